This is an optimization exercise on Yosys and OpenROAD, whose aim is small area, not a production implementation.
The RTL was checked by simulation tests, not by an equivalence proof against the original design.
The runs stand in the order in which they began. Some may have run side by side, so a run need not build on the results above it, and the first need not be the original design.
Some runs may be left out. An edit can pass the tests and still lose a function that they never use.
No activity file was given, so power comes from the tool's default toggle rates.

File: config.mk
export PLATFORM = sky130hd
export DESIGN_NAME = aqtc_td
export DESIGN_NICKNAME = aqtc_td
export VERILOG_FILES = /design/flow/design.v
export SDC_FILE = /design/flow/constraint.sdc
export NUM_CORES = 4
export LEC_CHECK = 0
export CAP_MARGIN = 20
export CORE_MARGIN = 2
export CORE_UTILIZATION = 40
export SLEW_MARGIN = 20
File: run.sh
#!/bin/bash
# synth_recipe.tcl (not shown) runs the flow's synth.tcl, then flattens the netlist and writes it again
# the make line also repeats each setting of config.mk as NAME=value (left out here)
make -C /OpenROAD-flow-scripts/flow DESIGN_CONFIG=/design/flow/config.mk WORK_HOME=/design/flow/orfs CLKGATE_MAP_FILE= SYNTH_SCRIPT=/design/flow/synth_recipe.tcl finish
File: design.v
module aqtc_fmul #(
    parameter [31:0] T = 32'h3DCCCCCD
) (
    input  wire [30:0] a,
    output reg  [30:0] p
);
    localparam [7:0]  ET = T[30:23];
    localparam [23:0] MT = {1'b1, T[22:0]};
    wire [7:0]  ea     = a[30:23];
    wire        a_inf  = (ea == 8'hFF);
    wire [23:0] ma     = (ea == 8'd0) ? {1'b0, a[22:0]} : {1'b1, a[22:0]};
    wire [7:0]  ea_eff = (ea == 8'd0) ? 8'd1 : ea;
    wire [47:0] prod   = ma * MT;
    reg [5:0] lz;
    integer i;
    always @(*) begin
        lz = 6'd0;
        for (i = 0; i < 48; i = i + 1)
            if (prod[i]) lz = i[5:0];
    end
    wire signed [10:0] er = $signed({5'd0, lz}) + $signed({3'd0, ea_eff})
                          + $signed({3'd0, ET}) - 11'sd173;
    wire        normal = (er >= 11'sd1);
    wire [10:0] sh_sub = 11'd151 - {3'd0, ea_eff} - {3'd0, ET};
    wire [10:0] sh_nrm = {5'd0, lz} - 11'd23;
    wire [10:0] shift  = normal ? sh_nrm : sh_sub;
    reg  [47:0] m, rem, half;
    reg  [31:0] bits;
    always @(*) begin
        if (shift >= 11'd48) begin
            m    = 48'd0;
            rem  = prod;
            half = (shift == 11'd48) ? 48'h8000_0000_0000 : 48'd0;
        end else begin
            m    = prod >> shift;
            rem  = prod & ((48'd1 << shift) - 48'd1);
            half = (shift == 11'd0) ? 48'd0 : (48'd1 << (shift - 11'd1));
        end
        if (shift > 11'd48)
            half = 48'hFFFF_FFFF_FFFF;    
        if (shift != 11'd0 && (rem > half || (rem == half && m[0])))
            m = m + 48'd1;
        if (normal)
            bits = {er[8:0] - 9'd1, 23'd0} + m[31:0];
        else
            bits = m[31:0];
        if (a_inf || (normal && er >= 11'sd255) || bits >= 32'h7F80_0000)
            p = 31'h7F80_0000;
        else
            p = bits[30:0];
    end
endmodule
module aqtc_td (
    input  wire        clk,
    input  wire        rst,
    input  wire        in_valid,
    input  wire [31:0] in_sample,
    output reg         out_valid,
    output reg         out_nan,
    output reg  [8:0]  out_nanidx,
    output reg         out_res,
    output reg  [2:0]  out_code,
    output reg  [2:0]  out_idx
);
    localparam [31:0] TD_T1    = 32'h3DCCCCCD;    
    localparam [31:0] TD_T2    = 32'h3D99999A;    
    localparam [31:0] TD_T3    = 32'h3D4CCCCD;    
    localparam [30:0] TD_FLOOR = 31'h3B480000;    
    reg  [8:0]  cnt;
    reg  [30:0] peak [0:7];
    reg         nan_seen;
    reg  [8:0]  nan_j;
    wire [30:0] mag    = in_sample[30:0];
    wire        is_nan = (mag > 31'h7F800000);
    wire [2:0]  seg    = cnt[8:6];
    wire        first  = (cnt[5:0] == 6'd0);
    wire [30:0] npeak  = (first || mag > peak[seg]) ? mag : peak[seg];
    wire        nnan   = (cnt == 9'd0) ? is_nan : (nan_seen || is_nan);
    wire [8:0]  nnanj  = (nan_seen && cnt != 9'd0) ? nan_j : cnt;
    reg         done;
    reg  [30:0] snap [0:7];
    reg         snap_nan;
    reg  [8:0]  snap_nanj;
    integer k;
    always @(posedge clk) begin
        if (rst) begin
            cnt      <= 9'd0;
            nan_seen <= 1'b0;
            nan_j    <= 9'd0;
            done     <= 1'b0;
        end else begin
            done <= 1'b0;
            if (in_valid) begin
                cnt        <= cnt + 9'd1;
                peak[seg]  <= npeak;
                nan_seen   <= nnan;
                nan_j      <= nnanj;
                if (cnt == 9'd511) begin
                    done <= 1'b1;
                    for (k = 0; k < 7; k = k + 1)
                        snap[k] <= peak[k];
                    snap[7]   <= npeak;
                    snap_nan  <= nnan;
                    snap_nanj <= nnanj;
                end
            end
        end
    end
    function [30:0] max2;
        input [30:0] x, y;
        max2 = (x > y) ? x : y;
    endfunction
    wire [30:0] h0 = max2(max2(snap[0], snap[1]), max2(snap[2], snap[3]));
    wire [30:0] h1 = max2(max2(snap[4], snap[5]), max2(snap[6], snap[7]));
    wire [30:0] q1 = max2(snap[2], snap[3]);
    wire [30:0] q2 = max2(snap[4], snap[5]);
    wire [30:0] q3 = max2(snap[6], snap[7]);
    wire [30:0] p_h1, p_q2, p_q3, p_e4, p_e5, p_e6, p_e7;
    aqtc_fmul #(.T(TD_T1)) u_m1  (.a(h1),      .p(p_h1));
    aqtc_fmul #(.T(TD_T2)) u_m22 (.a(q2),      .p(p_q2));
    aqtc_fmul #(.T(TD_T2)) u_m23 (.a(q3),      .p(p_q3));
    aqtc_fmul #(.T(TD_T3)) u_m34 (.a(snap[4]), .p(p_e4));
    aqtc_fmul #(.T(TD_T3)) u_m35 (.a(snap[5]), .p(p_e5));
    aqtc_fmul #(.T(TD_T3)) u_m36 (.a(snap[6]), .p(p_e6));
    aqtc_fmul #(.T(TD_T3)) u_m37 (.a(snap[7]), .p(p_e7));
    reg       d_res;
    reg [2:0] d_code, d_idx;
    always @(*) begin
        d_res  = 1'b1;
        d_code = 3'd0;
        d_idx  = 3'd0;
        if (h0 < TD_FLOOR || h1 < TD_FLOOR) begin
            d_res = 1'b0; d_code = 3'd4; d_idx = 3'd0;
        end else if (p_h1 > h0) begin
            d_code = 3'd1; d_idx = 3'd1;
        end else if (p_q2 > q1) begin
            d_code = 3'd2; d_idx = 3'd2;
        end else if (p_q3 > q2) begin
            d_code = 3'd2; d_idx = 3'd3;
        end else if (p_e4 > snap[3]) begin
            d_code = 3'd3; d_idx = 3'd4;
        end else if (p_e5 > snap[4]) begin
            d_code = 3'd3; d_idx = 3'd5;
        end else if (p_e6 > snap[5]) begin
            d_code = 3'd3; d_idx = 3'd6;
        end else if (p_e7 > snap[6]) begin
            d_code = 3'd3; d_idx = 3'd7;
        end else begin
            d_res = 1'b0; d_code = 3'd0; d_idx = 3'd0;
        end
    end
    always @(posedge clk) begin
        if (rst) begin
            out_valid  <= 1'b0;
            out_nan    <= 1'b0;
            out_nanidx <= 9'd0;
            out_res    <= 1'b0;
            out_code   <= 3'd0;
            out_idx    <= 3'd0;
        end else begin
            out_valid  <= done;
            out_nan    <= snap_nan;
            out_nanidx <= snap_nan ? snap_nanj : 9'd0;
            out_res    <= snap_nan ? 1'b0 : d_res;
            out_code   <= snap_nan ? 3'd0 : d_code;
            out_idx    <= snap_nan ? 3'd0 : d_idx;
        end
    end
endmodule
File: constraint.sdc
create_clock -name core_clock -period 30.0 [get_ports {clk}]
set_input_delay 6.0000 -clock core_clock [delete_from_list [all_inputs] [get_ports {clk}]]
set_output_delay 6.0000 -clock core_clock [all_outputs]
set_load 0.01 [all_outputs]
==> flow_summary_export.csv, run 1 <==
group,metric,value,unit
route,drt-pass1-iter-count,10,
clock_tree,cts_tree,"built",
place,dp_hpwl,550000,um
sta,tightest_slew,1.18,ns
worst_hold_path,hp-class,"flop to flop",
sta,setup_violations,0,
worst_setup_path,critPathMaxStageDelay,0.71,ns
worst_setup_path,cp.arrival,29.21,ns
synthesis,ys_seq_area_share,9.41,%
synthesis,ys_ff_latch,547,
synthesis,synth-compound-area-share,20.9,%
final_layout,multiInputGateArea,140000,um2
final_layout,area_delta_synth_final,6.41,%
synthesis,yosysUniqueCellTypes,141,
sta,skew,0.0431,ns
route,via_per_inst,6.09,
sta,slew_headroom,20.7,%
sta,hold_viol,0,
worst_setup_path,crit_path_frequent_cell,"a21oi_1",
floorplan,die_h,656,um
clock_tree,path_clk_slew,0.09,ns
sta,min_period_over_period,95.8,%
synthesis,muxShareOfSynthArea,3.94,%
grt,track_usage,29.7,%
worst_setup_path,worstPathRequired,30.48,ns
final_layout,fin_nets,24700,
synthesis,syn-cell-area,170000,um2
final_layout,layout_common_cells,"inv_1 (3,047), ha_1 (2,651), fa_1 (1,518)",
synthesis,synthAdderAreaFrac,37.4,%
place,dp_slack,1.25,ns
route,wl_per_cell,25.2,um
clock_tree,cts_max_level,2,
floorplan,dieArea,431000,um2
sta,final_max_slew_viol_count,0,
place,dp_cells,26100,
place,io_buffers,51,
grt,grt_pass1_wl,989000,um
synthesis,synthSimpleGateAreaFrac,15.7,%
final_layout,final_common_cell,"inv_1",
clock_tree,clock_path_buffers,3,
final_layout,drive_above_1_share,6.25,%
worst_setup_path,critPathMaxFanout,23,
status,status,"timing/DRC/antenna clean",
worst_setup_path,critPathLaunchType,"flop",
place,globalplace.congestion,1.06,
place,dpl_cell_area,179000,um2
floorplan,ios,53,
grt,gr-total-overflow,0,
final_layout,final_cell_area,181000,um2
grt,antenna_found_initial,15,
synthesis,synth_nets,24800,
clock_tree,clock_sinks,547,
floorplan,core_area,424000,um2
sta,max_freq,34.8,MHz
grt,grt_pass1_vias,155000,
route,drt_iter0_drc,17300,
synthesis,synth_ff_type,"edfxtp_1",
clock_tree,cts_hold_buffers,0,
synthesis,async_flop_share,0,%
grt,grt_max_degree,172,
final_layout,nFillCells,42800,
floorplan,rows,239,
final_layout,finalNonFillerCells,26200,
synthesis,synth-edff-count,506,
flow_run,cap_violations,0,
clock_tree,clkLatencyLatePin,0.62,ns
route,vias,159000,
worst_setup_path,crit_slowest_cell,"a311oi_2",
clock_tree,cts-root-buf,"clkbuf_16",
synthesis,synth-xor-area-share,3.91,%
synthesis,syn-instance-count,20600,
synthesis,syn_avg_cell_area,8.25,um2
synthesis,synth_comb_area_leader,"adder cells",
sta,layout_setup_ws,1.26,ns
sta,layout_min_cycle_time,28.74,ns
clock_tree,cts_inserted_buffers,47,
route,drc_errors,0,
synthesis,yosysWarnings,6,
worst_setup_path,setup.worst_path.class,"flop to flop",
route,drt_wl_total,658000,um
worst_setup_path,timing.critical_path.to_type,"flop",
final_layout,seq_area,16000,um2
floorplan,initial_core_util,40.2,%
floorplan,die_x,656,um
route,ant_nets,0,
-- routing by layer --
layer / track usage (%) / vias up / wire length (um)
met5: 0 / - / 83
met4: 12.2 / 14 / 32900
met3: 4.91 / 1384 / 56700
met2: 47.3 / 7324 / 291000
met1: 39.8 / 77700 / 278000
li1: - / 73000 / -
-- metrics by stage --
stage	hold slack (ns)	setup TNS, ns	util, %
global route	0.442	-0.0221	42.7
finish	0.420	0	42.7
CTS	0.431	0	42.7
floorplan	0.414	0	-
global placement	0.425	0	42.3
detailed placement	0.427	0	42.3
-- sequential cells by signal, summed over array words and instances, names as in the netlist, named ones only --
name and cells:
cnt 9, done 1, nan_j 9, nan_seen 1, out_code 3, out_idx 3, out_nan 1, out_nanidx 9
out_res 1, out_valid 1, peak 248, snap 248, snap_nan 1, snap_nanj 9
-- cell usage after synthesis, types with 470 or more instances --
library cell / number / area, um2
nand2_1: 1162 / 4360
inv_1: 3048 / 11400
fa_1: 1518 / 30400
nor2_1: 1384 / 5190
o21ai_0: 938 / 4690
ha_1: 2652 / 33200
a21oi_1: 1460 / 7310
edfxtp_1: 506 / 15200
xnor2_1: 502 / 4400
clkbuf_1: 591 / 2220
nand3_1: 514 / 2570
nor3_1: 470 / 2350
-- layout make-up --
type,instances,share of cell area (%)
Multi-Input combinational cell,16200,77.3
Sequential cell,547,8.85
Inverter,3063,6.35
Tap cell,5663,3.91
Timing Repair Buffer,628,2.70
Clock buffer,53,0.662
Clock inverter,34,0.247
Antenna cell,7,0.00967
-- critical path, delay by kind of cell (launching register included) --
| family | cells | cell delay, ns |
|---|---|---|
| XOR/XNOR | 6 | 1.56 |
| AO/OA/AOI/OAI | 46 | 10.14 |
| adder cells (fa/ha/maj) | 15 | 6.04 |
| AND/OR/NAND/NOR | 32 | 8.23 |
| multiplexers | 1 | 0.39 |
| buffers and inverters | 8 | 1.51 |
| flip-flops | 1 | 0.64 |
-- timing repair --
action / in CTS / in global routing
setup endpoints to repair: 0 / 6
gates resized for setup: 0 / 35
setup buffers: 0 / 11
hold endpoints to repair: 0 / 0
-- worst paths after layout --
kind / endpoint / cells past startpoint / slack [ns] / startpoint
max: out_res / 108 / 1.26 / snap[4][29]
min: snap[1][26] / 0 / 0.42 / peak[1][26]
max reg2reg: out_res / 108 / 1.26 / snap[4][29]
min reg2reg: snap[1][26] / 0 / 0.42 / peak[1][26]
-- kinds of logic (layout without fill, tap and decap cells) --
logic type,count (synthesis),count (layout)
adders and majority gates,4173,4173
xor gates and xnor gates,760,760
DFF,547,547
AOI/OAI and AO/OA,5336,5336
buffers and inverters,3903,3778
muxes,531,531
and+or+nand+nor,5370,5370
other,0,7
Power of run 1 is not shown: the default activity estimate is doubtful for this run.
==> inputs of run 2 (changes only) <==
==> design.v (replaced) <==
module aqtc_fcmp (
    input  wire [30:0] b,
    input  wire [30:0] a,
    input  wire        t2,
    input  wire        t3,
    output wire        gt
);
    wire [7:0]  ea = a[30:23];
    wire [7:0]  eb = b[30:23];
    wire        an = |ea;
    wire        bn = |eb;
    wire [23:0] ma = {an, a[22:0]};
    wire [23:0] mb = {bn, b[22:0]};
    wire [9:0] x = {2'b0, ea[7:1], ea[0] | ~an};
    wire [9:0] y = ~{2'b0, eb[7:1], eb[0] | ~bn};
    reg  [9:0] d; reg c; integer i;
    always @(*) begin
        c = 1'b1;
        for (i = 0; i < 10; i = i + 1) begin
            d[i] = x[i] ^ y[i] ^ c;
            c = (x[i] & y[i]) | (c & (x[i] ^ y[i]));
        end
    end
    reg [9:0] j; reg c2; reg [9:0] z;
    always @(*) begin
        z = {7'd0, 1'b1, 1'b0, t3};
        c2 = 1'b0;
        for (i = 0; i < 10; i = i + 1) begin
            j[i] = d[i] ^ z[i] ^ c2;
            c2 = (d[i] & z[i]) | (c2 & (d[i] ^ z[i]));
        end
    end
    wire        jneg = j[9];
    wire        jbig = ~j[9] & ((|j[8:3]) | (j[2] & j[1]));
    reg [25:0] mb3; reg c3;
    wire [25:0] p = {2'b0, mb}, q = {1'b0, mb, 1'b0};
    always @(*) begin
        c3 = mb[23];
        for (i = 0; i < 26; i = i + 1) begin
            mb3[i] = p[i] ^ q[i] ^ c3;
            c3 = (p[i] & q[i]) | (c3 & (p[i] ^ q[i]));
        end
    end
    wire [27:0] lh  = t2 ? {mb3, mb[22:21]} : {mb, 2'b00, mb[23:22]};
    wire        sticky = t2 ? |mb[20:0] : |mb[21:0];
    reg [27:0] r5; reg c4;
    wire [27:0] u = {3'b0, ma, 1'b1}, v = {1'b0, ma, 1'b1, 2'b0};
    always @(*) begin
        c4 = 1'b0;
        for (i = 0; i < 28; i = i + 1) begin
            r5[i] = u[i] ^ v[i] ^ c4;
            c4 = (u[i] & v[i]) | (c4 & (u[i] ^ v[i]));
        end
    end
    wire [32:0] r5s = {5'd0, r5} << j[2:0];
    wire        big = |r5s[32:28];
    reg g, e;
    always @(*) begin
        g = 1'b0; e = 1'b1;
        for (i = 0; i < 28; i = i + 1) begin
            g = (lh[i] & ~r5s[i]) | (~(lh[i] ^ r5s[i]) & g);
            e = e & ~(lh[i] ^ r5s[i]);
        end
    end
    assign gt = ~(&ea) & ((&eb) | jneg | (~jbig & ~big & (g | (e & (sticky | a[0])))));
endmodule
module aqtc_td (
    input  wire        clk,
    input  wire        rst,
    input  wire        in_valid,
    input  wire [31:0] in_sample,
    output reg         out_valid,
    output wire        out_nan,
    output wire [8:0]  out_nanidx,
    output wire        out_res,
    output wire [2:0]  out_code,
    output wire [2:0]  out_idx
);
    localparam [30:0] TD_FLOOR = 31'h3B480000;    
    function gt31;    
        input [30:0] x, y;
        integer n;
        begin
            gt31 = 1'b0;
            for (n = 0; n < 31; n = n + 1)
                gt31 = (x[n] & ~y[n]) | (~(x[n] ^ y[n]) & gt31);
        end
    endfunction
    reg  [8:0]  r;         
    reg  [30:0] E, P, Q, H;
    reg         post, t1, hi1;
    reg  [2:0]  best;
    reg         pn, nseen;
    reg  [8:0]  nj;
    wire [30:0] mag   = in_sample[30:0];
    wire        first = (r[5:0] == 6'd63);
    wire        bnd   = in_valid & (r[5:0] == 6'd62);
    wire        s_gt  = gt31(mag, E);
    wire        e_gt_h = gt31(E, H);
    wire        e_gt_p = gt31(E, P);
    wire [30:0] F     = s_gt ? mag : E;           
    wire [2:0]  seg   = r[8:6];                   
    wire [30:0] cb = bnd ? F : (post ? E : P);
    wire [30:0] ca = bnd ? P : (post ? Q : H);
    wire        cgt;
    aqtc_fcmp u_cmp (.b(cb), .a(ca), .t2(post), .t3(bnd), .gt(cgt));
    wire        act   = (r[8] & (bnd | post)) | t1;
    wire [2:0]  cur   = bnd ? seg : (post ? (r[7] ? 3'd3 : 3'd2) : 3'd1);
    wire        take  = act & cgt & ((best == 3'd0) | (cur < best));
    always @(posedge clk) begin
        if (in_valid)
            E <= (first | s_gt) ? mag : E;
        if (post) begin
            P <= E;
            if (seg == 3'd3 || seg == 3'd5)
                Q <= e_gt_p ? E : P;
            if (!r[8] && (seg == 3'd0 || e_gt_h))
                H <= E;
        end
        if (post && seg == 3'd3)
            best <= 3'd0;
        else if (take)
            best <= cur;
        if (post && r[8])
            hi1 <= (seg != 3'd4 && hi1) | ~gt31(TD_FLOOR, E);
    end
    always @(posedge clk) begin
        if (rst) begin
            r         <= 9'h1FF;
            post      <= 1'b0;
            t1        <= 1'b0;
            out_valid <= 1'b0;
            pn        <= 1'b0;
        end else begin
            if (in_valid)
                r <= r + 9'd1;
            post      <= bnd;
            t1        <= post & r[8];
            out_valid <= post & (seg == 3'd7);
            pn        <= in_valid & (mag[30:23] == 8'hFF) & (|mag[22:0]);
        end
    end
    wire nclr = rst | out_valid;
    always @(posedge clk) begin
        nseen <= (~nclr & nseen) | pn;
        if (pn & (nclr | ~nseen))
            nj <= r;
        else if (nclr)
            nj <= 9'd0;
    end
    wire [2:0] fin    = (cgt & t1) ? 3'd1 : best;
    wire       silent = gt31(TD_FLOOR, H) | ~hi1;
    assign out_nan    = nseen;
    assign out_nanidx = nj;
    assign out_res    = ~nseen & ~silent & (fin != 3'd0);
    assign out_code   = nseen ? 3'd0 : silent ? 3'd4 :
                        (fin == 3'd0) ? 3'd0 : (fin == 3'd1) ? 3'd1 :
                        (fin[2:1] == 2'b01) ? 3'd2 : 3'd3;
    assign out_idx    = (nseen | silent) ? 3'd0 : fin;
endmodule
==> run 2 against run 1 <==
  * Die area shrank 92%
  * Core utilization is 2.5 points higher
  * Clock skew down 0.037 ns
  * Setup slack better by 1.8 ns
  * Hold slack gained 0.043 ns
  * Critical path type is now primary input to output port
  * Critical endpoint is now out_code[0]
  * Highest routed layer is now met4
==> flow_summary_export.csv, run 2 <==
group,metric,value,unit
clock_tree,clkLatencyLatePin,0.44,ns
clock_tree,cts_max_level,4,
worst_setup_path,critPathMaxStageDelay,0.55,ns
synthesis,yosysWarnings,2,
synthesis,muxShareOfSynthArea,11.5,%
worst_setup_path,cp.arrival,20.90,ns
sta,slew_headroom,32.2,%
worst_setup_path,rr_startpoint,"E[30]",
final_layout,final_common_cell,"ha_1",
sta,min_period_over_period,89.7,%
grt,grt_pass1_wl,52300,um
synthesis,synth_comb_area_leader,"adder cells",
worst_setup_path,crit_path_frequent_cell,"fa_1",
worst_setup_path,worstPathRequired,24.00,ns
sta,final_max_slew_viol_count,0,
clock_tree,clock_path_buffers,2,
worst_hold_path,hp-class,"flop to flop",
route,vias,9559,
synthesis,synth-edff-count,103,
clock_tree,cts_tree,"built",
worst_setup_path,setup.worst_path.class,"primary input to output port",
floorplan,die_h,182,um
sta,fin_setup_tns,0,ns
synthesis,yosysUniqueCellTypes,76,
worst_setup_path,critPathMaxFanout,46,
sta,max_freq,37.2,MHz
route,drt_iter0_drc,589,
grt,gr-total-overflow,0,
sta,skew,0.00578,ns
sta,whs,0.463,ns
synthesis,synth-xor-area-share,0.556,%
floorplan,initial_core_util,40.3,%
worst_setup_path,r2r_cells,50,
status,status,"timing/DRC/antenna clean",
final_layout,layout_common_cells,"ha_1 (149), inv_1 (131), edfxtp_1 (103), mux2i_1 (103), nand2_1 (100)",
synthesis,synth_top_cell_by_area,"edfxtp_1",
synthesis,synthAdderAreaFrac,23.0,%
synthesis,yosysMostFrequentCell,"ha_1",
worst_setup_path,cp_num_buf_inv,7,
clock_tree,post_cts_resized,0,
synthesis,synthTopCellsByCount,"ha_1 (149), inv_1 (132), edfxtp_1 (103), mux2i_1 (103), nand2_1 (100)",
pwr,power_density,97.0,nW/um2
synthesis,async_flop_share,0,%
clock_tree,clock_sinks,151,
synthesis,synth-compound-area-share,15.3,%
place,dp_hpwl,25300,um
floorplan,ios,53,
synthesis,synth_ff_type,"edfxtp_1",
worst_setup_path,endpoint,"out_code[0]",
final_layout,area_delta_synth_final,12.4,%
worst_setup_path,timing.critical_path.to_type,"output port",
route,via_per_inst,5.54,
sta,setup_violations,0,
synthesis,syn-cell-area,12600,um2
sta,tightest_slew,1.01,ns
place,io_buffers,51,
route,drt-pass1-iter-count,5,
worst_setup_path,ff2ff_setup_slack,15.48,ns
flow_run,cap_violations,0,
floorplan,dieArea,33000,um2
route,drt_wl_total,33000,um
final_layout,antenna_cells,0,
clock_tree,cts_hold_buffers,0,
clock_tree,cts-root-buf,"clkbuf_16",
worst_setup_path,crit_cells,51,
final_layout,drive_above_1_share,8.53,%
route,wl_per_cell,19.1,um
grt,track_usage,20.4,%
worst_setup_path,rr_endpoint,"best[2]",
clock_tree,path_clk_slew,0.06,ns
grt,grt_pass1_vias,9391,
synthesis,ys_seq_area_share,32.2,%
grt,antenna_found_initial,1,
synthesis,synth_top_area_share,24.5,%
clock_tree,cts_setup_buffers,0,
synthesis,syn-instance-count,1277,
sta,rsz0062_at_grt,"false",
synthesis,synthSimpleGateAreaFrac,11.6,%
grt,grt_max_degree,76,
pwr,p_leak,5.86,nW
floorplan,rows,65,
clock_tree,cts_inserted_buffers,17,
synthesis,synth_nets,1513,
floorplan,die_x,182,um
synthesis,synth_area_leaders,"edfxtp_1 (25%), ha_1 (15%), fa_1 (8.3%)",
worst_setup_path,cp-startpoint,"in_sample[12]",
route,ant_nets,0,
sta,hold_viol,0,
pwr,vdd_drop_max,0.0456,mV
synthesis,syn_avg_cell_area,9.87,um2
worst_setup_path,critPathLaunchType,"primary input",
place,globalplace.congestion,0.893,
route,drc_errors,0,
floorplan,core_area,31300,um2
sta,layout_min_cycle_time,26.90,ns
worst_setup_path,cp_top_family,"adder cells",
synthesis,ys_ff_latch,151,
final_layout,fin_nets,1548,
worst_setup_path,crit_slowest_cell,"clkdlybuf4s50_1",
==> run 2: power by group <==
group	switching, mW	leakage [nW]	internal (mW)	total [mW]
combinational	0.495	4.22	0.361	0.857
clock	0.0889	0.290	0.129	0.218
sequential	0.0286	1.36	0.270	0.299
total	0.613	5.86	0.761	1.37
==> run 2: cell type report <==
type	instances	area (um2)
Sequential cell	151	4060
Clock inverter	11	123
Timing Repair Buffer	73	676
Tap cell	402	503
Clock buffer	21	470
Multi-Input combinational cell	936	7840
Inverter	133	500
Fill cell	2990	17100
==> run 2: worst reg2reg max path, delay by kind of cell, from the launching register on <==
family	cells	cell delay (ns)
adders and majority gates	26	9.72
AOI/OAI and AO/OA	11	1.97
buffers and inverters	6	1.04
and+or+nand+nor	6	1.00
DFF	1	0.52
muxes	1	0.18
==> run 2: worst min path at each step <==
stage | start | to | depth (start not counted) | slack, ns
4_1_cts | pn | nseen | 1 | 0.47
2_1_floorplan | pn | nseen | 1 | 0.40
3_3_place_gp | pn | nseen | 1 | 0.44
5_1_grt | pn | nseen | 1 | 0.48
3_5_place_dp | pn | nseen | 1 | 0.45
6_report | pn | nseen | 1 | 0.46
==> run 2: cell families (layout without fill, tap and decap cells) <==
family	after synthesis	in the layout
simple gates	299	299
compound gates	294	294
fa+ha+maj	201	201
buf+inv	190	238
flops	151	151
mux	134	134
xor+xnor	8	8
==> run 2: routing by layer <==
metal	vias to the layer above	GRT usage, %	share of wire (%)
li1	4694	-	-
met1	4605	29.8	49
met2	222	31.2	44
met3	38	3.15	5.2
met4	0	6.37	2.0
met5	-	0	0
==> run 2: metrics by stage <==
stage / std cells / total power, mW / instance area (um2) / utilization, % / setup slack [ns]
6_report: 1727 / 1.37 / 14200 / 45.2 / 3.10
4_1_cts: 1727 / 1.38 / 14200 / 45.2 / 3.06
3_5_place_dp: 1695 / 1.16 / 13600 / 43.3 / 3.08
5_1_grt: 1727 / 1.50 / 14200 / 45.2 / 2.47
2_1_floorplan: 1277 / 0.929 / 12600 / - / 5.51
3_3_place_gp: 1695 / 1.13 / 13600 / 43.3 / 3.31
==> inputs of run 3 (changes only) <==
--- a/design.v
+++ b/design.v
@@ -56,11 +56,10 @@
     wire        big = |r5s[32:28];
-    reg g, e;
+    wire tie = sticky | a[0];
+    reg g;
     always @(*) begin
-        g = 1'b0; e = 1'b1;
-        for (i = 0; i < 28; i = i + 1) begin
-            g = (lh[i] & ~r5s[i]) | (~(lh[i] ^ r5s[i]) & g);
-            e = e & ~(lh[i] ^ r5s[i]);
-        end
+        g = tie;
+        for (i = 0; i < 28; i = i + 1)
+            g = r5s[i] ? (lh[i] & g) : (lh[i] | g);
     end
-    assign gt = ~(&ea) & ((&eb) | jneg | (~jbig & ~big & (g | (e & (sticky | a[0])))));
+    assign gt = ~(&ea) & ((&eb) | jneg | (~jbig & ~big & g));
 endmodule
@@ -72,4 +71,4 @@
     output reg         out_valid,
-    output wire        out_nan,
-    output wire [8:0]  out_nanidx,
+    output reg         out_nan,
+    output reg  [8:0]  out_nanidx,
     output wire        out_res,
@@ -85,3 +84,3 @@
             for (n = 0; n < 31; n = n + 1)
-                gt31 = (x[n] & ~y[n]) | (~(x[n] ^ y[n]) & gt31);
+                gt31 = y[n] ? (x[n] & gt31) : (x[n] | gt31);
         end
@@ -90,7 +89,7 @@
     reg  [30:0] E, P, Q, H;
-    reg         post, t1, hi1;
+    reg         post, t1, t2, hi0, hi1;
     reg  [2:0]  best;
-    reg         pn, nseen;
-    reg  [8:0]  nj;
+    reg         z0, z1;
     wire [30:0] mag   = in_sample[30:0];
+    wire [8:0]  rn    = r + 9'd1;            
     wire        first = (r[5:0] == 6'd63);
@@ -98,11 +97,13 @@
     wire        s_gt  = gt31(mag, E);
-    wire        e_gt_h = gt31(E, H);
-    wire        e_gt_p = gt31(E, P);
+    wire        e_ge_fl = ~gt31(TD_FLOOR, E);
     wire [30:0] F     = s_gt ? mag : E;           
     wire [2:0]  seg   = r[8:6];                   
+    wire [2:0]  ps    = first ? r[8:6] : r[8:6] - 3'd1;
     wire [30:0] cb = bnd ? F : (post ? E : P);
-    wire [30:0] ca = bnd ? P : (post ? Q : H);
+    wire [30:0] ca = bnd ? P : (t1 ? H : Q);
     wire        cgt;
     aqtc_fcmp u_cmp (.b(cb), .a(ca), .t2(post), .t3(bnd), .gt(cgt));
-    wire        act   = (r[8] & (bnd | post)) | t1;
+    wire        p_gt_a = gt31(P, ca);
+    wire        t1c   = t1 & ps[2];
+    wire        act   = (r[8] & (bnd | post)) | t1c;
     wire [2:0]  cur   = bnd ? seg : (post ? (r[7] ? 3'd3 : 3'd2) : 3'd1);
@@ -112,9 +113,9 @@
             E <= (first | s_gt) ? mag : E;
-        if (post) begin
+        if (post)
             P <= E;
-            if (seg == 3'd3 || seg == 3'd5)
-                Q <= e_gt_p ? E : P;
-            if (!r[8] && (seg == 3'd0 || e_gt_h))
-                H <= E;
-        end
+        if (t1 && !ps[2] && (ps == 3'd0 || p_gt_a))
+            H <= P;
+        if ((post && (seg == 3'd3 || seg == 3'd5)) ||
+            (t2 && (ps == 3'd3 || ps == 3'd5) && p_gt_a))
+            Q <= P;
         if (post && seg == 3'd3)
@@ -123,4 +124,6 @@
             best <= cur;
+        if (post && !r[8])
+            hi0 <= (seg != 3'd0 && hi0) | e_ge_fl;
         if (post && r[8])
-            hi1 <= (seg != 3'd4 && hi1) | ~gt31(TD_FLOOR, E);
+            hi1 <= (seg != 3'd4 && hi1) | e_ge_fl;
     end
@@ -131,30 +134,35 @@
             t1        <= 1'b0;
+            t2        <= 1'b0;
             out_valid <= 1'b0;
-            pn        <= 1'b0;
         end else begin
             if (in_valid)
-                r <= r + 9'd1;
+                r <= rn;
             post      <= bnd;
-            t1        <= post & r[8];
-            out_valid <= post & (seg == 3'd7);
-            pn        <= in_valid & (mag[30:23] == 8'hFF) & (|mag[22:0]);
+            t1        <= post;
+            t2        <= t1;
+            out_valid <= t1 & (ps == 3'd7);
         end
     end
-    wire nclr = rst | out_valid;
+    wire       is_nan = (mag[30:23] == 8'hFF) & (|mag[22:0]);
     always @(posedge clk) begin
-        nseen <= (~nclr & nseen) | pn;
-        if (pn & (nclr | ~nseen))
-            nj <= r;
-        else if (nclr)
-            nj <= 9'd0;
+        if (in_valid) begin
+            if (rn == 9'd0)
+                z0 <= is_nan;
+            if (rn == 9'd1)
+                z1 <= is_nan;
+            if (rn == 9'd2) begin
+                out_nan    <= z0 | z1 | is_nan;
+                out_nanidx <= z0 ? 9'd0 : z1 ? 9'd1 : is_nan ? 9'd2 : 9'd0;
+            end else if ((rn[8:2] != 7'd0 || rn[1:0] == 2'd3) && is_nan && !out_nan) begin
+                out_nan    <= 1'b1;
+                out_nanidx <= rn;
+            end
+        end
     end
-    wire [2:0] fin    = (cgt & t1) ? 3'd1 : best;
-    wire       silent = gt31(TD_FLOOR, H) | ~hi1;
-    assign out_nan    = nseen;
-    assign out_nanidx = nj;
-    assign out_res    = ~nseen & ~silent & (fin != 3'd0);
-    assign out_code   = nseen ? 3'd0 : silent ? 3'd4 :
-                        (fin == 3'd0) ? 3'd0 : (fin == 3'd1) ? 3'd1 :
-                        (fin[2:1] == 2'b01) ? 3'd2 : 3'd3;
-    assign out_idx    = (nseen | silent) ? 3'd0 : fin;
+    wire       silent   = ~hi0 | ~hi1;
+    assign out_res  = ~out_nan & ~silent & (best != 3'd0);
+    assign out_code = out_nan ? 3'd0 : silent ? 3'd4 :
+                      (best == 3'd0) ? 3'd0 : (best == 3'd1) ? 3'd1 :
+                      (best[2:1] == 2'b01) ? 3'd2 : 3'd3;
+    assign out_idx  = (out_nan | silent) ? 3'd0 : best;
 endmodule
==> flow/run.sh (new file) <==
#!/bin/bash
# Standard ORFS layout, with an area-oriented ABC mapping script, no
# pre-ABC adder extraction and the smallest buffer on the ports.
set -euo pipefail
here=$(pwd)
rm -rf "$here/scripts"
cp -r "$FLOW_HOME/scripts" "$here/scripts"
cp "$here/flow/abc_area.script" "$here/scripts/abc_speed.script"
export SCRIPTS_DIR="$here/scripts"
export ADDER_MAP_FILE=
export BUFFER_PORTS_ARGS="-buffer_cell sky130_fd_sc_hd__buf_1"
bash standard.sh > "$here/standard.log" 2>&1
==> flow/abc_area.script (new file) <==
strash
balance
rewrite
refactor
balance
rewrite
rewrite -z
balance
refactor -z
rewrite -z
balance
dch -f
amap
topo
stime -c
==> standard.sh (new file) <==
#!/bin/bash
# synth_recipe.tcl (not shown) runs the flow's synth.tcl, then flattens the netlist and writes it again
# the make line also repeats each setting of config.mk as NAME=value (left out here)
make -C /OpenROAD-flow-scripts/flow DESIGN_CONFIG=/design/flow/config.mk WORK_HOME=/design/flow/orfs CLKGATE_MAP_FILE= SYNTH_SCRIPT=/design/flow/synth_recipe.tcl "${@:-finish}"
--- a/config.mk
+++ b/config.mk
@@ -9,3 +9,4 @@
 export CORE_MARGIN = 2
-export CORE_UTILIZATION = 40
+export CORE_UTILIZATION = 60
+export CTS_BUF_LIST = sky130_fd_sc_hd__clkbuf_8
 export SLEW_MARGIN = 20
removed: run.sh
==> run 3 against run 2 <==
  * Still clean on timing, DRC and antenna
  * Hold slack gained 0.029 ns
  * Design area shrank 24%
  * Global-route usage grew 9.6 points
  * Via count grew 1.1%
  * Maximum frequency grew 22%
  * Core utilization grew 23 points
  * Setup slack gained 4.9 ns
  * Die area shrank 47%
  * Largest power group unchanged
==> flow_summary_export.csv, run 3 <==
group,metric,value,unit
worst_hold_path,hold_end,"H[7]",
worst_hold_path,hp-class,"flop to flop",
grt,grt_pass1_wl,42000,um
final_layout,drive_above_1_share,4.50,%
flow_run,cap_violations,0,
pwr,p_seq_share,32.6,%
grt,use_met3,5.13,%
synthesis,syn-instance-count,1189,
pwr,vdd_drop_max,0.0476,mV
route,drt_wl_total,26400,um
worst_hold_path,holdPathStages,0,
place,io_buffers,51,
route,via_per_inst,6.42,
sta,hold_viol,0,
clock_tree,post_cts_resized,0,
clock_tree,cts_max_level,4,
floorplan,ios,53,
worst_setup_path,setup.worst_path.class,"primary input to flop",
worst_setup_path,rr_endpoint,"best[0]",
route,ant_nets,0,
worst_setup_path,crit_path_frequent_cell,"a21oi_1",
worst_setup_path,critPathMaxFanout,32,
synthesis,yosysUniqueCellTypes,38,
sta,slew_headroom,39.8,%
place,globalplace.congestion,0.955,
pwr,power_density,81.9,nW/um2
clock_tree,cts_tree,"built",
worst_setup_path,crit_slowest_cell,"a2111oi_0",
worst_setup_path,timing.critical_path.to_type,"flop",
synthesis,async_flop_share,0,%
pwr,p_leak,3.56,nW
clock_tree,cts_hold_buffers,0,
clock_tree,clkLatencyLatePin,0.47,ns
route,vias,9662,
floorplan,dieArea,17300,um2
route,wl_per_cell,17.5,um
synthesis,synth_ff_type,"edfxtp_1",
synthesis,yosysMostFrequentCell,"nor2_1",
pwr,clockPowerShare,19.8,%
final_layout,antenna_cells,0,
synthesis,syn-cell-area,9760,um2
worst_setup_path,r2r_cells,121,
route,drt_iter0_drc,803,
synthesis,yosysWarnings,2,
sta,skew,0.0167,ns
floorplan,rows,46,
synthesis,ys_seq_area_share,42.5,%
grt,gr-total-overflow,0,
grt,track_usage,30.0,%
final_layout,fin_nets,1310,
pwr,p_total,0.886,mW
worst_setup_path,rr_startpoint,"E[1]",
sta,layout_min_cycle_time,21.96,ns
synthesis,synth-edff-count,107,
grt,grt_pass1_vias,8485,
synthesis,synthTopCellsByCount,"nor2_1 (186), o21ai_0 (145), clkinv_1 (136)",
sta,setup_violations,0,
synthesis,synth_area_leaders,"edfxtp_1 (33%), dfxtp_1 (9.6%), o21ai_0 (7.4%)",
sta,tightest_slew,0.896,ns
synthesis,syn_avg_cell_area,8.21,um2
clock_tree,cts_setup_buffers,0,
clock_tree,clock_path_buffers,2,
place,dpl_cell_area,10400,um2
synthesis,synth_nets,1224,
grt,grt_max_degree,67,
sta,final_max_slew_viol_count,0,
worst_setup_path,cp.arrival,22.32,ns
grt,antenna_found_initial,0,
final_layout,final_common_cell,"nor2_1",
floorplan,die_h,132,um
grt,grt.met2_usage,47.5,%
pwr,p_int,0.512,mW
sta,whs,0.492,ns
place,dp_slack,7.94,ns
synthesis,synth_top_cell_by_area,"edfxtp_1",
status,status,"timing/DRC/antenna clean",
place,dp_hpwl,18000,um
worst_setup_path,critPathMaxStageDelay,0.66,ns
worst_setup_path,worstPathRequired,30.36,ns
pwr,share_comb_of_total_power,47.7,%
sta,layout_setup_ws,8.04,ns
worst_setup_path,critPathLaunchType,"primary input",
worst_hold_path,worstHoldStart,"P[7]",
pwr,netSwitchingFraction,42.2,%
final_layout,layout_common_cells,"nor2_1 (185), o21ai_0 (143), clkinv_1 (134)",
grt,grt_use_met1,42.3,%
sta,min_period_over_period,73.2,%
clock_tree,cts_inserted_buffers,17,
worst_setup_path,ff2ff_setup_slack,13.35,ns
grt,busiest_layer,"met2",
sta,fin_setup_tns,0,ns
floorplan,initial_core_util,61.5,%
pwr,p_sw,0.374,mW
route,drc_errors,0,
clock_tree,path_clk_slew,0.09,ns
final_layout,final_cell_area,10800,um2
route,drt-pass1-iter-count,5,
sta,rsz0062_at_grt,"false",
clock_tree,clock_sinks,154,
final_layout,area_delta_synth_final,10.9,%
synthesis,synth_top_area_share,32.9,%
floorplan,core_area,15900,um2
synthesis,ys_ff_latch,154,
floorplan,die_x,132,um
sta,max_freq,45.5,MHz
final_layout,nFillCells,1360,
clock_tree,cts-root-buf,"clkbuf_8",
run 3: cell types whose count changed after synthesis, moves of 52 or more:
cell	delta
a21oi_1	+52
clkinv_1	+135
fa_1	-52
ha_1	-149
inv_1	-132
mux2i_1	-103
nor2_1	+112
o22ai_1	+76
run 3: how the worst max path moves through the flow:
stage	from	end	slack, ns	depth (start not counted)
global route	in_sample[2]	best[1]	5.85	123
global placement	in_sample[2]	best[2]	8.20	122
detailed placement	in_sample[2]	best[0]	7.94	122
floorplan	in_sample[2]	best[0]	7.33	115
finish	in_sample[2]	best[0]	8.04	122
CTS	in_sample[2]	best[1]	8.28	123
run 3: metrics by stage:
step	utilization [%]	std cells
2_1_floorplan	-	1189
3_3_place_gp	65.4	1472
3_5_place_dp	65.4	1472
4_1_cts	68.2	1504
5_1_grt	68.2	1504
6_report	68.2	1504
run 3: area by class of cell:
class	instances	area, um2	area share [%]
inverter	136	510	4.71
tap	216	270	2.50
clock inverter	15	205	1.90
timing repair buffer	67	312	2.88
clock buffer	17	234	2.16
sequential	154	4160	38.4
multi-input combinational	899	5140	47.5
run 3: critical path, delay by kind of cell:
kind,cells,cell delay (ns)
compound gates,80,10.73
buf+inv,10,2.74
simple gates,32,2.84
run 3: power groups by stage:
| stage | Combinational (mW) | Clock [mW] | Sequential (mW) |
|---|---|---|---|
| floorplan | 0.330 | 0 | 0.287 |
| global placement | 0.405 | 0 | 0.292 |
| detailed placement | 0.413 | 0 | 0.293 |
| CTS | 0.415 | 0.176 | 0.288 |
| global route | 0.471 | 0.184 | 0.294 |
| finish | 0.423 | 0.175 | 0.289 |
run 3: per-layer routing:
metal	routed length (um)	share of wire, %
met3	2100	8.0
met4	639	2.4
met2	11800	45
met5	0	0
met1	11900	45
run 3: cell families (layout without fill, tap and decap cells):
logic type,count (synthesis),count (layout),synth area share (%)
compound gates,560,560,37.8
flops,154,154,42.5
buf+inv,136,235,5.23
simple gates,339,339,14.5
==> inputs of run 4 (changes only) <==
--- a/config.mk
+++ b/config.mk
@@ -7,6 +7,6 @@
 export LEC_CHECK = 0
-export CAP_MARGIN = 20
+export CAP_MARGIN = 5
 export CORE_MARGIN = 2
-export CORE_UTILIZATION = 60
+export CORE_UTILIZATION = 65
 export CTS_BUF_LIST = sky130_fd_sc_hd__clkbuf_8
-export SLEW_MARGIN = 20
+export SLEW_MARGIN = 5
==> run 4 against run 3 <==
  * Core utilization up 5.3 points
  * Register-to-register slack improved by 0.10 ns
  * Combinational power fell by 1%
  * Global-route usage rose by 2.4 points
  * Sequential power about the same
  * Design area down 1.1%
  * Sequential share of layout area is 0.41 points higher
  * Area after synthesis did not move
  * Largest cell class unchanged
  * Largest power group unchanged
  * Highest routed layer unchanged
==> flow_summary_export.csv, run 4 <==
group,metric,value,unit
status,status,"timing/DRC/antenna clean",
floorplan,rows,44,
worst_hold_path,hold_end,"H[0]",
grt,grt_pass1_vias,8907,
clock_tree,cts_tree,"built",
synthesis,synth_nets,1224,
pwr,power_density,80.2,nW/um2
worst_setup_path,critPathMaxStageDelay,0.65,ns
grt,gr-total-overflow,0,
clock_tree,cts_hold_buffers,0,
route,drt-pass1-iter-count,5,
clock_tree,post_cts_resized,0,
worst_hold_path,holdPathStages,0,
place,dp_hpwl,17900,um
worst_setup_path,timing.critical_path.to_type,"flop",
final_layout,fin_nets,1308,
synthesis,async_flop_share,0,%
grt,track_usage,32.5,%
clock_tree,path_clk_slew,0.09,ns
route,drc_errors,0,
sta,hold_viol,0,
synthesis,synth_ff_type,"edfxtp_1",
worst_setup_path,setup.worst_path.class,"primary input to flop",
floorplan,dieArea,16000,um2
route,ant_nets,0,
route,via_per_inst,6.62,
clock_tree,cts_inserted_buffers,17,
worst_setup_path,cp_num_buf_inv,8,
route,vias,9732,
place,globalplace.congestion,0.851,
floorplan,die_h,127,um
sta,min_period_over_period,72.9,%
synthesis,synth_top_cell_by_area,"edfxtp_1",
clock_tree,cts-root-buf,"clkbuf_8",
synthesis,yosysWarnings,2,
final_layout,final_cell_area,10700,um2
floorplan,die_x,127,um
final_layout,drive_above_1_share,4.35,%
sta,rsz0062_at_grt,"false",
synthesis,ys_seq_area_share,42.5,%
synthesis,yosysUniqueCellTypes,38,
sta,fin_setup_tns,0,ns
synthesis,syn_avg_cell_area,8.21,um2
synthesis,yosysMostFrequentCell,"nor2_1",
clock_tree,clkLatencyLatePin,0.47,ns
clock_tree,cts_setup_buffers,0,
synthesis,synth-edff-count,107,
sta,final_max_slew_viol_count,0,
worst_setup_path,cp.arrival,22.23,ns
place,io_buffers,51,
route,wl_per_cell,17.4,um
grt,grt_max_degree,63,
worst_hold_path,hp-class,"flop to flop",
synthesis,syn-instance-count,1189,
synthesis,ys_ff_latch,154,
final_layout,fin_util,73.4,%
sta,layout_min_cycle_time,21.88,ns
worst_setup_path,cp_top_family,"compound AO/OA/AOI/OAI gates",
final_layout,nFillCells,1120,
worst_setup_path,r2r_cells,121,
worst_setup_path,crit_path_frequent_cell,"a21oi_1",
floorplan,core_area,14600,um2
sta,slew_headroom,36.7,%
sta,max_freq,45.7,MHz
pwr,p_leak,3.53,nW
clock_tree,clock_path_buffers,2,
floorplan,ios,53,
synthesis,synth_area_leaders,"edfxtp_1 (33%), dfxtp_1 (9.6%), o21ai_0 (7.4%)",
flow_run,cap_violations,0,
sta,skew,0.0101,ns
final_layout,area_delta_synth_final,9.71,%
worst_setup_path,critPathMaxFanout,30,
place,dpl_cell_area,10300,um2
final_layout,layout_common_cells,"nor2_1 (185), o21ai_0 (143), clkinv_1 (134)",
final_layout,seq_area,4160,um2
sta,setup_violations,0,
worst_setup_path,critPathLaunchType,"primary input",
worst_setup_path,crit_slowest_cell,"clkinv_1",
route,drt_iter0_drc,825,
pwr,vdd_drop_max,0.0459,mV
sta,tightest_slew,0.944,ns
synthesis,synthTopCellsByCount,"nor2_1 (186), o21ai_0 (145), clkinv_1 (136)",
worst_setup_path,rr_startpoint,"E[1]",
synthesis,synth_top_area_share,32.9,%
worst_hold_path,worstHoldStart,"P[0]",
grt,antenna_found_initial,0,
final_layout,final_common_cell,"nor2_1",
floorplan,initial_core_util,66.9,%
clock_tree,cts_max_level,4,
worst_setup_path,rr_endpoint,"best[1]",
clock_tree,clock_sinks,154,
worst_setup_path,ff2ff_setup_slack,13.45,ns
route,drt_wl_total,25600,um
final_layout,multiInputGateArea,5140,um2
grt,grt_pass1_wl,42200,um
worst_setup_path,worstPathRequired,30.36,ns
synthesis,syn-cell-area,9760,um2
[run 4: cell types whose count changed in the layout (fill, tap and decap cells not counted), sizes merged]
| cell | before | now |
|---|---|---|
| clkinv | 138 | 143 |
| inv | 9 | 6 |
| buf | 67 | 65 |
| bufinv | 3 | 1 |
| diode | 0 | 1 |
[run 4: worst max-delay path by stage]
| stage | startpoint | to | slack [ns] | cells after the start |
|---|---|---|---|---|
| floorplan | in_sample[2] | best[0] | 7.33 | 115 |
| detailed placement | in_sample[2] | best[1] | 7.81 | 121 |
| global route | in_sample[2] | best[1] | 5.84 | 121 |
| global placement | in_sample[2] | best[2] | 8.26 | 120 |
| CTS | in_sample[2] | best[1] | 8.20 | 121 |
| finish | in_sample[2] | best[1] | 8.12 | 121 |
[run 4: metal layers]
layer / global-route usage, % / routed length (um) / vias to the layer above
met5: 0 / 0 / -
met4: 12.4 / 678 / 0
met3: 4.85 / 1860 / 70
met2: 53.3 / 12000 / 422
met1: 43.7 / 11100 / 4436
li1: - / - / 4804
[run 4: kinds of logic after synthesis]
group           synth area share [%]
simple gates                    14.5
flops                           42.5
buf+inv                         5.23
compound gates                  37.8
[run 4: through the flow]
step | cells | setup slack (ns) | total power [mW] | hold slack, ns
6_report | 1471 | 8.12 | 0.859 | 0.491
5_1_grt | 1470 | 5.84 | 0.923 | 0.510
4_1_cts | 1470 | 8.20 | 0.853 | 0.488
3_5_place_dp | 1438 | 7.81 | 0.703 | 0.464
3_3_place_gp | 1438 | 8.26 | 0.692 | 0.460
2_1_floorplan | 1189 | 7.33 | 0.617 | 0.450
[run 4: power breakdown]
group	switching, mW	internal, mW	total (mW)
Sequential	0.0259	0.264	0.290
Clock	0.0843	0.0669	0.151
Combinational	0.256	0.162	0.418
Total	0.367	0.492	0.859
[run 4: cell type report]
cell class / instances / share of cell area (%)
clock buffers: 17 / 2.18
flip-flops and latches: 154 / 38.8
clock inverters: 15 / 1.33
repair buffers: 65 / 2.77
inverters: 136 / 4.77
multi-input cells: 899 / 48.0
well taps: 184 / 2.15
diodes: 1 / 0.0234
==> inputs of run 5 (changes only) <==
--- a/design.v
+++ b/design.v
@@ -89,3 +89,3 @@
     reg  [30:0] E, P, Q, H;
-    reg         post, t1, t2, hi0, hi1;
+    reg         post, t1, hi0, hi1;
     reg  [2:0]  best;
@@ -118,3 +118,3 @@
         if ((post && (seg == 3'd3 || seg == 3'd5)) ||
-            (t2 && (ps == 3'd3 || ps == 3'd5) && p_gt_a))
+            (!t1 && (ps == 3'd3 || ps == 3'd5) && p_gt_a))
             Q <= P;
@@ -134,3 +134,2 @@
             t1        <= 1'b0;
-            t2        <= 1'b0;
             out_valid <= 1'b0;
@@ -141,3 +140,2 @@
             t1        <= post;
-            t2        <= t1;
             out_valid <= t1 & (ps == 3'd7);
==> run 5 against run 4 <==
  * Combinational power increased by 22%
  * Sequential cell count shrank 1
  * Non-clock buffer count up 2
  * Sequential power up 2%
  * Maximum frequency fell by 5.1%
  * Total power grew 13%
  * Critical path depth increased by 1
  * Clock power grew 8%
  * Area after synthesis is 0.22% lower
  * Global-route usage is 0.41 points higher
  * Highest routed layer unchanged
  * Setup slack got worse by 1.2 ns
  * Core utilization rose by 0.14 points
==> flow_summary_export.csv, run 5 <==
group,metric,value,unit
status,status,"timing/DRC/antenna clean",
place,dp_slack,6.92,ns
worst_setup_path,cp-startpoint,"in_sample[2]",
grt,gr-total-overflow,0,
grt,antenna_found_initial,1,
worst_hold_path,hp-class,"flop to flop",
sta,skew,0.0168,ns
sta,min_period_over_period,76.9,%
final_layout,drive_above_1_share,4.54,%
worst_setup_path,rr_startpoint,"E[1]",
grt,grt_use_met1,44.5,%
final_layout,fin_nets,1300,
synthesis,synth_top_area_share,33.0,%
final_layout,area_delta_synth_final,10.2,%
sta,layout_min_cycle_time,23.06,ns
route,drt-pass1-iter-count,6,
place,dp_hpwl,17700,um
pwr,p_leak,3.53,nW
synthesis,synth_nets,1214,
worst_hold_path,hold_end,"Q[13]",
grt,grt.met2_usage,54.1,%
synthesis,yosysWarnings,2,
floorplan,ios,53,
synthesis,synth_area_leaders,"edfxtp_1 (33%), dfxtp_1 (9.5%), o21ai_0 (6.9%)",
synthesis,synth-xor-area-share,0,%
pwr,power_density,90.5,nW/um2
clock_tree,cts_setup_buffers,0,
sta,final_max_slew_viol_count,0,
synthesis,synthTopCellsByCount,"nor2_1 (172), clkinv_1 (139), o21ai_0 (134)",
worst_setup_path,setup.worst_path.class,"primary input to flop",
sta,setup_violations,0,
worst_setup_path,timing.critical_path.to_type,"flop",
synthesis,synth-compound-area-share,38.6,%
synthesis,syn_avg_cell_area,8.26,um2
synthesis,synth_top_cell_by_area,"edfxtp_1",
worst_hold_path,holdPathStages,0,
route,via_per_inst,6.58,
synthesis,yosysMostFrequentCell,"nor2_1",
synthesis,synthAdderAreaFrac,0,%
clock_tree,post_cts_resized,0,
grt,grt_pass1_vias,8862,
sta,layout_setup_ws,6.94,ns
grt,track_usage,32.9,%
worst_hold_path,worstHoldStart,"P[13]",
grt,use_met3,5.06,%
synthesis,syn-cell-area,9740,um2
route,drt_iter0_drc,1072,
clock_tree,cts_inserted_buffers,17,
place,dpl_cell_area,10300,um2
clock_tree,clock_path_buffers,2,
floorplan,initial_core_util,66.8,%
worst_setup_path,rr_endpoint,"best[1]",
sta,rsz0062_at_grt,"false",
worst_setup_path,critPathMaxFanout,32,
synthesis,ys_ff_latch,153,
synthesis,synth_comb_area_leader,"compound AO/OA/AOI/OAI gates",
sta,hold_viol,0,
sta,fin_setup_tns,0,ns
route,vias,9629,
final_layout,layout_common_cells,"nor2_1 (171), clkinv_1 (137), o21ai_0 (133)",
clock_tree,cts_max_level,4,
grt,busiest_layer,"met2",
floorplan,die_h,126,um
pwr,vdd_drop_max,0.0469,mV
sta,max_freq,43.4,MHz
synthesis,muxShareOfSynthArea,0,%
synthesis,ys_seq_area_share,42.4,%
final_layout,nFillCells,1151,
final_layout,final_cell_area,10700,um2
worst_setup_path,crit_slowest_cell,"a2111oi_0",
synthesis,synthSimpleGateAreaFrac,13.6,%
synthesis,yosysUniqueCellTypes,40,
place,io_buffers,51,
route,ant_nets,0,
worst_setup_path,worstPathRequired,30.38,ns
worst_setup_path,critPathMaxStageDelay,0.94,ns
floorplan,rows,44,
worst_setup_path,crit_path_frequent_cell,"a21oi_1",
clock_tree,clkLatencyLatePin,0.47,ns
flow_run,cap_violations,0,
place,globalplace.congestion,0.895,
clock_tree,cts_hold_buffers,0,
route,drc_errors,0,
synthesis,synth_ff_type,"edfxtp_1",
sta,tightest_slew,1.23,ns
floorplan,dieArea,16000,um2
worst_setup_path,cp.arrival,23.44,ns
floorplan,die_x,126,um
final_layout,final_common_cell,"nor2_1",
worst_setup_path,r2r_cells,122,
clock_tree,cts-root-buf,"clkbuf_8",
synthesis,syn-instance-count,1179,
final_layout,seq_area,4140,um2
floorplan,core_area,14600,um2
worst_setup_path,critPathLaunchType,"primary input",
final_layout,multiInputGateArea,5120,um2
clock_tree,clock_sinks,153,
worst_setup_path,ff2ff_setup_slack,12.27,ns
clock_tree,cts_tree,"built",
route,drt_wl_total,25700,um
synthesis,async_flop_share,0,%
grt,grt_pass1_wl,42800,um
sta,slew_headroom,18.1,%
route,wl_per_cell,17.6,um
synthesis,synth-edff-count,107,
grt,grt_max_degree,65,
clock_tree,path_clk_slew,0.09,ns
-- run 5: worst max-delay path, delay by kind of cell --
family / cells / cell delay (ns)
AOI/OAI and AO/OA: 85 / 11.36
buffers and inverters: 9 / 2.98
and+or+nand+nor: 28 / 3.08
-- run 5: final cells by class --
class	count	share of cell area [%]
inverter	139	4.86
tap	184	2.15
clock inverter	14	1.48
sequential	153	38.5
antenna	1	0.0233
timing repair buffer	67	2.90
clock buffer	18	2.31
multi-input combinational	887	47.8
-- run 5: power breakdown --
part	switching [mW]	total, mW	internal [mW]
clock network	0.0854	0.163	0.0781
logic	0.313	0.511	0.197
registers	0.0268	0.297	0.271
-- run 5: layer usage --
layer	vias to the layer above	wire (um)
met5	-	0
met4	0	607
met3	54	1810
met2	380	11900
met1	4391	11400
li1	4804	-
-- run 5: cell families (layout without fill, tap and decap cells) --
| kind of cell | count (synthesis) | after routing |
|---|---|---|
| AOI/OAI and AO/OA | 568 | 568 |
| and+or+nand+nor | 319 | 319 |
| DFF | 153 | 153 |
| buffers and inverters | 139 | 238 |
| other | 0 | 1 |
-- run 5: how the worst max path moves through the flow --
| stage | endpoint | slack (ns) | depth (start not counted) |
|---|---|---|---|
| floorplan | best[1] | 7.26 | 116 |
| global placement | best[1] | 7.34 | 122 |
| detailed placement | best[1] | 6.92 | 122 |
| CTS | best[1] | 7.31 | 122 |
| global route | best[1] | 4.94 | 122 |
| finish | best[1] | 6.94 | 122 |
-- run 5: metrics by stage --
step	util [%]	std cells	total power, mW	hold slack, ns
after global placement	70.8	1430	0.788	0.459
final	73.6	1463	0.972	0.494
after global routing	73.6	1462	1.05	0.492
after floorplan	-	1179	0.696	0.450
after CTS	73.6	1462	0.963	0.484
after detailed placement	70.8	1430	0.800	0.474
==> inputs of run 6 (changes only) <==
--- a/config.mk
+++ b/config.mk
@@ -10,3 +10,3 @@
 export CORE_UTILIZATION = 65
-export CTS_BUF_LIST = sky130_fd_sc_hd__clkbuf_8
+export CTS_BUF_LIST = sky130_fd_sc_hd__clkbuf_4 sky130_fd_sc_hd__clkbuf_8
 export SLEW_MARGIN = 5
==> run 6 against run 5 <==
  * Clock power about the same
  * Maximum frequency unchanged
  * Area after synthesis unchanged
  * Critical path depth unchanged
  * Setup slack unchanged
  * Critical endpoint unchanged
  * Core utilization unchanged
  * Cell count unchanged
  * Die area unchanged
  * Non-clock buffer count unchanged
  * Largest power group unchanged
==> flow_summary_export.csv, run 6 <==
group,metric,value,unit
synthesis,yosysWarnings,2,
worst_setup_path,critPathMaxStageDelay,0.94,ns
sta,tightest_slew,1.23,ns
synthesis,async_flop_share,0,%
sta,max_freq,43.4,MHz
grt,grt_use_met1,44.5,%
route,wl_per_cell,17.6,um
pwr,vdd_drop_max,0.0469,mV
final_layout,layout_common_cells,"nor2_1 (171), clkinv_1 (137), o21ai_0 (133)",
route,via_per_inst,6.58,
clock_tree,clkLatencyLatePin,0.47,ns
worst_setup_path,cp.arrival,23.44,ns
sta,whs,0.494,ns
synthesis,yosysMostFrequentCell,"nor2_1",
clock_tree,cts-root-buf,"clkbuf_8",
synthesis,synth_nets,1214,
final_layout,final_common_cell,"nor2_1",
synthesis,syn_avg_cell_area,8.26,um2
worst_hold_path,holdPathStages,0,
route,drt-pass1-iter-count,6,
synthesis,synth_top_area_share,33.0,%
clock_tree,cts_setup_buffers,0,
place,dpl_cell_area,10300,um2
final_layout,final_cell_area,10700,um2
clock_tree,path_clk_slew,0.09,ns
clock_tree,cts_tree,"built",
synthesis,syn-instance-count,1179,
worst_setup_path,crit_path_frequent_cell,"a21oi_1",
grt,antenna_found_initial,1,
worst_hold_path,hp-class,"flop to flop",
sta,layout_setup_ws,6.94,ns
sta,skew,0.0168,ns
synthesis,synth_top_cell_by_area,"edfxtp_1",
pwr,p_total,0.972,mW
synthesis,yosysUniqueCellTypes,40,
worst_setup_path,r2r_cells,122,
grt,grt_pass1_vias,8862,
grt,grt_pass1_wl,42800,um
synthesis,synthTopCellsByCount,"nor2_1 (172), clkinv_1 (139), o21ai_0 (134)",
pwr,power_density,90.5,nW/um2
sta,final_max_slew_viol_count,0,
worst_setup_path,critPathMaxFanout,32,
clock_tree,clock_path_buffers,2,
final_layout,drive_above_1_share,4.54,%
worst_setup_path,crit_slowest_cell,"a2111oi_0",
floorplan,die_h,126,um
place,globalplace.congestion,0.895,
grt,track_usage,32.9,%
route,drt_iter0_drc,1072,
status,status,"timing/DRC/antenna clean",
grt,grt.met2_usage,54.1,%
synthesis,ys_seq_area_share,42.4,%
place,dp_slack,6.92,ns
route,ant_nets,0,
final_layout,fin_nets,1300,
grt,busiest_layer,"met2",
sta,setup_violations,0,
place,io_buffers,51,
worst_setup_path,worstPathRequired,30.38,ns
grt,grt_max_degree,65,
worst_setup_path,timing.critical_path.to_type,"flop",
floorplan,rows,44,
place,dp_hpwl,17700,um
route,vias,9629,
clock_tree,clock_sinks,153,
synthesis,synth-edff-count,107,
synthesis,synth_ff_type,"edfxtp_1",
sta,fin_setup_tns,0,ns
floorplan,ios,53,
synthesis,syn-cell-area,9740,um2
grt,use_met3,5.06,%
sta,layout_min_cycle_time,23.06,ns
floorplan,core_area,14600,um2
final_layout,area_delta_synth_final,10.2,%
sta,rsz0062_at_grt,"false",
synthesis,synth_area_leaders,"edfxtp_1 (33%), dfxtp_1 (9.5%), o21ai_0 (6.9%)",
route,drt_wl_total,25700,um
worst_setup_path,setup.worst_path.class,"primary input to flop",
clock_tree,cts_max_level,4,
pwr,p_leak,3.53,nW
synthesis,ys_ff_latch,153,
grt,gr-total-overflow,0,
worst_setup_path,critPathLaunchType,"primary input",
clock_tree,cts_hold_buffers,0,
sta,min_period_over_period,76.9,%
route,drc_errors,0,
flow_run,cap_violations,0,
floorplan,die_x,126,um
clock_tree,cts_inserted_buffers,17,
sta,hold_viol,0,
clock_tree,post_cts_resized,0,
floorplan,dieArea,16000,um2
floorplan,initial_core_util,66.8,%
sta,slew_headroom,18.1,%
## run 6: area by class of cell
class                           count  area [um2]
Tap cell                          184         230
Clock inverter                     14         159
Multi-Input combinational cell    887        5120
Fill cell                        1151        3860
Antenna cell                        1        2.50
Sequential cell                   153        4140
Inverter                          139         522
Timing Repair Buffer               67         312
Clock buffer                       18         248
## run 6: through the flow
step                      utilization, %  std cells
after CTS                           73.6       1462
after global placement              70.8       1430
after global routing                73.6       1462
final                               73.6       1463
after floorplan                        -       1179
after detailed placement            70.8       1430
## run 6: metal layers
layer	wire length [um]	vias to the layer above
met5	0	-
met4	607	0
met3	1810	54
met2	11900	380
met1	11400	4391
li1	-	4804
## run 6: path summary, 6_finish.rpt
kind | start | endpoint | slack [ns]
max | in_sample[2] | best[1] | 6.94
min | P[13] | Q[13] | 0.49
max reg2reg | E[1] | best[1] | 12.27
min reg2reg | P[13] | Q[13] | 0.49
## run 6: kinds of logic after synthesis
kind of cell           share of synthesized area, %
AND/OR/NAND/NOR                                13.6
flip-flops                                     42.4
buffers and inverters                          5.36
AO/OA/AOI/OAI                                  38.6
## run 6: worst max-delay path, delay by kind of cell
family	cells	cell delay, ns
compound gates	85	11.36
buf+inv	9	2.98
simple gates	28	3.08
## run 6: power by group
group	total (mW)	leakage (nW)	switching (mW)	internal (mW)
sequential	0.297	1.37	0.0268	0.271
combinational	0.511	1.96	0.313	0.197
clock	0.163	0.201	0.0854	0.0781
==> inputs of run 7 (changes only) <==
--- a/flow/abc_area.script
+++ b/flow/abc_area.script
@@ -11,2 +11,30 @@
 balance
+&get -n
+&dc2
+&put
+balance
+rewrite
+refactor
+balance
+rewrite
+rewrite -z
+balance
+refactor -z
+rewrite -z
+balance
+&get -n
+&dc2
+&put
+balance
+rewrite
+refactor
+balance
+rewrite
+rewrite -z
+balance
+refactor -z
+rewrite -z
+balance
+resub -K 8
+resub -K 10 -N 2
 dch -f
--- a/config.mk
+++ b/config.mk
@@ -10,3 +10,3 @@
 export CORE_UTILIZATION = 65
-export CTS_BUF_LIST = sky130_fd_sc_hd__clkbuf_4 sky130_fd_sc_hd__clkbuf_8
+export CTS_BUF_LIST = sky130_fd_sc_hd__clkbuf_8
 export SLEW_MARGIN = 5
==> run 7 against run 6 <==
  * Still clean on timing, DRC and antenna
  * Sequential cell count unchanged
  * Largest cell class unchanged
  * Via count decreased by 2.5%
  * Maximum frequency rose by 18%
==> flow_summary_export.csv, run 7 <==
group,metric,value,unit
pwr,p_leak,3.48,nW
worst_setup_path,rr_startpoint,"E[1]",
sta,final_max_slew_viol_count,0,
sta,max_freq,51.2,MHz
worst_setup_path,rr_endpoint,"best[0]",
synthesis,yosysMostFrequentCell,"nor2_1",
sta,fin_setup_tns,0,ns
worst_hold_path,worstHoldStart,"P[0]",
synthesis,synth_top_cell_by_area,"edfxtp_1",
clock_tree,cts-root-buf,"clkbuf_8",
place,globalplace.congestion,0.882,
floorplan,core_area,14400,um2
synthesis,syn-instance-count,1127,
final_layout,nFillCells,1196,
place,io_buffers,51,
synthesis,synth_top_area_share,33.6,%
floorplan,ios,53,
worst_setup_path,timing.critical_path.to_type,"flop",
final_layout,seq_area,4140,um2
worst_setup_path,worstPathRequired,30.36,ns
synthesis,ys_ff_latch,153,
final_layout,drive_above_1_share,4.49,%
sta,layout_min_cycle_time,19.53,ns
worst_setup_path,cp.arrival,19.89,ns
clock_tree,path_clk_slew,0.09,ns
grt,track_usage,32.0,%
worst_setup_path,crit_path_frequent_cell,"nor2_1",
clock_tree,cts_max_level,4,
route,drt_iter0_drc,855,
floorplan,die_x,125,um
floorplan,dieArea,15700,um2
grt,antenna_found_initial,0,
final_layout,fin_nets,1246,
final_layout,multiInputGateArea,5120,um2
final_layout,fin_util,73.0,%
grt,gr-total-overflow,0,
pwr,vdd_drop_max,0.0457,mV
worst_hold_path,hp-class,"flop to flop",
route,drc_errors,0,
clock_tree,clock_path_buffers,2,
pwr,p_sw,0.457,mW
worst_hold_path,holdPathStages,0,
worst_setup_path,critPathMaxStageDelay,0.63,ns
floorplan,rows,44,
worst_setup_path,critPathLaunchType,"primary input",
worst_setup_path,critPathMaxFanout,41,
synthesis,syn-cell-area,9550,um2
synthesis,synth_ff_type,"edfxtp_1",
flow_run,cap_violations,0,
synthesis,syn_avg_cell_area,8.48,um2
synthesis,ys_seq_area_share,43.3,%
clock_tree,clock_sinks,153,
sta,setup_violations,0,
synthesis,async_flop_share,0,%
status,status,"timing/DRC/antenna clean",
sta,slew_headroom,21.0,%
synthesis,synth-edff-count,107,
route,vias,9391,
synthesis,synthTopCellsByCount,"nor2_1 (189), a21oi_1 (114), edfxtp_1 (107)",
pwr,clockPowerShare,15.8,%
pwr,netSwitchingFraction,44.4,%
pwr,p_seq_share,30.0,%
sta,hold_viol,0,
pwr,share_comb_of_total_power,54.2,%
worst_setup_path,r2r_cells,101,
final_layout,final_common_cell,"nor2_1",
floorplan,die_h,125,um
synthesis,synth_nets,1162,
route,drt-pass1-iter-count,5,
synthesis,yosysUniqueCellTypes,41,
sta,skew,0.0126,ns
worst_setup_path,ff2ff_setup_slack,15.65,ns
place,dp_hpwl,17100,um
grt,grt_pass1_wl,41200,um
final_layout,area_delta_synth_final,10.2,%
route,wl_per_cell,17.8,um
clock_tree,cts_hold_buffers,0,
route,drt_wl_total,25000,um
pwr,p_int,0.572,mW
pwr,power_density,97.7,nW/um2
route,ant_nets,0,
grt,grt_pass1_vias,8593,
final_layout,layout_common_cells,"nor2_1 (189), a21oi_1 (111), edfxtp_1 (107)",
sta,rsz0062_at_grt,"false",
worst_setup_path,crit_slowest_cell,"clkinv_1",
sta,min_period_over_period,65.1,%
clock_tree,post_cts_resized,0,
final_layout,antenna_cells,0,
floorplan,initial_core_util,66.2,%
clock_tree,cts_tree,"built",
clock_tree,cts_inserted_buffers,17,
clock_tree,cts_setup_buffers,0,
sta,tightest_slew,1.18,ns
route,via_per_inst,6.67,
synthesis,yosysWarnings,2,
grt,grt_max_degree,69,
worst_hold_path,hold_end,"Q[0]",
clock_tree,clkLatencyLatePin,0.47,ns
synthesis,synth_area_leaders,"edfxtp_1 (34%), dfxtp_1 (9.6%), nor2_1 (7.4%)",
worst_setup_path,setup.worst_path.class,"primary input to flop",
run 7: changes by cell type in the layout (fill, tap and decap cells not counted), moves of 5 or more:
cell / delta
a221o_1: -21
a221oi_1: +27
a22oi_1: -11
clkinv_1: -45
nand2_1: +6
nor2_1: +18
nor4_1: +5
o21a_1: -13
o21ai_0: -37
o21bai_1: +8
o221ai_1: +10
o22ai_1: -8
o32a_1: +5
run 7: cell families (layout without fill, tap and decap cells):
kind of cell | count (synthesis) | count (layout) | synth area share [%]
AO/OA/AOI/OAI | 528 | 528 | 37.4
AND/OR/NAND/NOR | 353 | 353 | 15.6
flip-flops | 153 | 153 | 43.3
buffers and inverters | 93 | 190 | 3.65
run 7: final cells by class:
class                           count  area share, %
Clock buffer                       17           2.22
Multi-Input combinational cell    881           48.6
Sequential cell                   153           39.3
Clock inverter                     15           1.54
Timing Repair Buffer               65           2.82
Inverter                           93           3.32
Tap cell                          184           2.19
run 7: worst max path at each step:
stage / from / endpoint / slack [ns] / depth (start not counted)
after global routing: in_sample[1] / best[0] / 8.75 / 101
final: in_sample[1] / best[0] / 10.47 / 101
after floorplan: in_valid / best[0] / 7.74 / 60
after CTS: in_sample[1] / best[0] / 10.51 / 101
after detailed placement: in_sample[1] / best[0] / 10.11 / 101
after global placement: in_sample[1] / best[0] / 10.33 / 101
run 7: stage by stage:
step	cells	cell area (um2)	setup WS, ns	total power, mW	hold slack, ns
after CTS	1408	10500	10.51	1.02	0.497
after floorplan	1127	9550	7.74	0.743	0.450
after global placement	1376	10100	10.33	0.847	0.461
after detailed placement	1376	10100	10.11	0.860	0.472
after global routing	1408	10500	8.75	1.11	0.524
final	1408	10500	10.47	1.03	0.497
run 7: power groups by stage:
stage,clock (mW),sequential [mW],combinational [mW]
6_report,0.162,0.309,0.558
5_1_grt,0.171,0.315,0.626
4_1_cts,0.163,0.308,0.550
3_5_place_dp,0,0.313,0.547
3_3_place_gp,0,0.310,0.537
2_1_floorplan,0,0.303,0.440
run 7: routing by layer:
layer	track usage (%)	wire length [um]	part of all wire [%]	up-vias
met5	0	0	0	-
met4	10.7	480	1.9	0
met3	5.39	1770	7.1	52
met2	52.0	11800	47	351
met1	44.1	11000	44	4360
li1	-	-	-	4628
run 7: critical path: cells and delay by family:
family	cells	cell delay, ns
and+or+nand+nor	33	2.95
AOI/OAI and AO/OA	58	8.42
buffers and inverters	10	2.47
==> inputs of run 8 (changes only) <==
--- a/config.mk
+++ b/config.mk
@@ -7,3 +7,3 @@
 export LEC_CHECK = 0
-export CAP_MARGIN = 5
+export CAP_MARGIN = 0
 export CORE_MARGIN = 2
@@ -11,2 +11,3 @@
 export CTS_BUF_LIST = sky130_fd_sc_hd__clkbuf_8
-export SLEW_MARGIN = 5
+export GPL_TIMING_DRIVEN = 0
+export SLEW_MARGIN = 0
==> run 8 against run 7 <==
  * First-iteration DRC count up 15%
  * Setup slack got worse by 1.7 ns
  * Core utilization up 1.4 points
  * Sequential share of layout area shrank 0.71 points
  * Cell count increased by 0.28%
  * Largest power group unchanged
==> flow_summary_export.csv, run 8 <==
group,metric,value,unit
status,status,"timing/DRC/antenna clean",
route,top_layer_used,"met4",
worst_hold_path,worstHoldStart,"P[0]",
worst_setup_path,worstPathRequired,30.38,ns
floorplan,dieArea,15700,um2
clock_tree,cts_inserted_buffers,17,
grt,gr-total-overflow,0,
final_layout,area_delta_synth_final,12.3,%
clock_tree,cts_setup_buffers,0,
sta,setup_violations,0,
synthesis,synth_top_cell_by_area,"edfxtp_1",
synthesis,syn_avg_cell_area,8.48,um2
sta,final_max_slew_viol_count,0,
synthesis,yosysMostFrequentCell,"nor2_1",
clock_tree,cts-root-buf,"clkbuf_8",
floorplan,ios,53,
worst_setup_path,cp.arrival,21.65,ns
synthesis,synth-edff-count,107,
pwr,power_density,97.3,nW/um2
route,drc_errors,0,
floorplan,die_x,125,um
worst_setup_path,critPathMaxStageDelay,0.92,ns
grt,grt_max_degree,80,
pwr,clockPowerShare,15.8,%
pwr,netSwitchingFraction,43.9,%
place,dpl_cell_area,10300,um2
clock_tree,clock_sinks,153,
final_layout,final_cell_area,10700,um2
pwr,p_sw,0.458,mW
sta,max_freq,47.0,MHz
clock_tree,cts_hold_buffers,0,
final_layout,antenna_cells,0,
pwr,p_seq_share,29.5,%
worst_setup_path,rr_startpoint,"E[0]",
grt,track_usage,32.6,%
grt,antenna_found_initial,0,
synthesis,ys_seq_area_share,43.3,%
final_layout,final_common_cell,"nor2_1",
worst_setup_path,ff2ff_setup_slack,14.03,ns
worst_setup_path,cp_num_buf_inv,9,
final_layout,multiInputGateArea,5120,um2
synthesis,synth_ff_type,"edfxtp_1",
clock_tree,clkLatencyLatePin,0.48,ns
route,via_per_inst,6.75,
route,drt-pass1-iter-count,6,
synthesis,yosysUniqueCellTypes,41,
pwr,p_leak,3.56,nW
route,drt_wl_total,25400,um
clock_tree,post_cts_resized,0,
synthesis,synth_top_area_share,33.6,%
clock_tree,clock_path_buffers,2,
final_layout,fin_nets,1250,
final_layout,seq_area,4140,um2
place,globalplace.congestion,0.899,
sta,min_period_over_period,70.9,%
final_layout,nFillCells,1115,
sta,slew_headroom,20.2,%
worst_setup_path,r2r_cells,99,
floorplan,die_h,125,um
worst_setup_path,timing.critical_path.to_type,"flop",
synthesis,synth_area_leaders,"edfxtp_1 (34%), dfxtp_1 (9.6%), nor2_1 (7.4%)",
route,wl_met3,1970,um
sta,fin_setup_tns,0,ns
route,drt_iter0_drc,982,
route,met1_length,10900,um
pwr,share_comb_of_total_power,54.7,%
clock_tree,cts_tree,"built",
worst_hold_path,holdPathStages,0,
grt,grt_pass1_vias,8712,
synthesis,syn-instance-count,1127,
pwr,vdd_drop_max,0.0442,mV
floorplan,rows,44,
worst_setup_path,cp_top_family,"compound AO/OA/AOI/OAI gates",
floorplan,initial_core_util,66.2,%
flow_run,cap_violations,0,
synthesis,synth_nets,1162,
worst_hold_path,hold_end,"H[0]",
final_layout,layout_common_cells,"nor2_1 (189), a21oi_1 (111), edfxtp_1 (107)",
synthesis,ys_ff_latch,153,
worst_setup_path,crit_path_frequent_cell,"nor2_1",
sta,layout_min_cycle_time,21.27,ns
route,wl_met2,12100,um
pwr,p_int,0.586,mW
place,io_buffers,51,
synthesis,synthTopCellsByCount,"nor2_1 (189), a21oi_1 (114), edfxtp_1 (107)",
clock_tree,cts_max_level,4,
worst_setup_path,rr_endpoint,"best[0]",
route,ant_nets,0,
sta,tightest_slew,1.19,ns
place,dp_hpwl,18100,um
synthesis,yosysWarnings,2,
sta,skew,0.00829,ns
sta,hold_viol,0,
synthesis,async_flop_share,0,%
grt,grt_pass1_wl,42000,um
final_layout,drive_above_1_share,4.80,%
worst_setup_path,critPathMaxFanout,26,
route,vias,9537,
worst_setup_path,critPathLaunchType,"primary input",
worst_hold_path,hp-class,"flop to flop",
sta,rsz0062_at_grt,"false",
synthesis,syn-cell-area,9550,um2
worst_setup_path,crit_slowest_cell,"nor4_1",
worst_setup_path,setup.worst_path.class,"primary input to flop",
route,wl_per_cell,18.0,um
floorplan,core_area,14400,um2
clock_tree,path_clk_slew,0.08,ns
run 8: how the worst max path moves through the flow:
stage                       from  endpoint  slack, ns  cells past startpoint
floorplan               in_valid   best[0]       7.74                     60
global placement        in_valid   best[0]       0.19                     61
detailed placement  in_sample[0]   best[0]       7.82                    100
CTS                 in_sample[0]   best[0]       8.24                    100
global route        in_sample[0]   best[2]       7.01                    101
finish              in_sample[0]   best[0]       8.73                    101
run 8: cell families (layout without fill, tap and decap cells):
group,Yosys count,in the layout,synth area share [%]
AOI/OAI and AO/OA,528,528,37.4
and+or+nand+nor,353,353,15.6
DFF,153,153,43.3
buffers and inverters,93,194,3.65
run 8: metrics by stage:
stage / instances / setup slack (ns) / util, % / power, mW / hold WS (ns)
final: 1412 / 8.73 / 74.4 / 1.04 / 0.500
after global routing: 1412 / 7.01 / 74.4 / 1.13 / 0.516
after CTS: 1410 / 8.24 / 74.1 / 1.03 / 0.502
after detailed placement: 1378 / 7.82 / 71.3 / 0.869 / 0.470
after global placement: 1362 / 0.189 / 69.2 / 0.843 / 0.462
after floorplan: 1127 / 7.74 / - / 0.743 / 0.450
run 8: per-layer routing:
metal	track usage, %	vias to the layer above
li1	-	4649
met1	44.6	4442
met2	52.9	391
met3	5.52	55
met4	11.4	0
met5	0	-
run 8: layout make-up:
type                       count  share of cell area (%)
multi-input combinational    881                    47.7
sequential                   153                    38.6
timing repair buffer          69                    4.50
inverter                      93                    3.26
clock buffer                  17                    2.18
tap                          184                    2.15
clock inverter                15                    1.62
run 8: power by group through the flow:
| stage | clock (mW) | combinational [mW] | sequential [mW] |
|---|---|---|---|
| after floorplan | 0 | 0.440 | 0.303 |
| after global placement | 0 | 0.530 | 0.312 |
| after detailed placement | 0 | 0.557 | 0.312 |
| after CTS | 0.166 | 0.560 | 0.308 |
| after global routing | 0.174 | 0.638 | 0.315 |
| final | 0.165 | 0.571 | 0.308 |
run 8: worst reg2reg max path, delay by kind of cell, from the launching register on:
family / cells / cell delay [ns]
compound gates: 58 / 8.29
buf+inv: 7 / 2.36
simple gates: 34 / 4.82
flops: 1 / 0.42
==> inputs of run 9 (changes only) <==
--- a/design.v
+++ b/design.v
@@ -72,3 +72,3 @@
     output reg         out_nan,
-    output reg  [8:0]  out_nanidx,
+    output wire [8:0]  out_nanidx,
     output wire        out_res,
@@ -115,3 +115,5 @@
             P <= E;
-        if (t1 && !ps[2] && (ps == 3'd0 || p_gt_a))
+        if (nan_cap)
+            H[8:0] <= nan_j;
+        else if (t1 && !ps[2] && !out_nan && (ps == 3'd0 || p_gt_a))
             H <= P;
@@ -143,3 +145,7 @@
     end
-    wire       is_nan = (mag[30:23] == 8'hFF) & (|mag[22:0]);
+    wire       is_nan  = (mag[30:23] == 8'hFF) & (|mag[22:0]);
+    wire       at2     = (rn == 9'd2);
+    wire       nan_cap = in_valid & (at2 ? (z0 | z1 | is_nan) :
+                         ((rn[8:2] != 7'd0 || rn[1:0] == 2'd3) && is_nan && !out_nan));
+    wire [8:0] nan_j   = at2 ? {7'd0, ~z0 & ~z1, ~z0 & z1} : rn;
     always @(posedge clk) begin
@@ -150,11 +156,9 @@
                 z1 <= is_nan;
-            if (rn == 9'd2) begin
-                out_nan    <= z0 | z1 | is_nan;
-                out_nanidx <= z0 ? 9'd0 : z1 ? 9'd1 : is_nan ? 9'd2 : 9'd0;
-            end else if ((rn[8:2] != 7'd0 || rn[1:0] == 2'd3) && is_nan && !out_nan) begin
-                out_nan    <= 1'b1;
-                out_nanidx <= rn;
-            end
+            if (at2)
+                out_nan <= z0 | z1 | is_nan;
+            else if (nan_cap)
+                out_nan <= 1'b1;
         end
     end
+    assign out_nanidx = out_nan ? H[8:0] : 9'd0;
     wire       silent   = ~hi0 | ~hi1;
--- a/config.mk
+++ b/config.mk
@@ -7,3 +7,3 @@
 export LEC_CHECK = 0
-export CAP_MARGIN = 0
+export CAP_MARGIN = 5
 export CORE_MARGIN = 2
@@ -11,3 +11,2 @@
 export CTS_BUF_LIST = sky130_fd_sc_hd__clkbuf_8
-export GPL_TIMING_DRIVEN = 0
-export SLEW_MARGIN = 0
+export SLEW_MARGIN = 5
==> run 9 against run 8 <==
  * Total power grew 0.42%
  * Core utilization is 2.5 points lower
  * Synthesized cell count grew 2.2%
  * Wire length decreased by 0.66%
  * Register-to-register slack better by 0.02 ns
  * Largest cell class unchanged
  * Non-clock buffer count down 6
  * Via count increased by 0.49%
  * Sequential cell count down 9
  * First-iteration DRC count shrank 6.6%
  * Area after synthesis is 1.3% lower
  * Critical path type unchanged
  * Combinational power rose by 7.9%
==> flow_summary_export.csv, run 9 <==
group,metric,value,unit
grt,busiest_layer,"met2",
synthesis,synth_ff_type,"edfxtp_1",
worst_setup_path,cp_top_family,"compound AO/OA/AOI/OAI gates",
worst_setup_path,crit_slowest_cell,"nor2_1",
worst_setup_path,critPathMaxFanout,47,
route,drt_iter0_drc,917,
worst_setup_path,critPathLaunchType,"primary input",
route,vias,9584,
grt,use_met3,8.25,%
final_layout,drive_above_1_share,3.93,%
route,wl_per_cell,17.6,um
status,status,"timing/DRC/antenna clean",
synthesis,syn-cell-area,9430,um2
clock_tree,clock_path_buffers,2,
worst_setup_path,worstPathRequired,30.38,ns
synthesis,yosysUniqueCellTypes,43,
route,drt-pass1-iter-count,5,
final_layout,multiInputGateArea,5250,um2
sta,final_max_slew_viol_count,0,
flow_run,cap_violations,0,
grt,antenna_found_initial,1,
place,globalplace.congestion,0.919,
route,via_per_inst,6.70,
synthesis,yosysWarnings,2,
synthesis,ys_seq_area_share,41.0,%
clock_tree,cts-root-buf,"clkbuf_8",
final_layout,area_delta_synth_final,9.52,%
floorplan,die_x,124,um
clock_tree,post_cts_resized,0,
worst_setup_path,crit_path_frequent_cell,"nor2_1",
worst_setup_path,cp_num_buf_inv,8,
worst_setup_path,timing.critical_path.to_type,"flop",
floorplan,initial_core_util,65.6,%
grt,grt.met2_usage,52.8,%
grt,grt_pass1_wl,41500,um
pwr,vdd_drop_max,0.0532,mV
worst_setup_path,setup.worst_path.class,"primary input to flop",
floorplan,core_area,14400,um2
clock_tree,cts_setup_buffers,0,
synthesis,ys_ff_latch,144,
clock_tree,path_clk_slew,0.08,ns
final_layout,layout_common_cells,"nor2_1 (190), a21oi_1 (115), o21ai_0 (101)",
synthesis,synth_nets,1187,
synthesis,synth_top_cell_by_area,"edfxtp_1",
final_layout,antenna_cells,0,
place,io_buffers,51,
sta,layout_setup_ws,8.63,ns
place,dpl_cell_area,9990,um2
final_layout,seq_area,3860,um2
worst_setup_path,critPathMaxStageDelay,0.93,ns
clock_tree,cts_max_level,4,
grt,grt_max_degree,72,
synthesis,async_flop_share,0,%
sta,fin_setup_tns,0,ns
worst_hold_path,hp-class,"flop to flop",
sta,setup_violations,0,
clock_tree,cts_hold_buffers,0,
pwr,p_leak,3.43,nW
sta,skew,0.0137,ns
final_layout,nFillCells,1164,
floorplan,ios,53,
route,drt_wl_total,25200,um
pwr,power_density,102,nW/um2
synthesis,syn_avg_cell_area,8.19,um2
sta,slew_headroom,18.4,%
sta,max_freq,46.8,MHz
sta,tightest_slew,1.22,ns
final_layout,final_common_cell,"nor2_1",
synthesis,synthTopCellsByCount,"nor2_1 (192), a21oi_1 (118), o21ai_0 (102)",
worst_setup_path,cp.arrival,21.75,ns
place,dp_hpwl,17700,um
floorplan,rows,44,
synthesis,yosysMostFrequentCell,"nor2_1",
synthesis,syn-instance-count,1152,
grt,grt_use_met1,43.2,%
grt,track_usage,33.0,%
synthesis,synth_top_area_share,31.2,%
clock_tree,clkLatencyLatePin,0.47,ns
floorplan,dieArea,15500,um2
route,drc_errors,0,
clock_tree,cts_tree,"built",
sta,layout_min_cycle_time,21.37,ns
sta,hold_viol,0,
sta,min_period_over_period,71.2,%
pwr,p_total,1.05,mW
place,dp_slack,8.44,ns
floorplan,die_h,124,um
clock_tree,cts_inserted_buffers,17,
route,ant_nets,0,
clock_tree,clock_sinks,144,
final_layout,fin_nets,1269,
sta,whs,0.468,ns
sta,rsz0062_at_grt,"false",
final_layout,final_cell_area,10300,um2
grt,gr-total-overflow,0,
synthesis,synth-edff-count,98,
grt,grt_pass1_vias,8677,
synthesis,synth_area_leaders,"edfxtp_1 (31%), dfxtp_1 (9.8%), nor2_1 (7.6%)",
[run 9: worst reg2reg max path, delay by kind of cell, from the launching register on]
| kind | cells | cell delay, ns |
|---|---|---|
| DFF | 1 | 0.36 |
| and+or+nand+nor | 34 | 5.15 |
| AOI/OAI and AO/OA | 61 | 7.88 |
| buffers and inverters | 7 | 2.44 |
[run 9: worst paths after layout]
path	slack (ns)	to	from	depth (start not counted)
setup / recovery	8.63	best[1]	in_sample[0]	102
hold / removal	0.47	Q[0]	P[0]	0
setup reg to reg	14.05	best[1]	E[1]	102
hold reg to reg	0.47	Q[0]	P[0]	0
[run 9: stage by stage]
stage | util (%) | instances
after detailed placement | 69.5 | 1399
after global routing | 71.9 | 1431
after floorplan | - | 1152
after global placement | 69.5 | 1399
after CTS | 71.9 | 1431
final | 71.9 | 1431
[run 9: logic make-up after synthesis]
logic type / Yosys count / share of synthesized area [%]
buffers and inverters: 95 / 3.78
AOI/OAI and AO/OA: 538 / 38.4
DFF: 144 / 41.0
and+or+nand+nor: 375 / 16.9
[run 9: area by class of cell]
class | instances | share of cell area, %
well taps | 184 | 2.23
multi-input cells | 913 | 50.8
clock inverters | 15 | 1.08
repair buffers | 63 | 2.72
clock buffers | 17 | 2.26
inverters | 95 | 3.45
flip-flops and latches | 144 | 37.4
[run 9: power by group]
part / internal [mW] / leakage, nW / switching (mW)
combinational: 0.246 / 1.95 / 0.370
sequential: 0.261 / 1.29 / 0.0334
clock: 0.0635 / 0.186 / 0.0743
[run 9: per-layer routing]
metal | part of all wire [%] | vias up
met2 | 47 | 395
met1 | 43 | 4398
li1 | - | 4718
met3 | 8.0 | 71
met5 | 0.028 | -
met4 | 2.9 | 2
==> inputs of run 10 (changes only) <==
--- a/config.mk
+++ b/config.mk
@@ -7,3 +7,3 @@
 export LEC_CHECK = 0
-export CAP_MARGIN = 5
+export CAP_MARGIN = 0
 export CORE_MARGIN = 2
@@ -11,2 +11,2 @@
 export CTS_BUF_LIST = sky130_fd_sc_hd__clkbuf_8
-export SLEW_MARGIN = 5
+export SLEW_MARGIN = 0
==> run 10 against run 9 <==
  * Via count stayed put
  * Register-to-register slack hardly changed
  * Largest power group unchanged
  * Clock power hardly changed
  * Design area stayed put
  * Critical endpoint unchanged
  * Wire length stayed put
==> flow_summary_export.csv, run 10 <==
group,metric,value,unit
place,globalplace.congestion,0.919,
grt,grt.met2_usage,52.8,%
floorplan,ios,53,
grt,use_met3,8.25,%
synthesis,synth_nets,1187,
worst_setup_path,timing.critical_path.to_type,"flop",
sta,layout_min_cycle_time,21.37,ns
grt,busiest_layer,"met2",
grt,track_usage,33.0,%
route,drt_wl_total,25200,um
worst_hold_path,holdPathStages,0,
sta,rsz0062_at_grt,"false",
grt,gr-total-overflow,0,
grt,grt_pass1_vias,8677,
pwr,p_sw,0.478,mW
sta,final_max_slew_viol_count,0,
worst_setup_path,rr_endpoint,"best[1]",
synthesis,muxShareOfSynthArea,0,%
synthesis,synth_top_cell_by_area,"edfxtp_1",
final_layout,drive_above_1_share,3.93,%
synthesis,synth_ff_type,"edfxtp_1",
floorplan,core_area,14400,um2
worst_setup_path,crit_slowest_cell,"nor2_1",
synthesis,synth_area_leaders,"edfxtp_1 (31%), dfxtp_1 (9.8%), nor2_1 (7.6%)",
synthesis,synth-xor-area-share,0,%
worst_setup_path,critPathLaunchType,"primary input",
synthesis,yosysUniqueCellTypes,43,
synthesis,synth_top_area_share,31.2,%
grt,antenna_found_initial,1,
worst_setup_path,crit_path_frequent_cell,"nor2_1",
sta,hold_viol,0,
sta,setup_violations,0,
synthesis,synthAdderAreaFrac,0,%
synthesis,ys_seq_area_share,41.0,%
place,dp_hpwl,17700,um
sta,fin_setup_tns,0,ns
flow_run,cap_violations,0,
final_layout,layout_common_cells,"nor2_1 (190), a21oi_1 (115), o21ai_0 (101)",
route,via_per_inst,6.70,
pwr,share_comb_of_total_power,58.8,%
clock_tree,path_clk_slew,0.08,ns
synthesis,synth_comb_area_leader,"compound AO/OA/AOI/OAI gates",
pwr,vdd_drop_max,0.0532,mV
clock_tree,clock_sinks,144,
worst_setup_path,ff2ff_setup_slack,14.05,ns
clock_tree,clkLatencyLatePin,0.47,ns
floorplan,initial_core_util,65.6,%
synthesis,ys_ff_latch,144,
sta,slew_headroom,18.4,%
worst_setup_path,cp.arrival,21.75,ns
final_layout,area_delta_synth_final,9.52,%
clock_tree,cts_max_level,4,
worst_hold_path,hold_end,"Q[0]",
worst_setup_path,rr_startpoint,"E[1]",
worst_setup_path,cp_top_family,"compound AO/OA/AOI/OAI gates",
floorplan,die_h,124,um
clock_tree,cts_hold_buffers,0,
clock_tree,cts_inserted_buffers,17,
route,drc_errors,0,
route,vias,9584,
pwr,clockPowerShare,13.1,%
pwr,netSwitchingFraction,45.5,%
synthesis,synth-edff-count,98,
clock_tree,clock_path_buffers,2,
worst_setup_path,critPathMaxFanout,47,
worst_setup_path,worstPathRequired,30.38,ns
sta,tightest_slew,1.22,ns
grt,grt_max_degree,72,
route,wl_per_cell,17.6,um
clock_tree,cts-root-buf,"clkbuf_8",
synthesis,yosysWarnings,2,
floorplan,dieArea,15500,um2
route,drt_iter0_drc,917,
worst_hold_path,worstHoldStart,"P[0]",
worst_setup_path,setup.worst_path.class,"primary input to flop",
final_layout,final_common_cell,"nor2_1",
pwr,power_density,102,nW/um2
final_layout,fin_nets,1269,
clock_tree,cts_setup_buffers,0,
pwr,p_leak,3.43,nW
pwr,p_total,1.05,mW
sta,skew,0.0137,ns
clock_tree,post_cts_resized,0,
grt,grt_pass1_wl,41500,um
place,io_buffers,51,
worst_setup_path,r2r_cells,102,
status,status,"timing/DRC/antenna clean",
worst_setup_path,critPathMaxStageDelay,0.93,ns
worst_hold_path,hp-class,"flop to flop",
final_layout,fin_util,71.9,%
synthesis,syn-cell-area,9430,um2
pwr,p_seq_share,28.1,%
final_layout,antenna_cells,0,
grt,grt_use_met1,43.2,%
floorplan,rows,44,
synthesis,syn-instance-count,1152,
sta,min_period_over_period,71.2,%
route,ant_nets,0,
pwr,p_int,0.571,mW
synthesis,synthSimpleGateAreaFrac,16.9,%
clock_tree,cts_tree,"built",
synthesis,yosysMostFrequentCell,"nor2_1",
route,drt-pass1-iter-count,5,
synthesis,synth-compound-area-share,38.4,%
worst_setup_path,cp_num_buf_inv,8,
synthesis,syn_avg_cell_area,8.19,um2
floorplan,die_x,124,um
sta,max_freq,46.8,MHz
synthesis,async_flop_share,0,%
synthesis,synthTopCellsByCount,"nor2_1 (192), a21oi_1 (118), o21ai_0 (102)",
run 10: cell counts after synthesis:
No cell type changed its count.
run 10: kinds of logic after synthesis:
kind of cell           Yosys count
AOI/OAI and AO/OA              538
and+or+nand+nor                375
DFF                            144
buffers and inverters           95
run 10: how the worst max path moves through the flow:
| stage | start | end | slack, ns | depth (start not counted) |
|---|---|---|---|---|
| global placement | in_sample[0] | best[1] | 8.63 | 102 |
| global route | in_sample[0] | best[1] | 6.49 | 104 |
| finish | in_sample[0] | best[1] | 8.63 | 102 |
| floorplan | in_valid | best[1] | 8.85 | 62 |
| CTS | in_sample[0] | best[1] | 8.91 | 102 |
| detailed placement | in_sample[0] | best[1] | 8.44 | 102 |
run 10: through the flow:
stage	setup slack (ns)	hold WS (ns)	cells	area, um2
CTS	8.91	0.466	1431	10300
finish	8.63	0.468	1431	10300
detailed placement	8.44	0.449	1399	9990
global route	6.49	0.500	1431	10300
global placement	8.63	0.439	1399	9990
floorplan	8.85	0.433	1152	9430
run 10: worst reg2reg max path, delay by kind of cell (launching register included):
family,cells,cell delay [ns]
and+or+nand+nor,34,5.15
DFF,1,0.36
buffers and inverters,7,2.44
AOI/OAI and AO/OA,61,7.88
run 10: per-layer routing:
metal | wire (um) | share of wire (%) | vias up
met3 | 2030 | 8.0 | 71
met2 | 11700 | 47 | 395
li1 | - | - | 4718
met5 | 7 | 0.028 | -
met4 | 728 | 2.9 | 2
met1 | 10700 | 43 | 4398
run 10: cell type report:
type                       count  area (um2)
sequential                   144        3860
timing repair buffer          63         282
clock buffer                  17         234
multi-input combinational    913        5250
tap                          184         230
inverter                      95         357
fill                        1164        4040
clock inverter                15         111
run 10: power groups by stage:
stage	Combinational, mW	Sequential, mW	Clock (mW)
floorplan	0.488	0.290	0
global placement	0.591	0.296	0
detailed placement	0.603	0.298	0
CTS	0.606	0.294	0.139
global route	0.694	0.301	0.146
finish	0.616	0.295	0.138
==> inputs of run 11 (changes only) <==
--- a/config.mk
+++ b/config.mk
@@ -7,6 +7,6 @@
 export LEC_CHECK = 0
-export CAP_MARGIN = 0
+export CAP_MARGIN = 5
 export CORE_MARGIN = 2
-export CORE_UTILIZATION = 65
+export CORE_UTILIZATION = 50
 export CTS_BUF_LIST = sky130_fd_sc_hd__clkbuf_8
-export SLEW_MARGIN = 0
+export SLEW_MARGIN = 5
==> run 11 against run 10 <==
  * Still clean
  * Wire length is 7.2% higher
  * Sequential share of layout area is 0.23 points lower
  * Hold slack worse by 0.015 ns
  * Synthesized cell count stayed put
  * Via count is 2.1% lower
  * Design area is 0.63% higher
  * Combinational power is 0.6% higher
  * Cell count is 3.7% higher
  * Critical path type unchanged
  * Largest power group unchanged
  * Highest routed layer is now met4
==> flow_summary_export.csv, run 11 <==
group,metric,value,unit
status,status,"timing/DRC/antenna clean",
worst_setup_path,rr_startpoint,"E[1]",
route,drt_iter0_drc,638,
grt,grt_max_degree,63,
route,via_per_inst,6.32,
place,dp_hpwl,19000,um
clock_tree,clkLatencyLatePin,0.45,ns
clock_tree,clock_sinks,144,
synthesis,yosysWarnings,2,
worst_setup_path,crit_slowest_cell,"clkinv_1",
clock_tree,post_cts_resized,0,
grt,gr-total-overflow,0,
floorplan,rows,50,
worst_setup_path,critPathLaunchType,"primary input",
synthesis,syn_avg_cell_area,8.19,um2
final_layout,final_common_cell,"nor2_1",
worst_setup_path,r2r_cells,101,
clock_tree,path_clk_slew,0.09,ns
sta,final_max_slew_viol_count,0,
clock_tree,clock_path_buffers,2,
grt,grt_pass1_wl,43000,um
grt,grt_pass1_vias,8437,
synthesis,synth_top_cell_by_area,"edfxtp_1",
sta,fin_setup_tns,0,ns
route,vias,9383,
flow_run,cap_violations,0,
synthesis,synthTopCellsByCount,"nor2_1 (192), a21oi_1 (118), o21ai_0 (102)",
worst_setup_path,critPathMaxStageDelay,0.64,ns
synthesis,ys_ff_latch,144,
sta,hold_viol,0,
worst_setup_path,cp_num_buf_inv,9,
worst_hold_path,hp-class,"flop to flop",
synthesis,syn-instance-count,1152,
route,ant_nets,0,
worst_setup_path,rr_endpoint,"best[1]",
worst_setup_path,setup.worst_path.class,"primary input to flop",
synthesis,synth_area_leaders,"edfxtp_1 (31%), dfxtp_1 (9.8%), nor2_1 (7.6%)",
synthesis,syn-cell-area,9430,um2
sta,skew,0.0133,ns
worst_setup_path,cp_top_family,"compound AO/OA/AOI/OAI gates",
synthesis,synth-edff-count,98,
sta,setup_violations,0,
synthesis,synth_top_area_share,31.2,%
final_layout,fin_nets,1272,
final_layout,drive_above_1_share,4.16,%
route,drt-pass1-iter-count,5,
floorplan,dieArea,20000,um2
place,globalplace.congestion,0.845,
final_layout,antenna_cells,0,
final_layout,nFillCells,1841,
pwr,power_density,101,nW/um2
worst_setup_path,cp-startpoint,"in_sample[2]",
worst_setup_path,timing.critical_path.to_type,"flop",
synthesis,async_flop_share,0,%
clock_tree,cts_inserted_buffers,17,
synthesis,ys_seq_area_share,41.0,%
clock_tree,cts_hold_buffers,0,
clock_tree,cts_setup_buffers,0,
synthesis,synth_ff_type,"edfxtp_1",
final_layout,area_delta_synth_final,10.2,%
place,dp_slack,8.62,ns
final_layout,fin_util,56.0,%
clock_tree,cts_max_level,4,
floorplan,die_h,141,um
route,drc_errors,0,
sta,rsz0062_at_grt,"false",
grt,antenna_found_initial,0,
worst_setup_path,endpoint,"best[1]",
place,io_buffers,51,
route,drt_wl_total,27000,um
grt,track_usage,27.2,%
synthesis,yosysUniqueCellTypes,43,
worst_setup_path,worstPathRequired,30.36,ns
worst_setup_path,crit_cells,101,
floorplan,ios,53,
sta,whs,0.453,ns
sta,min_period_over_period,70.0,%
pwr,vdd_drop_max,0.0507,mV
floorplan,initial_core_util,50.8,%
synthesis,yosysMostFrequentCell,"nor2_1",
clock_tree,cts_tree,"built",
worst_setup_path,critPathMaxFanout,29,
worst_setup_path,crit_path_frequent_cell,"nor2_1",
worst_setup_path,cp.arrival,21.37,ns
floorplan,core_area,18600,um2
sta,layout_min_cycle_time,21.01,ns
sta,layout_setup_ws,8.99,ns
pwr,p_leak,3.44,nW
sta,slew_headroom,33.4,%
clock_tree,cts-root-buf,"clkbuf_8",
floorplan,die_x,141,um
final_layout,layout_common_cells,"nor2_1 (190), a21oi_1 (115), o21ai_0 (101)",
route,wl_per_cell,18.2,um
worst_setup_path,ff2ff_setup_slack,14.21,ns
synthesis,synth_nets,1187,
sta,max_freq,47.6,MHz
sta,tightest_slew,0.993,ns
pwr,p_total,1.05,mW
[run 11: power breakdown]
group	total [mW]	internal (mW)	switching, mW
combinational	0.620	0.247	0.372
clock	0.133	0.0552	0.0775
sequential	0.294	0.261	0.0326
total	1.05	0.563	0.483
[run 11: stage by stage]
step	instance area [um2]	std cells
final	10400	1484
after global routing	10400	1484
after CTS	10400	1484
after detailed placement	10100	1452
after global placement	10100	1452
after floorplan	9430	1152
[run 11: worst min path at each step]
stage	from	to	slack [ns]	cells past startpoint
2_1_floorplan	P[0]	Q[0]	0.43	0
3_3_place_gp	P[0]	Q[0]	0.44	0
3_5_place_dp	P[0]	Q[0]	0.44	0
4_1_cts	P[0]	Q[0]	0.46	0
5_1_grt	P[0]	Q[0]	0.47	0
6_report	P[0]	Q[0]	0.45	0
[run 11: layout make-up]
| class | instances | area [um2] | area share (%) |
|---|---|---|---|
| clock buffers | 17 | 234 | 2.25 |
| inverters | 95 | 357 | 3.43 |
| multi-input cells | 913 | 5260 | 50.6 |
| well taps | 234 | 293 | 2.82 |
| clock inverters | 15 | 86.3 | 0.830 |
| flip-flops and latches | 144 | 3860 | 37.2 |
| repair buffers | 66 | 304 | 2.92 |
[run 11: logic make-up (layout without fill, tap and decap cells)]
logic type	count (synthesis)	in the layout	share of synthesized area, %
AO/OA/AOI/OAI	538	538	38.4
AND/OR/NAND/NOR	375	375	16.9
flip-flops	144	144	41.0
buffers and inverters	95	193	3.78
[run 11: worst reg2reg max path: cells and delay by family (launching register included)]
| kind | cells | cell delay, ns |
|---|---|---|
| flops | 1 | 0.35 |
| simple gates | 31 | 3.38 |
| compound gates | 61 | 9.17 |
| buf+inv | 9 | 2.81 |
[run 11: per-layer routing]
layer  wire [um]  GRT usage (%)  vias up
li1            -              -     4720
met1       12700           36.8     4374
met2       12500           44.9      259
met3        1310           3.98       30
met4         534           9.11        0
met5           0              0        -
==> inputs of run 12 (changes only) <==
--- a/design.v
+++ b/design.v
@@ -98,6 +98,13 @@
     wire        e_ge_fl = ~gt31(TD_FLOOR, E);
-    wire [30:0] F     = s_gt ? mag : E;           
+    wire        e_ld  = in_valid & (first | s_gt);
+    wire [30:0] En    = (mag & {31{e_ld}}) | (E & {31{~e_ld}});
     wire [2:0]  seg   = r[8:6];                   
     wire [2:0]  ps    = first ? r[8:6] : r[8:6] - 3'd1;
-    wire [30:0] cb = bnd ? F : (post ? E : P);
+    wire        is_nan  = (mag[30:23] == 8'hFF) & (|mag[22:0]);
+    wire        at2     = (rn == 9'd2);
+    wire        nan_cap = in_valid & (at2 ? (z0 | z1 | is_nan) :
+                         ((rn[8:2] != 7'd0 || rn[1:0] == 2'd3) && is_nan && !out_nan));
+    wire [8:0]  nan_j   = at2 ? {7'd0, ~z0 & ~z1, ~z0 & z1} : rn;
+    wire [30:0] Pn = (E & {31{post}}) | (P & {31{~post}});
+    wire [30:0] cb = bnd ? En : Pn;
     wire [30:0] ca = bnd ? P : (t1 ? H : Q);
@@ -111,6 +118,4 @@
     always @(posedge clk) begin
-        if (in_valid)
-            E <= (first | s_gt) ? mag : E;
-        if (post)
-            P <= E;
+        E <= En;
+        P <= Pn;
         if (nan_cap)
@@ -145,7 +150,2 @@
     end
-    wire       is_nan  = (mag[30:23] == 8'hFF) & (|mag[22:0]);
-    wire       at2     = (rn == 9'd2);
-    wire       nan_cap = in_valid & (at2 ? (z0 | z1 | is_nan) :
-                         ((rn[8:2] != 7'd0 || rn[1:0] == 2'd3) && is_nan && !out_nan));
-    wire [8:0] nan_j   = at2 ? {7'd0, ~z0 & ~z1, ~z0 & z1} : rn;
     always @(posedge clk) begin
--- a/config.mk
+++ b/config.mk
@@ -9,3 +9,3 @@
 export CORE_MARGIN = 2
-export CORE_UTILIZATION = 50
+export CORE_UTILIZATION = 65
 export CTS_BUF_LIST = sky130_fd_sc_hd__clkbuf_8
==> run 12 against run 11 <==
  * Non-clock buffer count is 4 lower
  * Die area down 25%
  * Design area fell by 3.5%
  * First-iteration DRC count is 73% higher
  * Clock skew down 0.0014 ns
  * Sequential power grew 8.5%
  * Still clean
  * Core utilization is 17 points higher
  * Combinational power grew 12%
  * Area after synthesis down 3.2%
  * Critical path depth grew 4
  * Total power grew 11%
==> flow_summary_export.csv, run 12 <==
group,metric,value,unit
final_layout,layout_common_cells,"nor2_1 (145), o21ai_0 (129), clkinv_1 (117)",
route,drt_wl_total,25200,um
place,io_buffers,51,
clock_tree,clock_sinks,144,
sta,max_freq,47.7,MHz
synthesis,yosysMostFrequentCell,"nor2_1",
floorplan,initial_core_util,66.1,%
synthesis,synth-edff-count,67,
route,drt_iter0_drc,1106,
final_layout,antenna_cells,0,
worst_setup_path,rr_startpoint,"E[1]",
grt,grt_pass1_wl,40000,um
worst_setup_path,crit_slowest_cell,"a2111oi_0",
clock_tree,cts_setup_buffers,0,
final_layout,area_delta_synth_final,9.83,%
synthesis,async_flop_share,0,%
flow_run,cap_violations,0,
worst_setup_path,crit_path_frequent_cell,"o21ai_0",
worst_setup_path,worstPathRequired,30.35,ns
sta,setup_violations,0,
clock_tree,clock_path_buffers,2,
final_layout,final_common_cell,"nor2_1",
route,via_per_inst,6.76,
floorplan,core_area,13800,um2
clock_tree,cts_hold_buffers,0,
sta,rsz0062_at_grt,"false",
worst_setup_path,critPathMaxFanout,53,
route,wl_per_cell,17.7,um
synthesis,syn_avg_cell_area,7.93,um2
worst_setup_path,critPathLaunchType,"primary input",
sta,skew,0.0119,ns
worst_setup_path,critPathMaxStageDelay,0.79,ns
route,drc_errors,0,
sta,slew_headroom,19.7,%
floorplan,die_x,123,um
synthesis,synth_nets,1187,
sta,fin_setup_tns,0,ns
place,globalplace.congestion,0.917,
floorplan,dieArea,15000,um2
clock_tree,post_cts_resized,0,
floorplan,die_h,123,um
worst_setup_path,cp-startpoint,"in_sample[1]",
pwr,vdd_drop_max,0.0706,mV
clock_tree,cts_max_level,4,
clock_tree,cts_tree,"built",
worst_setup_path,cp_top_family,"compound AO/OA/AOI/OAI gates",
clock_tree,cts_inserted_buffers,17,
grt,grt_pass1_vias,8322,
route,drt-pass1-iter-count,6,
floorplan,rows,43,
synthesis,ys_seq_area_share,38.9,%
grt,antenna_found_initial,0,
synthesis,syn-instance-count,1152,
clock_tree,clkLatencyLatePin,0.47,ns
worst_setup_path,cp.arrival,21.30,ns
synthesis,yosysWarnings,2,
synthesis,synthTopCellsByCount,"nor2_1 (147), o21ai_0 (130), clkinv_1 (119)",
pwr,power_density,116,nW/um2
synthesis,synth_ff_type,"dfxtp_1",
route,ant_nets,0,
worst_setup_path,setup.worst_path.class,"primary input to flop",
clock_tree,cts-root-buf,"clkbuf_8",
synthesis,ys_ff_latch,144,
floorplan,ios,53,
final_layout,fin_nets,1268,
pwr,p_leak,3.37,nW
synthesis,synth_area_leaders,"edfxtp_1 (22%), dfxtp_1 (17%), o21ai_0 (7.1%)",
final_layout,drive_above_1_share,4.01,%
sta,final_max_slew_viol_count,0,
sta,hold_viol,0,
synthesis,yosysUniqueCellTypes,46,
worst_setup_path,cp_num_buf_inv,8,
grt,track_usage,33.9,%
grt,gr-total-overflow,0,
status,status,"timing/DRC/antenna clean",
place,dp_hpwl,17400,um
worst_hold_path,worstHoldStart,"P[30]",
sta,layout_min_cycle_time,20.95,ns
pwr,p_total,1.16,mW
route,vias,9644,
sta,min_period_over_period,69.8,%
synthesis,syn-cell-area,9140,um2
clock_tree,path_clk_slew,0.08,ns
worst_hold_path,hp-class,"flop to flop",
synthesis,synth_top_cell_by_area,"edfxtp_1",
synthesis,synth_top_area_share,22.0,%
sta,tightest_slew,1.19,ns
grt,grt_max_degree,67,
worst_setup_path,timing.critical_path.to_type,"flop",
run 12: cell count changes after synthesis, sizes merged, moves of 22 or more:
cell    previous run  this run
a221oi            31         9
dfxtp             46        77
o21ai            102       130
o22ai             69       104
a21oi            118        92
edfxtp            98        67
nor2             192       147
clkinv            95       119
run 12: per-stage QoR:
stage / worst slack (ns) / cell area (um2) / util (%) / cells / hold slack [ns]
floorplan: 8.94 / 9140 / - / 1152 / 0.433
global placement: 8.96 / 9660 / 69.9 / 1394 / 0.440
detailed placement: 8.81 / 9660 / 69.9 / 1394 / 0.455
CTS: 9.24 / 10000 / 72.6 / 1426 / 0.475
global route: 7.34 / 10000 / 72.6 / 1426 / 0.489
finish: 9.05 / 10000 / 72.6 / 1426 / 0.473
run 12: worst paths after layout:
check,cells after the start,slack (ns),end
max reg2reg,105,14.30,best[1]
min,0,0.47,H[30]
max,105,9.05,best[1]
min reg2reg,0,0.47,H[30]
run 12: layout make-up:
cell class	instances	area [um2]
clock buffer	19	262
clock inverter	13	113
fill	1155	3790
inverter	119	447
multi-input combinational	889	5160
sequential	144	3560
tap	180	225
timing repair buffer	62	274
run 12: kinds of logic (layout without fill, tap and decap cells):
kind of cell,after synthesis,count (layout),share of synthesized area (%)
buf+inv,119,213,4.89
flops,144,144,38.9
compound gates,548,548,40.1
simple gates,341,341,16.1
run 12: metal layers:
layer  vias to the layer above  part of all wire [%]  global-route usage [%]
met5                         -                     0                       0
met4                         0                   2.9                    12.9
met3                        60                   7.7                    5.62
met2                       422                    47                    55.1
met1                      4481                    42                    45.4
li1                       4681                     -                       -
run 12: power by group:
part           switching (mW)  internal, mW
Combinational           0.423         0.269
Sequential             0.0419         0.277
Clock                  0.0799        0.0697
==> inputs of run 13 (changes only) <==
--- a/design.v
+++ b/design.v
@@ -107,4 +107,3 @@
     wire [8:0]  nan_j   = at2 ? {7'd0, ~z0 & ~z1, ~z0 & z1} : rn;
-    wire [30:0] Pn = (E & {31{post}}) | (P & {31{~post}});
-    wire [30:0] cb = bnd ? En : Pn;
+    wire [30:0] cb = bnd ? En : (post ? E : P);
     wire [30:0] ca = bnd ? P : (t1 ? H : Q);
@@ -119,3 +118,4 @@
         E <= En;
-        P <= Pn;
+        if (post)
+            P <= E;
         if (nan_cap)
==> run 13 against run 12 <==
  * Total power grew 4.2%
  * Design area is essentially flat
  * Clock-buffer cell count grew 1
  * Wire length grew 1.5%
  * Sequential share of layout area is essentially flat
  * Via count shrank 0.60%
  * Largest cell class unchanged
  * Critical path type unchanged
==> flow_summary_export.csv, run 13 <==
group,metric,value,unit
place,dp_hpwl,17600,um
route,wl_met2,12000,um
floorplan,core_area,13800,um2
clock_tree,cts-root-buf,"clkbuf_8",
worst_hold_path,hp-class,"flop to flop",
final_layout,layout_common_cells,"nor2_1 (171), o21ai_0 (123), clkinv_1 (121)",
pwr,p_total,1.21,mW
route,drc_errors,0,
route,via_per_inst,6.70,
final_layout,finalNonFillerCells,1431,
final_layout,fin_nets,1273,
synthesis,synth_top_cell_by_area,"edfxtp_1",
route,drt-pass1-iter-count,6,
final_layout,final_cell_area,10000,um2
place,io_buffers,51,
worst_setup_path,cp_num_buf_inv,9,
floorplan,die_x,123,um
worst_setup_path,critPathLaunchType,"primary input",
clock_tree,cts_inserted_buffers,17,
floorplan,dieArea,15000,um2
synthesis,yosysMostFrequentCell,"nor2_1",
pwr,power_density,120,nW/um2
final_layout,antenna_cells,0,
synthesis,async_flop_share,0,%
route,ant_nets,0,
worst_setup_path,cp.arrival,20.40,ns
grt,grt_pass1_vias,8659,
clock_tree,clock_path_buffers,2,
place,dp_cells,1399,
synthesis,syn_avg_cell_area,7.91,um2
worst_setup_path,critPathMaxFanout,50,
clock_tree,clock_sinks,144,
clock_tree,clkLatencyLatePin,0.48,ns
route,vias,9586,
route,wl_per_cell,17.9,um
synthesis,ys_seq_area_share,38.9,%
sta,max_freq,49.9,MHz
final_layout,drive_above_1_share,4.08,%
pwr,p_leak,3.41,nW
worst_setup_path,worstPathRequired,30.36,ns
final_layout,final_common_cell,"nor2_1",
clock_tree,cts_setup_buffers,0,
sta,tightest_slew,0.973,ns
worst_setup_path,crit_slowest_cell,"clkinv_1",
sta,min_period_over_period,66.8,%
worst_setup_path,setup.worst_path.class,"primary input to flop",
pwr,vdd_drop_max,0.0721,mV
grt,gr-total-overflow,0,
sta,setup_violations,0,
synthesis,syn-instance-count,1154,
clock_tree,post_cts_resized,0,
status,status,"timing/DRC/antenna clean",
worst_setup_path,crit_path_frequent_cell,"nor2_1",
sta,fin_setup_tns,0,ns
flow_run,cap_violations,0,
route,drt_wl_total,25600,um
synthesis,synth_nets,1189,
synthesis,synth_top_area_share,22.0,%
sta,whs,0.483,ns
synthesis,synth_area_leaders,"edfxtp_1 (22%), dfxtp_1 (17%), o22ai_1 (7.3%)",
clock_tree,cts_max_level,4,
worst_setup_path,timing.critical_path.to_type,"flop",
clock_tree,cts_tree,"built",
synthesis,ys_ff_latch,144,
floorplan,die_h,123,um
sta,slew_headroom,35.2,%
floorplan,rows,43,
route,wl_met3,2260,um
place,dpl_cell_area,9680,um2
worst_setup_path,cp_top_family,"compound AO/OA/AOI/OAI gates",
synthesis,syn-cell-area,9130,um2
sta,skew,0.0189,ns
synthesis,synth-edff-count,67,
sta,rsz0062_at_grt,"false",
clock_tree,path_clk_slew,0.08,ns
final_layout,area_delta_synth_final,10.0,%
sta,hold_viol,0,
route,met1_length,10800,um
sta,layout_min_cycle_time,20.03,ns
grt,grt_max_degree,66,
route,drt_iter0_drc,1046,
grt,track_usage,34.7,%
floorplan,ios,53,
floorplan,initial_core_util,66.3,%
worst_setup_path,critPathMaxStageDelay,0.65,ns
grt,grt_pass1_wl,41000,um
synthesis,yosysWarnings,2,
synthesis,yosysUniqueCellTypes,46,
place,globalplace.congestion,0.926,
route,top_layer_used,"met4",
synthesis,synth_ff_type,"dfxtp_1",
clock_tree,cts_hold_buffers,0,
sta,final_max_slew_viol_count,0,
synthesis,synthTopCellsByCount,"nor2_1 (172), o21ai_0 (124), clkinv_1 (123)",
grt,antenna_found_initial,0,
[run 13: cells by family after synthesis]
family / after synthesis / share of synthesized area (%)
AO/OA/AOI/OAI: 545 / 39.9
AND/OR/NAND/NOR: 342 / 16.1
flip-flops: 144 / 38.9
buffers and inverters: 123 / 5.06
[run 13: area by class of cell]
class                   instances  area, um2
repair buffers                 65        297
fillers                      1132       3730
multi-input cells             887       5140
clock inverters                12       91.3
inverters                     123        462
flip-flops and latches        144       3550
clock buffers                  20        275
well taps                     180        225
[run 13: worst paths after layout]
kind,from,cells past startpoint,endpoint,slack (ns)
setup / recovery,in_sample[1],100,best[0],9.97
hold / removal,P[30],0,Q[30],0.48
setup reg to reg,E[1],100,best[0],15.19
hold reg to reg,P[30],0,Q[30],0.48
[run 13: per-layer routing]
metal | up-vias | global-route usage, %
met5 | - | 0
met3 | 51 | 7.20
li1 | 4707 | -
met1 | 4356 | 45.3
met4 | 0 | 11.4
met2 | 472 | 57.6
[run 13: power by group]
part	internal, mW	leakage (nW)	switching (mW)
clock	0.0710	0.207	0.0751
combinational	0.290	1.95	0.454
sequential	0.276	1.25	0.0427
[run 13: per-stage QoR]
| step | util, % | setup slack, ns |
|---|---|---|
| 2_1_floorplan | - | 7.54 |
| 3_3_place_gp | 70.2 | 9.91 |
| 3_5_place_dp | 70.2 | 9.76 |
| 4_1_cts | 72.9 | 10.20 |
| 5_1_grt | 72.9 | 8.33 |
| 6_report | 72.9 | 9.97 |
==> inputs of run 14 (changes only) <==
--- a/design.v
+++ b/design.v
@@ -107,3 +107,4 @@
     wire [8:0]  nan_j   = at2 ? {7'd0, ~z0 & ~z1, ~z0 & z1} : rn;
-    wire [30:0] cb = bnd ? En : (post ? E : P);
+    wire [30:0] Pn = (E & {31{post}}) | (P & {31{~post}});
+    wire [30:0] cb = bnd ? En : Pn;
     wire [30:0] ca = bnd ? P : (t1 ? H : Q);
@@ -118,4 +119,3 @@
         E <= En;
-        if (post)
-            P <= E;
+        P <= Pn;
         if (nan_cap)
--- a/flow/run.sh
+++ b/flow/run.sh
@@ -2,3 +2,4 @@
 # Standard ORFS layout, with an area-oriented ABC mapping script, no
-# pre-ABC adder extraction and the smallest buffer on the ports.
+# pre-ABC adder extraction, the smallest buffer on the ports and no
+# dummy clock loads.
 set -euo pipefail
@@ -10,2 +11,3 @@
 export ADDER_MAP_FILE=
+export CTS_ARGS="-sink_clustering_enable -repair_clock_nets -buf_list sky130_fd_sc_hd__clkbuf_8 -dont_use_dummy_load"
 export BUFFER_PORTS_ARGS="-buffer_cell sky130_fd_sc_hd__buf_1"
==> run 14 against run 13 <==
  * Sequential cell count is the same
  * Sequential share of layout area grew 0.55 points
  * Register-to-register slack lost 0.88 ns
  * Hold slack lost 0.012 ns
  * Highest routed layer unchanged
  * Area after synthesis is essentially flat
  * Still clean on timing, DRC and antenna
  * Die area is essentially flat
  * Maximum frequency shrank 4.4%
  * Clock skew grew 0.0058 ns
  * Clock-buffer cell count shrank 3
  * Cell count shrank 1.4%
==> flow_summary_export.csv, run 14 <==
group,metric,value,unit
floorplan,dieArea,15000,um2
sta,slew_headroom,25.5,%
worst_setup_path,setup.worst_path.class,"primary input to flop",
worst_setup_path,r2r_cells,105,
sta,setup_violations,0,
synthesis,synth_nets,1187,
clock_tree,cts_hold_buffers,0,
grt,grt_pass1_wl,39600,um
place,dp_cells,1394,
floorplan,initial_core_util,66.1,%
grt,antenna_found_initial,0,
route,drt-pass1-iter-count,7,
sta,skew,0.0247,ns
final_layout,area_delta_synth_final,8.30,%
pwr,p_leak,3.31,nW
final_layout,drive_above_1_share,2.92,%
worst_setup_path,critPathMaxFanout,53,
worst_setup_path,rr_endpoint,"best[1]",
route,top_layer_used,"met4",
pwr,p_int,0.597,mW
worst_setup_path,cp_top_family,"compound AO/OA/AOI/OAI gates",
sta,tightest_slew,1.11,ns
final_layout,final_common_cell,"nor2_1",
synthesis,yosysWarnings,2,
worst_setup_path,worstPathRequired,30.32,ns
route,via_per_inst,6.73,
floorplan,ios,53,
pwr,power_density,114,nW/um2
final_layout,finalNonFillerCells,1411,
worst_setup_path,cp_num_buf_inv,8,
synthesis,synthTopCellsByCount,"nor2_1 (147), o21ai_0 (130), clkinv_1 (119)",
worst_setup_path,cp.arrival,21.28,ns
route,ant_nets,0,
worst_setup_path,ff2ff_setup_slack,14.31,ns
sta,min_period_over_period,69.9,%
worst_hold_path,hp-class,"flop to flop",
final_layout,fin_nets,1268,
synthesis,synth_top_area_share,22.0,%
worst_setup_path,rr_startpoint,"E[1]",
clock_tree,cts_max_level,4,
synthesis,syn-instance-count,1152,
sta,layout_setup_ws,9.04,ns
synthesis,yosysMostFrequentCell,"nor2_1",
worst_hold_path,holdPathStages,0,
synthesis,synth-edff-count,67,
route,drt_iter0_drc,974,
worst_setup_path,critPathLaunchType,"primary input",
floorplan,die_x,123,um
clock_tree,clock_sinks,144,
sta,layout_min_cycle_time,20.96,ns
synthesis,async_flop_share,0,%
clock_tree,path_clk_slew,0.06,ns
synthesis,synth_ff_type,"dfxtp_1",
sta,final_max_slew_viol_count,0,
clock_tree,cts-root-buf,"clkbuf_8",
flow_run,cap_violations,0,
clock_tree,post_cts_resized,0,
synthesis,synth_top_cell_by_area,"edfxtp_1",
worst_setup_path,crit_slowest_cell,"a2111oi_0",
route,wl_per_cell,17.6,um
floorplan,rows,43,
sta,rsz0062_at_grt,"false",
pwr,p_seq_share,28.4,%
synthesis,syn-cell-area,9140,um2
worst_hold_path,worstHoldStart,"P[0]",
floorplan,core_area,13800,um2
pwr,vdd_drop_max,0.0723,mV
pwr,netSwitchingFraction,46.9,%
place,globalplace.congestion,0.917,
status,status,"timing/DRC/antenna clean",
floorplan,die_h,123,um
grt,grt_max_degree,67,
synthesis,yosysUniqueCellTypes,46,
final_layout,layout_common_cells,"nor2_1 (145), o21ai_0 (129), clkinv_1 (117)",
sta,fin_setup_tns,0,ns
synthesis,ys_ff_latch,144,
clock_tree,cts_tree,"built",
route,drc_errors,0,
pwr,clockPowerShare,10.1,%
grt,track_usage,33.5,%
route,wl_met2,11700,um
sta,max_freq,47.7,MHz
worst_hold_path,hold_end,"Q[0]",
route,drt_wl_total,24800,um
pwr,share_comb_of_total_power,61.5,%
sta,hold_viol,0,
worst_setup_path,critPathMaxStageDelay,0.79,ns
route,wl_met3,1820,um
pwr,p_sw,0.527,mW
route,vias,9499,
place,dp_slack,8.81,ns
clock_tree,clock_path_buffers,2,
worst_setup_path,timing.critical_path.to_type,"flop",
route,met1_length,10700,um
grt,gr-total-overflow,0,
synthesis,ys_seq_area_share,38.9,%
grt,grt_pass1_vias,8213,
clock_tree,cts_inserted_buffers,17,
synthesis,synth_area_leaders,"edfxtp_1 (22%), dfxtp_1 (17%), o21ai_0 (7.1%)",
synthesis,syn_avg_cell_area,7.93,um2
worst_setup_path,crit_path_frequent_cell,"o21ai_0",
final_layout,antenna_cells,0,
clock_tree,clkLatencyLatePin,0.46,ns
place,io_buffers,51,
clock_tree,cts_setup_buffers,0,
place,dp_hpwl,17400,um
[run 14: worst max path at each step]
stage	start	endpoint	slack, ns	depth (start not counted)
6_report	in_sample[1]	best[1]	9.04	105
5_1_grt	in_sample[1]	best[1]	7.31	103
4_1_cts	in_sample[1]	best[0]	9.22	104
3_5_place_dp	in_sample[1]	best[1]	8.81	105
3_3_place_gp	in_sample[1]	best[0]	8.96	104
2_1_floorplan	in_valid	best[1]	8.94	67
[run 14: power groups by stage]
stage,Combinational [mW],Clock [mW],Sequential [mW]
2_1_floorplan,0.548,0,0.312
3_3_place_gp,0.665,0,0.319
3_5_place_dp,0.676,0,0.323
4_1_cts,0.681,0.115,0.319
5_1_grt,0.772,0.121,0.327
6_report,0.691,0.114,0.319
[run 14: logic make-up after synthesis]
group | Yosys count | share of synthesized area, %
AOI/OAI and AO/OA | 548 | 40.1
buffers and inverters | 119 | 4.89
and+or+nand+nor | 341 | 16.1
DFF | 144 | 38.9
[run 14: final cells by class]
type / count / area, um2
sequential: 144 / 3560
clock buffer: 17 / 234
multi-input combinational: 889 / 5160
timing repair buffer: 62 / 274
tap: 180 / 225
inverter: 119 / 447
fill: 1187 / 3930
[run 14: metal layers]
metal  vias up  track usage (%)
met3        44             5.81
met2       371             55.2
met5         -                0
met4         0             10.8
li1       4654                -
met1      4430             45.0
[run 14: per-stage QoR]
stage / power (mW) / instance area [um2] / utilization [%] / hold slack (ns)
2_1_floorplan: 0.860 / 9140 / - / 0.433
3_3_place_gp: 0.984 / 9660 / 69.9 / 0.440
3_5_place_dp: 0.999 / 9660 / 69.9 / 0.455
4_1_cts: 1.11 / 9890 / 71.6 / 0.473
5_1_grt: 1.22 / 9890 / 71.6 / 0.485
6_report: 1.12 / 9890 / 71.6 / 0.470
==> inputs of run 15 (changes only) <==
--- a/design.v
+++ b/design.v
@@ -88,3 +88,4 @@
     reg  [8:0]  r;         
-    reg  [30:0] E, P, Q, H;
+    reg  [30:0] Ei, P, Q, H;
+    wire [30:0] E = ~Ei;      
     reg         post, t1, hi0, hi1;
@@ -118,3 +119,3 @@
     always @(posedge clk) begin
-        E <= En;
+        Ei <= ~En;
         P <= Pn;
==> run 15 against run 14 <==
  * Maximum frequency down 5.0%
  * Non-clock buffer count unchanged
  * Design area down 0.37%
  * Clock power about the same
  * Total power up 2.0%
  * Register-to-register slack worse by 1.1 ns
  * Wire length up 1.2%
  * Largest cell class unchanged
  * Global-route usage up 0.073 points
==> flow_summary_export.csv, run 15 <==
group,metric,value,unit
synthesis,yosysMostFrequentCell,"o21ai_0",
final_layout,area_delta_synth_final,8.39,%
floorplan,initial_core_util,66.0,%
floorplan,die_h,122,um
grt,track_usage,33.6,%
synthesis,syn-cell-area,9090,um2
worst_setup_path,setup.worst_path.class,"primary input to flop",
route,drt_wl_total,25100,um
worst_hold_path,hold_end,"Q[0]",
final_layout,nFillCells,1192,
worst_setup_path,r2r_cells,99,
sta,setup_violations,0,
worst_setup_path,timing.critical_path.to_type,"flop",
place,dp_hpwl,17300,um
flow_run,cap_violations,0,
final_layout,finalNonFillerCells,1378,
place,globalplace.congestion,0.916,
grt,grt_max_degree,71,
grt,gr-total-overflow,0,
sta,max_freq,45.3,MHz
floorplan,die_x,122,um
synthesis,synth_ff_type,"dfxtp_1",
worst_setup_path,cp_top_family,"compound AO/OA/AOI/OAI gates",
synthesis,ys_ff_latch,144,
clock_tree,clkLatencyLatePin,0.46,ns
worst_setup_path,ff2ff_setup_slack,13.24,ns
synthesis,yosysWarnings,2,
route,ant_nets,0,
synthesis,syn_avg_cell_area,8.13,um2
floorplan,core_area,13800,um2
sta,layout_setup_ws,7.94,ns
clock_tree,cts_setup_buffers,0,
synthesis,yosysUniqueCellTypes,46,
synthesis,async_flop_share,0,%
clock_tree,clock_path_buffers,2,
floorplan,dieArea,15000,um2
final_layout,layout_common_cells,"clkinv_1 (131), o21ai_0 (131), nor2_1 (120)",
worst_setup_path,critPathMaxFanout,43,
sta,hold_viol,0,
synthesis,synth_top_cell_by_area,"edfxtp_1",
synthesis,synth_nets,1154,
grt,grt_pass1_wl,39600,um
synthesis,synth_top_area_share,22.1,%
synthesis,synth_area_leaders,"edfxtp_1 (22%), dfxtp_1 (17%), o22ai_1 (7.6%)",
sta,rsz0062_at_grt,"false",
worst_hold_path,worstHoldStart,"P[0]",
worst_setup_path,crit_path_frequent_cell,"nor2_1",
sta,slew_headroom,28.2,%
sta,layout_min_cycle_time,22.06,ns
sta,skew,0.0259,ns
worst_setup_path,critPathLaunchType,"primary input",
worst_setup_path,rr_startpoint,"Ei[1]",
place,dp_slack,7.75,ns
final_layout,antenna_cells,0,
clock_tree,clock_sinks,144,
clock_tree,post_cts_resized,0,
worst_setup_path,critPathMaxStageDelay,0.94,ns
synthesis,syn-instance-count,1119,
clock_tree,cts_hold_buffers,0,
grt,antenna_found_initial,0,
place,dp_cells,1361,
pwr,power_density,116,nW/um2
pwr,vdd_drop_max,0.0639,mV
sta,fin_setup_tns,0,ns
clock_tree,cts_tree,"built",
final_layout,final_cell_area,9860,um2
grt,grt_pass1_vias,8268,
route,via_per_inst,6.82,
worst_setup_path,worstPathRequired,30.35,ns
sta,min_period_over_period,73.5,%
floorplan,ios,53,
worst_setup_path,cp_num_buf_inv,7,
floorplan,rows,43,
sta,tightest_slew,1.05,ns
route,vias,9393,
clock_tree,path_clk_slew,0.07,ns
place,dpl_cell_area,9620,um2
clock_tree,cts_max_level,4,
status,status,"timing/DRC/antenna clean",
route,drc_errors,0,
worst_setup_path,crit_slowest_cell,"clkinv_1",
worst_hold_path,hp-class,"flop to flop",
sta,final_max_slew_viol_count,0,
worst_hold_path,holdPathStages,0,
worst_setup_path,cp.arrival,22.41,ns
place,io_buffers,51,
synthesis,synth-edff-count,67,
worst_setup_path,rr_endpoint,"best[1]",
final_layout,drive_above_1_share,2.92,%
synthesis,synthTopCellsByCount,"o21ai_0 (132), clkinv_1 (131), nor2_1 (123)",
pwr,p_leak,3.22,nW
final_layout,fin_nets,1235,
synthesis,ys_seq_area_share,39.1,%
clock_tree,cts-root-buf,"clkbuf_8",
route,drt_iter0_drc,1031,
route,drt-pass1-iter-count,7,
clock_tree,cts_inserted_buffers,17,
route,wl_per_cell,18.2,um
run 15: worst reg2reg max path, delay by kind of cell (launching register included):
family	cells	cell delay (ns)
simple gates	22	2.30
buf+inv	6	2.15
compound gates	71	11.81
flops	1	0.36
run 15: how the worst max path moves through the flow:
stage	end	cells after the start	startpoint	slack [ns]
2_1_floorplan	best[0]	99	in_sample[1]	8.52
3_3_place_gp	best[0]	100	in_sample[1]	7.84
3_5_place_dp	best[1]	100	in_sample[1]	7.75
4_1_cts	best[1]	100	in_sample[1]	8.11
5_1_grt	best[2]	101	in_sample[1]	6.25
6_report	best[1]	100	in_sample[1]	7.94
run 15: per-stage QoR:
| step | hold slack [ns] | power (mW) | utilization [%] |
|---|---|---|---|
| final | 0.476 | 1.15 | 71.6 |
| after global routing | 0.477 | 1.24 | 71.6 |
| after CTS | 0.472 | 1.13 | 71.6 |
| after detailed placement | 0.452 | 1.02 | 69.9 |
| after global placement | 0.450 | 1.00 | 69.9 |
| after floorplan | 0.433 | 0.871 | - |
run 15: final cells by class:
| type | instances | area, um2 | share of cell area, % |
|---|---|---|---|
| timing repair buffer | 62 | 274 | 2.78 |
| multi-input combinational | 844 | 5080 | 51.5 |
| clock buffer | 17 | 234 | 2.37 |
| inverter | 131 | 492 | 4.99 |
| tap | 180 | 225 | 2.28 |
| sequential | 144 | 3550 | 36.1 |
run 15: power by group:
part	switching (mW)	internal, mW
Combinational	0.421	0.283
Sequential	0.0516	0.276
Clock	0.0645	0.0498
Total	0.537	0.609
run 15: kinds of logic (layout without fill, tap and decap cells):
group	count (synthesis)	in the layout	synth area share [%]
AOI/OAI and AO/OA	553	553	41.5
and+or+nand+nor	291	291	14.0
DFF	144	144	39.1
buffers and inverters	131	210	5.41
run 15: layer usage:
metal / share of wire [%] / GRT usage (%) / vias up
met2: 45 / 52.0 / 411
met4: 2.8 / 14.4 / 0
met1: 44 / 45.8 / 4318
met5: 0 / 0 / -
met3: 8.4 / 7.06 / 54
li1: - / - / 4610

-- static timing again, ports no longer ideal --
No port has a modelled driver above. Below, the same layouts with a new extraction and two added sets of constraints.
Step 1 assumes that a clkbuf_16 drives the clock port and a buf_2 every other input.
Step 2 also shifts input and output timing later by t, the mid clock arrival at the registers, as if the neighbouring blocks saw the same clock.
Three values: no drivers, after step 1, after step 2; two values: the first two.
| run | t, ns | slack for setup (ns) | worst register clock-pin slew, ns | worst data-port slew with drivers (ns) |
|---|---|---|---|---|
| run 1 | 0.671 | 1.263 / 1.263 / 1.263 | 0.09 / 0.09 | 0.05 |
| run 2 | 0.481 | 3.102 / 3.082 / 3.082 | 0.07 / 0.07 | 0.03 |
| run 3 | 0.505 | 8.039 / 8.055 / 7.550 | 0.10 / 0.10 | 0.07 |
| run 4 | 0.506 | 8.122 / 8.139 / 7.632 | 0.09 / 0.09 | 0.11 |
| run 5 | 0.506 | 6.937 / 6.952 / 6.445 | 0.10 / 0.10 | 0.04 |
| run 6 | 0.506 | 6.937 / 6.952 / 6.445 | 0.10 / 0.10 | 0.04 |
| run 7 | 0.506 | 10.474 / 10.492 / 9.985 | 0.09 / 0.09 | 0.06 |
| run 8 | 0.518 | 8.731 / 8.747 / 8.229 | 0.09 / 0.09 | 0.06 |
| run 9 | 0.508 | 8.630 / 8.645 / 8.137 | 0.08 / 0.08 | 0.03 |
| run 10 | 0.508 | 8.630 / 8.645 / 8.137 | 0.08 / 0.08 | 0.03 |
| run 11 | 0.493 | 8.988 / 9.013 / 8.520 | 0.09 / 0.09 | 0.03 |
| run 12 | 0.510 | 9.052 / 9.075 / 8.565 | 0.09 / 0.09 | 0.03 |
| run 13 | 0.510 | 9.968 / 9.989 / 9.480 | 0.09 / 0.09 | 0.06 |
| run 14 | 0.489 | 9.044 / 9.066 / 8.576 | 0.08 / 0.08 | 0.03 |
| run 15 | 0.493 | 7.936 / 7.954 / 7.461 | 0.09 / 0.09 | 0.03 |
After both steps setup and hold are still met in every run listed. The setup slack of run 8, which loses most, moves by +0.016 ns with the drivers and by -0.502 ns with both steps.
